This is an optimization exercise on Yosys and OpenROAD, whose aim is small area, a short achievable clock period and few clock cycles per item, not a production implementation. RTL that was checked went through simulation tests only; none was proved equivalent to the original. Runs are listed by start time; runs that overlapped did not see each other's results, and the first one shown may already differ from the original design. Not every run is shown, and edits may drop behaviour that the tests do not exercise. No functional check of the RTL was part of runs 1 and 4. No activity file was given, so power comes from the tool's default toggle rates.

===== config.mk =====
export PLATFORM = sky130hd
export DESIGN_NAME = fcu
export DESIGN_NICKNAME = fcu
export VERILOG_FILES = /design/flow/design.v
export SDC_FILE = /design/flow/constraint.sdc
export NUM_CORES = 4
export LEC_CHECK = 0
export CAP_MARGIN = 20
export CORE_MARGIN = 2
export CORE_UTILIZATION = 30
export SLEW_MARGIN = 20

===== constraint.sdc =====
create_clock -name core_clock -period 28.0 [get_ports {clk}]
set_input_delay 5.6000 -clock core_clock [delete_from_list [all_inputs] [get_ports {clk}]]
set_output_delay 5.6000 -clock core_clock [all_outputs]
set_load 0.01 [all_outputs]

===== design.v =====
module fcu_fclose (
    input  wire [63:0] a,
    input  wire [63:0] b,
    output wire [63:0] udist,
    output wire        ucls,
    output wire        fclose,
    output wire        aeq
);
    wire        sa = a[63];
    wire        sb = b[63];
    wire [10:0] ea = a[62:52];
    wire [10:0] eb = b[62:52];
    wire [51:0] fa = a[51:0];
    wire [51:0] fb = b[51:0];
    wire a_expmax = &ea;
    wire b_expmax = &eb;
    wire a_nan    = a_expmax & (|fa);
    wire b_nan    = b_expmax & (|fb);
    wire [64:0] dab = {1'b0, a} - {1'b0, b};
    assign udist = dab[64] ? (64'd0 - dab[63:0]) : dab[63:0];
    assign ucls  = (udist[63:3] == 61'd0) & ~(udist[2] & (|udist[1:0]));
    wire        a_nz = |ea;
    wire        b_nz = |eb;
    wire [10:0] ea1  = {ea[10:1], ea[0] | ~a_nz};
    wire [10:0] eb1  = {eb[10:1], eb[0] | ~b_nz};
    wire [52:0] ma   = {a_nz, fa};
    wire [52:0] mb   = {b_nz, fb};
    wire        a_ge = (ea1 >= eb1);
    wire        eeq  = (ea1 == eb1);
    wire [10:0] dab_e = ea1 - eb1;
    wire [10:0] dba_e = eb1 - ea1;
    wire [10:0] dexp  = a_ge ? dab_e : dba_e;
    wire [10:0] ex1   = a_ge ? ea1 : eb1;
    wire [52:0] mx    = a_ge ? ma : mb;
    wire [52:0] my    = a_ge ? mb : ma;
    wire [5:0]  sh     = (dexp[10:6] != 5'd0) ? 6'd63 : dexp[5:0];
    wire [54:0] my_ext = {my, 2'b00};
    wire [54:0] my_sh  = my_ext >> sh;
    wire [54:0] lost   = ~({55{1'b1}} << sh);
    wire        sticky = |(my_ext & lost);
    wire        same = (sa == sb);
    wire [55:0] mx4  = {1'b0, mx, 2'b00};
    wire [55:0] yop  = same ? ~{1'b0, my_sh} : {1'b0, my_sh};
    wire [55:0] s    = mx4 + yop + {55'd0, same | sticky};
    wire [55:0] v = (same & eeq) ? {udist[53:0], 2'b00} : s;
    reg [55:0] k;
    always @(*) begin
        if (ex1 <= 11'd969)
            k = {56{1'b1}};
        else if (ex1 >= 11'd1026)
            k = 56'd0;
        else begin
            k = 56'd1 << (11'd1025 - ex1);
            if (ex1 <= 11'd972) k = k | (56'd1 << (11'd972 - ex1));
        end
    end
    assign fclose = ~a_expmax & ~b_expmax & (v <= k);
    assign aeq    = ~a_nan & ~b_nan & (fclose | (same & ucls));
endmodule
module fcu (
    input  wire        clk,
    input  wire        rst,
    input  wire        cmd_valid,
    output wire        cmd_ready,
    input  wire [7:0]  cmd_word,
    input  wire [63:0] cmd_data,
    output reg         rsp_valid,
    output reg  [1:0]  rsp_status,
    output wire [63:0] rsp_data
);
    localparam [3:0] OP_LDW   = 4'h1;
    localparam [3:0] OP_CPW   = 4'h2;
    localparam [3:0] OP_SIGN  = 4'h3;
    localparam [3:0] OP_EXPO  = 4'h4;
    localparam [3:0] OP_SIGF  = 4'h5;
    localparam [3:0] OP_BITS  = 4'h6;
    localparam [3:0] OP_FVAL  = 4'h7;
    localparam [3:0] OP_ISNAN = 4'h8;
    localparam [3:0] OP_FCLS  = 4'h9;
    localparam [3:0] OP_UCLS  = 4'hA;
    localparam [3:0] OP_UDIST = 4'hB;
    localparam [3:0] OP_AEQ   = 4'hC;
    localparam [3:0] OP_EQRW  = 4'hD;
    localparam [3:0] OP_EQWR  = 4'hE;
    reg [63:0] p0, p1;
    reg [1:0]  map;
    reg [1:0]  xv;
    reg [63:0] z;
    reg        busy;         
    reg        eqm;          
    assign cmd_ready = ~busy;
    assign rsp_data  = z;
    wire accept = cmd_valid & ~busy & ~rst;
    wire [3:0] op  = cmd_word[3:0];
    wire       sel = cmd_word[4];
    wire       illegal = (cmd_word[7:5] != 3'b000) | (op == 4'h0) | (op == 4'hF);
    wire       ms  = sel ? map[1] : map[0];
    wire       mt  = sel ? map[0] : map[1];
    wire       xvs = sel ? xv[1] : xv[0];
    wire       xvt = sel ? xv[0] : xv[1];
    wire       rd_s = (op >= OP_SIGN);
    wire       rd_t = (op == OP_CPW) | (op == OP_FCLS) | (op == OP_UCLS) |
                      (op == OP_UDIST) | (op == OP_AEQ);
    wire       uncons = (rd_s & ~xvs) | (rd_t & ~xvt);
    wire       ok  = ~illegal & ~uncons;
    wire       is_eq = (op == OP_EQRW) | (op == OP_EQWR);
    wire [63:0] ua = busy ? z : p0;
    wire [63:0] ub = (busy & ~eqm) ? p0 : p1;
    wire [63:0] u_dist;
    wire        u_ucls, u_fcls, u_aeq;
    fcu_fclose u_pair (
        .a      (ua),
        .b      (ub),
        .udist  (u_dist),
        .ucls   (u_ucls),
        .fclose (u_fcls),
        .aeq    (u_aeq)
    );
    wire        shared = (map[0] == map[1]);
    wire [63:0] pk     = map[0] ? p1 : p0;
    wire        pk_max = &pk[62:52];
    wire        pk_nan = pk_max & (|pk[51:0]);
    wire [63:0] xs    = ms ? p1 : p0;
    wire        nan_s = (&xs[62:52]) & (|xs[51:0]);
    reg [63:0] result;
    always @(*) begin
        case (op)
            OP_SIGN:  result = {xs[63], 63'd0};
            OP_EXPO:  result = {1'b0, xs[62:52], 52'd0};
            OP_SIGF:  result = {12'd0, xs[51:0]};
            OP_BITS:  result = xs;
            OP_FVAL:  result = xs;
            OP_ISNAN: result = {63'd0, nan_s};
            OP_FCLS:  result = {63'd0, shared ? ~pk_max : u_fcls};
            OP_UCLS:  result = {63'd0, shared | u_ucls};
            OP_UDIST: result = shared ? 64'd0 : u_dist;
            OP_AEQ:   result = {63'd0, shared ? ~pk_nan : u_aeq};
            OP_EQRW, OP_EQWR:
                      result = cmd_data;
            default:  result = 64'd0;
        endcase
    end
    wire do_ldw = accept & ok & (op == OP_LDW);
    wire do_cpw = accept & ok & (op == OP_CPW);
    wire do_eq  = accept & ok & is_eq;
    always @(posedge clk) begin
        if (do_ldw & ~mt) p1 <= cmd_data;
        if (do_ldw &  mt) p0 <= cmd_data;
    end
    always @(posedge clk) begin
        if (busy)
            z <= {63'd0, u_aeq};
        else
            z <= ok ? result : 64'd0;
        if (~busy)
            eqm <= ms;
    end
    always @(posedge clk) begin
        if (rst) begin
            xv        <= 2'b00;
            map       <= 2'b10;
            busy      <= 1'b0;
            rsp_valid <= 1'b0;
        end else begin
            busy      <= do_eq;
            rsp_valid <= busy | (accept & ~do_eq);
            if (do_ldw | do_cpw) begin
                xv[sel]  <= 1'b1;
                map[sel] <= do_ldw ? ~mt : mt;
            end
        end
    end
    always @(posedge clk) begin
        if (busy)
            rsp_status <= 2'd0;
        else
            rsp_status <= illegal ? 2'd1 : uncons ? 2'd2 : 2'd0;
    end
endmodule

===== run.sh =====
#!/bin/bash
# synth_recipe.tcl (not shown) runs the flow's synth.tcl, then flattens the netlist and writes it again
# the make line also repeats each setting of config.mk as NAME=value (left out here)
make -C /OpenROAD-flow-scripts/flow DESIGN_CONFIG=/design/flow/config.mk WORK_HOME=/design/flow/orfs CLKGATE_MAP_FILE= SYNTH_SCRIPT=/design/flow/synth_recipe.tcl finish

==> impl_metrics.csv, run 1 <==
group,metric,value,unit
run_status,outcome,"timing/DRC/antenna clean",
yosys,synth_fa_ha_area_frac,0.08695,
drt,dr.first_iter.drc_count,5297,
min_path,min_from,"xv[1]",
cells_and_area,drive_above_1_share,0.07409,
drt,drt_first_pass_iters,8,
global_route,grt_first_pass_wirelength,216000,microns
cells_and_area,layout_commonest_cell,"nand2_1",
critical_path,r2r_start,"busy",
drt,drcViolationCount,0,
critical_path,reg2reg_to,"z[0]",
cells_and_area,fill_cells,10347,
yosys,synthesis.nets,4305,
cells_and_area,nets,4332,
critical_path,critPathMaxStageDelay,850,ps
critical_path,critPathCaptureType,"register",
yosys,synth_enable_flop_cells,129,
power,power_frac_seq,0.449,
critical_path,r2r_slack,13590,ps
sta,setup_viol,0,
global_route,gr-total-overflow,0,
critical_path,critPathMaxFanout,91,
clock_tree,clk_path_buf_depth,3,
cells_and_area,most-common-layout-cells,"488 x nand2_1, 468 x nor2_1, 452 x a21oi_1, 193 x ha_1, 186 x o21ai_0",
die,die_w,315.0,microns
place,dpl_cell_area,31920,sq um
yosys,synth_cell_types,100,
clock_tree,hold_buffers,0,
place,dpl.hpwl,121000,microns
yosys,async_flop_share,0,
sta,finalCritPeriodShare,0.5148,
clock_tree,cts-htree-levels,1,
die,initial_core_util,0.3013,
drt,dr_total_vias,33906,
sta,max_slew.worst_pin.slew,1257,ps
critical_path,cp.required,28470,ps
yosys,yosys_warnings,2,
flow_run,cap_violations,0,
yosys,synthSimpleGateAreaFrac,0.2608,
min_path,hp-class,"reg2reg",
power,leakagePower,13.06,nW
drt,viasPerCell,6.329,
yosys,synth_mux_area_frac,0.08168,
global_route,grt_pass1_vias,30516,
drt,routedWlPerCell,28.38,microns
global_route,grt_max_degree,92,
place,port_buffers,142,
min_path,hold_depth,2,
critical_path,critPathArrivalTime,14880,ps
sta,slew_headroom,0.1563,
power,combPwrFrac,0.076,
sta,drv_slew,0,
critical_path,r2r_cells,47,
power,peakVddDrop,45.07,uV
die,dieArea,99210,sq um
sta,grt_setup_unrepaired,"no",
clock_tree,clk_latency,580,ps
clock_tree,clk_pin_slew,70,ps
critical_path,crit_slowest_cell,"a21oi_1",
yosys,synth_comb_area_leader,"compound AO/OA/AOI/OAI gates",
die,core_area,96280,sq um
critical_path,path_class,"reg2reg",
sta,hold_viol_final,0,
clock_tree,cts_tree,"built",
yosys,postSynthAreaPerCell,7.197,sq um
clock_tree,clock-root-buffer,"clkbuf_16",
sta,timing.final.ws_setup,13590,ps
critical_path,crit_top_cell,"a21oi_1",
place,place.gp.congestion,1.114,
power,p_clk_frac,0.476,
power,switching_share,0.2473,
power,power_density,21.48,nW/um^2
die,ioPinCount,143,
clock_tree,cts_sinks,201,
min_path,worstHoldEndpoint,"xv[1]",
sta,holdWs,470.6,ps
cells_and_area,area_delta_synth_final,12.99,%
global_route,grt_usage,0.2925,
yosys,yosys.area_share.xor_xnor,0.05947,
yosys,seq_area_frac_synth,0.1832,
cells_and_area,final_cell_area,32780,sq um
sta,period_minus_slack,14420,ps
drt,drt_wl_total,152000,microns
die,rows,114,
die,die_y,315.0,microns
sta,finalSetupTns,0,ps
yosys,synth_area,29010,sq um
sta,skew,22.85,ps
clock_tree,cts_setup_buffers,0,
power,p_switching,174.1,uW
clock_tree,cts_buffers,24,
drt,ant_nets,0,
yosys,synth_seq_cells,201,
yosys,synth_cells,4031,
global_route,antenna_found_initial,6,
yosys,ys.flop_type,"edfxtp_1",
power,p_int,529.9,uW
sta,max_freq,0.06937,GHz
yosys,synth_compound_area_frac,0.2772,
critical_path,start_kind,"register",
place,dpl_worst_slack,13970,ps
clock_tree,ctsResizeCount,0,
-- layout make-up --
cell class / count / area (sq um) / area share
tap: 1276 / 1597 / 0.04870
timing repair buffer: 259 / 2297 / 0.07008
clock buffer: 35 / 701.9 / 0.02141
sequential: 201 / 5319 / 0.1623
clock inverter: 9 / 117.6 / 0.003588
antenna: 5 / 12.51 / 0.0003817
inverter: 91 / 341.6 / 0.01042
multi-input combinational: 3481 / 22390 / 0.6832
-- cell usage after synthesis (all sizes together) (73+ instances only) --
library cell	instances	area, sq um
ha	196	2452
o21ai	203	1020
mux2	73	825.8
nand4	75	484.2
a21o	113	848.3
clkbuf	195	742.0
nor3	117	585.6
nor4	91	603.1
edfxtp	129	3874
nand3	98	495.5
nor2	472	1772
nand2	492	1849
mux2i	152	1521
a21oi	455	2288
inv	90	337.8
xor2	88	770.7
xnor2	109	954.7
-- power groups by stage --
| stage | logic, mW | registers [mW] | clock network (mW) |
|---|---|---|---|
| global route | 0.0565 | 0.316 | 0.345 |
| global placement | 0.0518 | 0.322 | 0 |
| CTS | 0.0522 | 0.316 | 0.336 |
| detailed placement | 0.0519 | 0.322 | 0 |
| floorplan | 0.0245 | 0.322 | 0 |
| finish | 0.0533 | 0.316 | 0.335 |
-- per-stage QoR --
stage,power (mW),std cells,util
after floorplan,0.3470,4031,-
after CTS,0.7037,5351,0.3401
after detailed placement,0.3742,5307,0.3316
after global routing,0.7176,5352,0.3403
final,0.7041,5357,0.3405
after global placement,0.3741,5307,0.3316
-- registers in the layout (all words and copies together), names as in the netlist, named ones only --
name and cells:
busy 1, rsp_valid 1, p0 64, xv 2, z 64, eqm 1, p1 64, rsp_status 2
-- logic make-up (layout without fill, tap and decap cells) --
family,after synthesis,after routing
DFF,201,201
other,0,5
buffers and inverters,349,394
xor gates and xnor gates,197,197
muxes,226,226
AOI/OAI and AO/OA,1249,1249
and+or+nand+nor,1609,1609
adders and majority gates,200,200
-- per-layer routing --
metal	part of all wire	wire length [microns]	global-route usage	vias to the layer above
met3	0.12	18590	0.06216	413
met5	0.00022	33	0	-
li1	-	-	-	15111
met2	0.41	62800	0.4339	2224
met4	0.054	8244	0.1287	4
met1	0.41	62360	0.4052	16154
-- worst max-delay path by stage --
stage | startpoint | end
CTS | busy | z[0]
detailed placement | busy | z[0]
finish | busy | z[0]
global placement | busy | z[0]
global route | busy | z[0]
floorplan | busy | z[0]
-- critical path: cells and delay by family, from the launching register on --
family / cells / cell delay (ps)
adders and majority gates: 3 / 1030
DFF: 1 / 700
buffers and inverters: 5 / 1830
muxes: 2 / 780
AOI/OAI and AO/OA: 20 / 6190
xor gates and xnor gates: 2 / 350
and+or+nand+nor: 15 / 3270
==> inputs of run 2 (changes only) <==
--- a/design.v
+++ b/design.v
@@ -17,6 +17,30 @@
     wire a_nan    = a_expmax & (|fa);
     wire b_nan    = b_expmax & (|fb);
-    wire [64:0] dab = {1'b0, a} - {1'b0, b};
-    assign udist = dab[64] ? (64'd0 - dab[63:0]) : dab[63:0];
+    wire same     = (sa == sb);
+    integer d, i;
+    wire [63:0] ug = a & ~b;
+    wire [63:0] up = ~(a ^ b);
+    reg  [63:0] uG, uP;
+    always @(*) begin
+        uG = ug;
+        uP = up;
+        for (d = 0; d < 6; d = d + 1)
+            for (i = 0; i < 64; i = i + 1)
+                if (((i + 1) % (2 << d)) == 0) begin
+                    uG[i] = uG[i] | (uP[i] & uG[i - (1 << d)]);
+                    uP[i] = uP[i] & uP[i - (1 << d)];
+                end
+        for (d = 4; d >= 0; d = d - 1)
+            for (i = 0; i < 64; i = i + 1)
+                if ((((i + 1) % (2 << d)) == (1 << d)) && (i >= (2 << d))) begin
+                    uG[i] = uG[i] | (uP[i] & uG[i - (1 << d)]);
+                    uP[i] = uP[i] & uP[i - (1 << d)];
+                end
+    end
+    wire [63:0] c0 = {uG[62:0], 1'b0};             
+    wire [63:0] c1 = {uG[62:0] | uP[62:0], 1'b1};  
+    wire        agt  = uG[63];                     
+    wire        eqab = uP[63];                     
+    assign udist = up ^ (agt ? c1 : ~c0);
     assign ucls  = (udist[63:3] == 61'd0) & ~(udist[2] & (|udist[1:0]));
     wire        a_nz = |ea;
@@ -24,36 +48,56 @@
     wire [10:0] ea1  = {ea[10:1], ea[0] | ~a_nz};
     wire [10:0] eb1  = {eb[10:1], eb[0] | ~b_nz};
-    wire [52:0] ma   = {a_nz, fa};
-    wire [52:0] mb   = {b_nz, fb};
-    wire        a_ge = (ea1 >= eb1);
+    wire        a_ge = (ea >= eb);
     wire        eeq  = (ea1 == eb1);
-    wire [10:0] dab_e = ea1 - eb1;
-    wire [10:0] dba_e = eb1 - ea1;
-    wire [10:0] dexp  = a_ge ? dab_e : dba_e;
-    wire [10:0] ex1   = a_ge ? ea1 : eb1;
-    wire [52:0] mx    = a_ge ? ma : mb;
-    wire [52:0] my    = a_ge ? mb : ma;
-    wire [5:0]  sh     = (dexp[10:6] != 5'd0) ? 6'd63 : dexp[5:0];
-    wire [54:0] my_ext = {my, 2'b00};
-    wire [54:0] my_sh  = my_ext >> sh;
-    wire [54:0] lost   = ~({55{1'b1}} << sh);
-    wire        sticky = |(my_ext & lost);
-    wire        same = (sa == sb);
-    wire [55:0] mx4  = {1'b0, mx, 2'b00};
-    wire [55:0] yop  = same ? ~{1'b0, my_sh} : {1'b0, my_sh};
-    wire [55:0] s    = mx4 + yop + {55'd0, same | sticky};
-    wire [55:0] v = (same & eeq) ? {udist[53:0], 2'b00} : s;
-    reg [55:0] k;
-    always @(*) begin
-        if (ex1 <= 11'd969)
-            k = {56{1'b1}};
-        else if (ex1 >= 11'd1026)
-            k = 56'd0;
-        else begin
-            k = 56'd1 << (11'd1025 - ex1);
-            if (ex1 <= 11'd972) k = k | (56'd1 << (11'd972 - ex1));
-        end
-    end
-    assign fclose = ~a_expmax & ~b_expmax & (v <= k);
+    wire [10:0] dexp = a_ge ? (ea1 - eb1) : (eb1 - ea1);
+    wire [10:0] ex1  = a_ge ? ea1 : eb1;
+    wire [52:0] mx   = a_ge ? {a_nz, fa} : {b_nz, fb};
+    wire [52:0] my   = a_ge ? {b_nz, fb} : {a_nz, fa};
+    wire [5:0] sh = (dexp[10:6] != 5'd0) ? 6'd63 : dexp[5:0];
+    reg [54:0] ysh;
+    reg        st;
+    integer k;
+    always @(*) begin
+        ysh = {my, 2'b00};
+        st  = 1'b0;
+        for (k = 5; k >= 0; k = k - 1)
+            if (sh[k]) begin
+                st  = st | (|(ysh & ~({55{1'b1}} << (1 << k))));
+                ysh = ysh >> (1 << k);
+            end
+    end
+    reg [55:0] kq;
+    always @(*) begin
+        kq = 56'd0;
+        for (i = 0; i < 56; i = i + 1)
+            if (ex1 == 11'd1025 - i) kq[i] = 1'b1;
+        for (i = 0; i < 3; i = i + 1)
+            if (ex1 == 11'd972 - i) kq[i] = 1'b1;
+    end
+    wire flip = same & eeq & (a_ge ? ~(agt | eqab) : agt);
+    wire [55:0] yv = (same ^ flip) ? {1'b0, ysh} : ~{1'b0, ysh};
+    wire [55:0] nx = {1'b0, mx, 2'b00} ^ {56{~flip}};
+    wire [55:0] cs = yv ^ nx ^ kq;
+    wire [55:0] cc = (yv & nx) | (yv & kq) | (nx & kq);
+    wire [55:0] cv = {cc[54:0], 1'b1};
+    wire        cin = ~same & ~st;
+    reg [63:0] tG, tP;
+    always @(*) begin
+        tG = {8'd0, cs & cv};
+        tP = {8'hFF, cs | cv};
+        tG[0] = tG[0] | (tP[0] & cin);
+        for (d = 0; d < 6; d = d + 1)
+            for (i = 0; i < 64; i = i + 1)
+                if (((i + 1) % (2 << d)) == 0) begin
+                    tG[i] = tG[i] | (tP[i] & tG[i - (1 << d)]);
+                    tP[i] = tP[i] & tP[i - (1 << d)];
+                end
+    end
+    wire c56     = tG[63];
+    wire s_close = cc[55] | c56;
+    wire a_close = cc[55] & c56;
+    wire fin = ~a_expmax & ~b_expmax;
+    assign fclose = fin & (same ? ((ex1 <= 11'd970) | s_close)
+                                : ((ex1 <= 11'd969) | a_close));
     assign aeq    = ~a_nan & ~b_nan & (fclose | (same & ucls));
 endmodule
@@ -118,27 +162,35 @@
     );
     wire        shared = (map[0] == map[1]);
-    wire [63:0] pk     = map[0] ? p1 : p0;
-    wire        pk_max = &pk[62:52];
-    wire        pk_nan = pk_max & (|pk[51:0]);
-    wire [63:0] xs    = ms ? p1 : p0;
-    wire        nan_s = (&xs[62:52]) & (|xs[51:0]);
-    reg [63:0] result;
+    wire        max0   = &p0[62:52];
+    wire        max1   = &p1[62:52];
+    wire        nan0   = max0 & (|p0[51:0]);
+    wire        nan1   = max1 & (|p1[51:0]);
+    wire        pk_max = map[0] ? max1 : max0;
+    wire        pk_nan = map[0] ? nan1 : nan0;
+    wire        nan_s = ms ? nan1 : nan0;
+    wire go   = ~busy & ok;
+    wire f_s  = (op == OP_SIGN) | (op == OP_BITS) | (op == OP_FVAL);
+    wire f_e  = (op == OP_EXPO) | (op == OP_BITS) | (op == OP_FVAL);
+    wire f_f  = (op == OP_SIGF) | (op == OP_BITS) | (op == OP_FVAL);
+    wire g_s0 = go & f_s & ~ms, g_s1 = go & f_s & ms;
+    wire g_e0 = go & f_e & ~ms, g_e1 = go & f_e & ms;
+    wire g_f0 = go & f_f & ~ms, g_f1 = go & f_f & ms;
+    wire g_u  = go & (op == OP_UDIST) & ~shared;
+    wire g_d  = go & is_eq;
+    wire [63:0] sel0 = {g_s0, {11{g_e0}}, {52{g_f0}}};
+    wire [63:0] sel1 = {g_s1, {11{g_e1}}, {52{g_f1}}};
+    reg bit0;
     always @(*) begin
         case (op)
-            OP_SIGN:  result = {xs[63], 63'd0};
-            OP_EXPO:  result = {1'b0, xs[62:52], 52'd0};
-            OP_SIGF:  result = {12'd0, xs[51:0]};
-            OP_BITS:  result = xs;
-            OP_FVAL:  result = xs;
-            OP_ISNAN: result = {63'd0, nan_s};
-            OP_FCLS:  result = {63'd0, shared ? ~pk_max : u_fcls};
-            OP_UCLS:  result = {63'd0, shared | u_ucls};
-            OP_UDIST: result = shared ? 64'd0 : u_dist;
-            OP_AEQ:   result = {63'd0, shared ? ~pk_nan : u_aeq};
-            OP_EQRW, OP_EQWR:
-                      result = cmd_data;
-            default:  result = 64'd0;
+            OP_ISNAN: bit0 = nan_s;
+            OP_FCLS:  bit0 = shared ? ~pk_max : u_fcls;
+            OP_UCLS:  bit0 = shared | u_ucls;
+            OP_AEQ:   bit0 = shared ? ~pk_nan : u_aeq;
+            default:  bit0 = 1'b0;
         endcase
     end
+    wire [63:0] znext = (sel0 & p0) | (sel1 & p1) | ({64{g_u}} & u_dist) |
+                        ({64{g_d}} & cmd_data) |
+                        {63'd0, busy ? u_aeq : (go & bit0)};
     wire do_ldw = accept & ok & (op == OP_LDW);
     wire do_cpw = accept & ok & (op == OP_CPW);
@@ -149,8 +201,5 @@
     end
     always @(posedge clk) begin
-        if (busy)
-            z <= {63'd0, u_aeq};
-        else
-            z <= ok ? result : 64'd0;
+        z <= znext;
         if (~busy)
             eqm <= ms;
--- a/config.mk
+++ b/config.mk
@@ -8,4 +8,5 @@
 export CAP_MARGIN = 20
 export CORE_MARGIN = 2
-export CORE_UTILIZATION = 30
+export CORE_UTILIZATION = 50
+export PLACE_DENSITY = 0.7
 export SLEW_MARGIN = 20
==> impl_metrics.csv, run 2 <==
group,metric,value,unit
clock_tree,cts-htree-levels,1,
critical_path,crit_slowest_cell,"dfxtp_4",
cells_and_area,antenna_cells,0,
cells_and_area,layout_commonest_cell,"nand2_1",
critical_path,start_kind,"register",
drt,drt_wl_total,112500,microns
place,dpl_cell_area,26950,sq um
critical_path,critPathMaxStageDelay,910,ps
sta,finalSetupTns,0,ps
yosys,synthesis.nets,3316,
flow_run,cap_violations,0,
global_route,grt_first_pass_wirelength,162900,microns
sta,max_slew.worst_pin.slew,1130,ps
yosys,synth_cells,3104,
die,die_w,229.1,microns
sta,timing.final.ws_setup,16560,ps
critical_path,r2r_slack,16560,ps
drt,drt_first_pass_iters,8,
sta,setup_viol,0,
clock_tree,clk_pin_slew,70,ps
critical_path,critPathCaptureType,"register",
cells_and_area,area_delta_synth_final,8.970,%
critical_path,critPathArrivalTime,11890,ps
die,die_y,229.1,microns
sta,period_minus_slack,11440,ps
min_path,hp-class,"reg2reg",
yosys,synthTopCellsByCount,"311 x nand2_1, 297 x mux2i_1, 258 x nor2_1",
yosys,synth_seq_cells,201,
yosys,async_flop_share,0,
sta,max_freq,0.08741,GHz
die,initial_core_util,0.5059,
cells_and_area,most-common-layout-cells,"310 x nand2_1, 296 x mux2i_1, 256 x nor2_1, 243 x a21oi_1, 155 x o21ai_0",
global_route,antenna_found_initial,1,
drt,drcViolationCount,0,
yosys,synth.most_common_cell,"nand2_1",
place,dpl.hpwl,89250,microns
sta,skew,22.50,ps
place,port_buffers,142,
yosys,synth_area,25330,sq um
clock_tree,hold_buffers,0,
clock_tree,cts_setup_buffers,0,
place,dpl_worst_slack,16930,ps
cells_and_area,nets,3329,
sta,finalCritPeriodShare,0.4086,
die,rows,82,
global_route,grt_max_degree,76,
critical_path,critPathMaxFanout,56,
yosys,synth_top_area_frac,0.1529,
die,core_area,50070,sq um
yosys,ys.flop_type,"edfxtp_1",
die,dieArea,52480,sq um
drt,ant_nets,0,
yosys,yosysTopAreaCell,"edfxtp_1",
cells_and_area,drive_above_1_share,0.07921,
yosys,yosys_warnings,2,
sta,slew_headroom,0.2388,
drt,dr_total_vias,26317,
critical_path,path_class,"reg2reg",
sta,grt_setup_unrepaired,"no",
cells_and_area,top_regs,"p0: 64 flops, p1: 64 flops, z: 64 flops",
clock_tree,clk_path_buf_depth,3,
drt,dr.first_iter.drc_count,3746,
clock_tree,clock-root-buffer,"clkbuf_16",
cells_and_area,fill_cells,4783,
global_route,grt_usage,0.4112,
sta,hold_viol_final,0,
yosys,synth_enable_flop_cells,129,
clock_tree,cts_sinks,201,
global_route,grt_pass1_vias,24322,
yosys,postSynthAreaPerCell,8.161,sq um
critical_path,cp.required,28450,ps
sta,drv_slew,0,
clock_tree,ctsResizeCount,0,
yosys,synth_cell_types,122,
die,ioPinCount,143,
cells_and_area,final_cell_area,27600,sq um
clock_tree,clk_latency,520,ps
drt,viasPerCell,6.920,
global_route,gr-total-overflow,0,
yosys,seq_area_frac_synth,0.2098,
place,place.gp.congestion,1.054,
run_status,outcome,"timing/DRC/antenna clean",
clock_tree,cts_buffers,20,
yosys,synth.area.top_cells,"edfxtp_1 15%, mux2i_1 12%, dfxtp_1 5.7%, a21oi_1 4.8%, nand2_1 4.6%",
drt,routedWlPerCell,29.57,microns
clock_tree,cts_tree,"built",
run 2: cells by family after synthesis:
logic type	synth area share
xor gates and xnor gates	0.06431
adders and majority gates	0.08693
and+or+nand+nor	0.1943
AOI/OAI and AO/OA	0.2304
buffers and inverters	0.06322
muxes	0.1510
DFF	0.2098
run 2: path summary, 6_finish.rpt:
| check | cells past startpoint | end | startpoint |
|---|---|---|---|
| min | 2 | xv[1] | xv[1] |
| max reg2reg | 32 | z[0] | busy |
| min reg2reg | 2 | xv[1] | xv[1] |
| max | 32 | z[0] | busy |
run 2: stage by stage:
step                      std cells  hold WS (ps)  utilization
after floorplan                3104         419.7            -
after detailed placement       3767         466.5       0.5382
after CTS                      3803         475.8       0.5513
after global routing           3803         502.4       0.5513
after global placement         3767         443.7       0.5381
final                          3803         469.1       0.5513
run 2: area by class of cell:
class | instances | area, sq um | area share
clock inverters | 8 | 73.82 | 0.002674
flip-flops and latches | 201 | 5319 | 0.1927
inverters | 135 | 506.7 | 0.01836
repair buffers | 192 | 1797 | 0.06509
multi-input cells | 2567 | 18490 | 0.6697
well taps | 672 | 840.8 | 0.03046
clock buffers | 28 | 581.8 | 0.02108
run 2: layer usage:
metal	global-route usage	part of all wire	up-vias
met2	0.6165	0.42	1840
met1	0.5629	0.40	12668
met3	0.08254	0.11	301
met4	0.2037	0.058	2
met5	0	0.00012	-
li1	-	-	11506
run 2: critical path, delay by kind of cell (launching register included):
kind	cells	cell delay (ps)
AO/OA/AOI/OAI	11	2900
XOR/XNOR	1	170
adder cells (fa/ha/maj)	3	1310
buffers and inverters	1	440
flip-flops	1	910
multiplexers	4	1290
AND/OR/NAND/NOR	12	4280
Testbench counts for the RTL of run 2, summed over its fixed seeds: cycles 37,783, items 32,000.
Power of run 2 is not shown: the default activity estimate is doubtful for this run.
==> inputs of run 3 (changes only) <==
==> flow/run.sh (new file) <==
#!/bin/bash
# Standard ORFS layout, with timing repair asked to leave setup margin so
# that it shortens the critical path although the 28 ns clock is met.
set -euo pipefail
export SETUP_SLACK_MARGIN=20
bash standard.sh > standard.log 2>&1
==> standard.sh (new file) <==
#!/bin/bash
# synth_recipe.tcl (not shown) runs the flow's synth.tcl, then flattens the netlist and writes it again
# the make line also repeats each setting of config.mk as NAME=value (left out here)
make -C /OpenROAD-flow-scripts/flow DESIGN_CONFIG=/design/flow/config.mk WORK_HOME=/design/flow/orfs CLKGATE_MAP_FILE= SYNTH_SCRIPT=/design/flow/synth_recipe.tcl "${@:-finish}"
removed: run.sh
==> impl_metrics.csv, run 3 <==
group,metric,value,unit
clock_tree,hold_buffers,0,
flow_run,cap_violations,0,
sta,finalCritPeriodShare,0.3070,
yosys,synth.most_common_cell,"nand2_1",
critical_path,r2r_slack,19400,ps
die,dieArea,52480,sq um
drt,ant_nets,0,
die,rows,82,
global_route,gr-total-overflow,0,
critical_path,r2r_start,"eqm",
yosys,synth_area,25330,sq um
sta,max_slew.worst_pin.slew,1250,ps
global_route,grt_max_degree,71,
critical_path,critPathCaptureType,"register",
cells_and_area,fill_cells,4566,
yosys,async_flop_share,0,
critical_path,r2r_cells,30,
global_route,grt_usage,0.4474,
place,dpl.hpwl,91480,microns
clock_tree,clock-root-buffer,"clkbuf_16",
min_path,hp-class,"reg2reg",
drt,dr.first_iter.drc_count,3878,
sta,finalSetupTns,0,ps
critical_path,start_kind,"register",
global_route,grt_pass1_vias,26186,
clock_tree,cts_sinks,201,
drt,drt_first_pass_iters,6,
yosys,synth_enable_flop_cells,129,
yosys,synthTopCellsByCount,"311 x nand2_1, 297 x mux2i_1, 258 x nor2_1",
min_path,worstHoldEndpoint,"xv[1]",
cells_and_area,most-common-layout-cells,"303 x nand2_1, 259 x mux2i_1, 241 x nor2_1, 222 x a21oi_1, 142 x o21ai_0",
yosys,synthSimpleGateAreaFrac,0.1943,
drt,viasPerCell,6.987,
cells_and_area,final-seq-area,5319,sq um
global_route,grt_first_pass_wirelength,176200,microns
critical_path,crit_slowest_cell,"mux2i_2",
die,initial_core_util,0.5059,
drt,routedWlPerCell,30.93,microns
die,die_w,229.1,microns
critical_path,cp.required,28440,ps
sta,skew,34.44,ps
yosys,yosys_warnings,2,
clock_tree,cts_tree,"built",
yosys,synthesis.nets,3316,
clock_tree,cts-htree-levels,1,
yosys,yosysTopAreaCell,"edfxtp_1",
yosys,yosys.area_share.xor_xnor,0.06431,
sta,grt_setup_unrepaired,"yes",
yosys,synth_cell_types,122,
cells_and_area,nets,3471,
drt,dr_total_vias,27579,
die,die_y,229.1,microns
place,place.gp.congestion,1.051,
sta,period_minus_slack,8597,ps
critical_path,path_class,"reg2reg",
cells_and_area,area_delta_synth_final,20.43,%
cells_and_area,top_regs,"p0: 64 flops, p1: 64 flops, z: 64 flops",
critical_path,reg2reg_to,"z[0]",
yosys,synth_mux_area_frac,0.1510,
sta,max_freq,0.1163,GHz
yosys,synth_cells,3104,
yosys,synth_compound_area_frac,0.2304,
yosys,synth_top_area_frac,0.1529,
sta,drv_slew,0,
min_path,min_from,"xv[1]",
clock_tree,clk_path_buf_depth,3,
sta,slew_headroom,0.1591,
clock_tree,clk_latency,540,ps
die,ioPinCount,143,
min_path,hold_depth,2,
yosys,seq_area_frac_synth,0.2098,
run_status,outcome,"timing/DRC/antenna clean",
yosys,ys.flop_type,"edfxtp_1",
yosys,synth_fa_ha_area_frac,0.08693,
cells_and_area,final_util,0.6093,
cells_and_area,layout_commonest_cell,"nand2_1",
sta,hold_viol_final,0,
cells_and_area,drive_above_1_share,0.1732,
critical_path,critPathMaxFanout,53,
global_route,antenna_found_initial,2,
clock_tree,clk_pin_slew,70,ps
cells_and_area,multi_input_area,19660,sq um
critical_path,critPathMaxStageDelay,660,ps
cells_and_area,fin_cells,3947,
yosys,postSynthAreaPerCell,8.161,sq um
place,port_buffers,142,
die,core_area,50070,sq um
place,dp_cells,3766,
critical_path,critPathArrivalTime,9040,ps
sta,setup_viol,0,
clock_tree,cts_buffers,21,
yosys,synth_seq_cells,201,
yosys,synth_comb_area_leader,"compound AO/OA/AOI/OAI gates",
drt,drt_wl_total,122100,microns
yosys,synth.area.top_cells,"edfxtp_1 15%, mux2i_1 12%, dfxtp_1 5.7%, a21oi_1 4.8%, nand2_1 4.6%",
drt,drcViolationCount,0,
[run 3: cell counts after synthesis]
Identical to the previous run, type by type.
[run 3: area by class of cell]
type | count | share of cell area
Sequential cell | 201 | 0.1743
Antenna cell | 2 | 0.0001641
Tap cell | 672 | 0.02756
Clock buffer | 25 | 0.01772
Inverter | 135 | 0.01661
Clock inverter | 12 | 0.006398
Multi-Input combinational cell | 2573 | 0.6444
Timing Repair Buffer | 327 | 0.1127
[run 3: how the worst max path moves through the flow]
stage / start / to / slack [ps] / cells after the start
after global routing: p0[56] / z[0] / 19210 / 36
after floorplan: cmd_word[0] / p0[0] / 19910 / 12
after detailed placement: busy / z[0] / 16800 / 29
after CTS: p0[62] / z[0] / 19930 / 37
final: eqm / z[0] / 19400 / 30
after global placement: busy / z[0] / 16860 / 30
[run 3: layer usage]
| metal | track usage | wire, microns | vias to the layer above |
|---|---|---|---|
| li1 | - | - | 11818 |
| met1 | 0.5764 | 45970 | 13147 |
| met2 | 0.6750 | 51390 | 2116 |
| met3 | 0.1058 | 15110 | 498 |
| met4 | 0.2806 | 9598 | 0 |
| met5 | 0 | 0 | - |
[run 3: stage by stage]
step	worst slack, ps	instance area (sq um)	hold WS, ps
floorplan	19910	25440	419.7
global placement	16860	26990	441.5
detailed placement	16800	26990	451.9
CTS	19930	30170	458.4
global route	19210	30500	470.6
finish	19400	30510	460.7
[run 3: logic make-up (layout without fill, tap and decap cells)]
family,count (synthesis),count (layout)
other,0,2
XOR/XNOR,186,186
AND/OR/NAND/NOR,1009,1015
adder cells (fa/ha/maj),143,143
AO/OA/AOI/OAI,863,863
multiplexers,366,366
flip-flops,201,201
buffers and inverters,336,499
[run 3: what timing repair did]
| action | CTS | global route |
|---|---|---|
| setup buffers | 110 | 14 |
| pin swaps | 77 | 26 |
| endpoints found under the setup margin | 197 | 140 |
| gates cloned | 16 | 2 |
| gates resized for setup | 270 | 41 |
[run 3: worst max-delay path: cells and delay by family (launching register included)]
family,cells,cell delay (ps)
AO/OA/AOI/OAI,11,2200
XOR/XNOR,1,320
adder cells (fa/ha/maj),3,1170
buffers and inverters,5,1130
flip-flops,1,470
multiplexers,1,660
AND/OR/NAND/NOR,9,2480
Power of run 3 is not shown: the default activity estimate is doubtful for this run.
==> inputs of run 4 (changes only) <==
--- a/design.v
+++ b/design.v
@@ -138,15 +138,23 @@
     wire [3:0] op  = cmd_word[3:0];
     wire       sel = cmd_word[4];
-    wire       illegal = (cmd_word[7:5] != 3'b000) | (op == 4'h0) | (op == 4'hF);
+    wire       hdr = (cmd_word[7:5] == 3'b000);
+    wire [15:0] dop;
+    genvar gi;
+    generate
+        for (gi = 0; gi < 16; gi = gi + 1) begin : g_dec
+            assign dop[gi] = hdr & (op == gi);
+        end
+    endgenerate
+    wire       illegal = ~(|dop[14:1]);
     wire       ms  = sel ? map[1] : map[0];
     wire       mt  = sel ? map[0] : map[1];
     wire       xvs = sel ? xv[1] : xv[0];
     wire       xvt = sel ? xv[0] : xv[1];
-    wire       rd_s = (op >= OP_SIGN);
-    wire       rd_t = (op == OP_CPW) | (op == OP_FCLS) | (op == OP_UCLS) |
-                      (op == OP_UDIST) | (op == OP_AEQ);
-    wire       uncons = (rd_s & ~xvs) | (rd_t & ~xvt);
+    wire       xvb = xv[0] & xv[1];
+    wire       one_s = |dop[8:3] | dop[13] | dop[14];       
+    wire       two   = |dop[12:9];                          
+    wire       uncons = (one_s & ~xvs) | (dop[OP_CPW] & ~xvt) | (two & ~xvb);
     wire       ok  = ~illegal & ~uncons;
-    wire       is_eq = (op == OP_EQRW) | (op == OP_EQWR);
+    wire       is_eq = dop[OP_EQRW] | dop[OP_EQWR];
     wire [63:0] ua = busy ? z : p0;
     wire [63:0] ub = (busy & ~eqm) ? p0 : p1;
@@ -169,34 +177,32 @@
     wire        pk_nan = map[0] ? nan1 : nan0;
     wire        nan_s = ms ? nan1 : nan0;
-    wire go   = ~busy & ok;
-    wire f_s  = (op == OP_SIGN) | (op == OP_BITS) | (op == OP_FVAL);
-    wire f_e  = (op == OP_EXPO) | (op == OP_BITS) | (op == OP_FVAL);
-    wire f_f  = (op == OP_SIGF) | (op == OP_BITS) | (op == OP_FVAL);
-    wire g_s0 = go & f_s & ~ms, g_s1 = go & f_s & ms;
-    wire g_e0 = go & f_e & ~ms, g_e1 = go & f_e & ms;
-    wire g_f0 = go & f_f & ~ms, g_f1 = go & f_f & ms;
-    wire g_u  = go & (op == OP_UDIST) & ~shared;
-    wire g_d  = go & is_eq;
+    wire nb   = ~busy;
+    wire f_s  = dop[OP_SIGN] | dop[OP_BITS] | dop[OP_FVAL];
+    wire f_e  = dop[OP_EXPO] | dop[OP_BITS] | dop[OP_FVAL];
+    wire f_f  = dop[OP_SIGF] | dop[OP_BITS] | dop[OP_FVAL];
+    wire s0   = nb & xvs & ~ms, s1 = nb & xvs & ms;
+    wire g_s0 = s0 & f_s, g_s1 = s1 & f_s;
+    wire g_e0 = s0 & f_e, g_e1 = s1 & f_e;
+    wire g_f0 = s0 & f_f, g_f1 = s1 & f_f;
+    wire g_u  = nb & xvb & dop[OP_UDIST] & ~shared;
+    wire g_d  = nb & xvs & is_eq;
     wire [63:0] sel0 = {g_s0, {11{g_e0}}, {52{g_f0}}};
     wire [63:0] sel1 = {g_s1, {11{g_e1}}, {52{g_f1}}};
-    reg bit0;
-    always @(*) begin
-        case (op)
-            OP_ISNAN: bit0 = nan_s;
-            OP_FCLS:  bit0 = shared ? ~pk_max : u_fcls;
-            OP_UCLS:  bit0 = shared | u_ucls;
-            OP_AEQ:   bit0 = shared ? ~pk_nan : u_aeq;
-            default:  bit0 = 1'b0;
-        endcase
-    end
+    wire r_fcls = shared ? ~pk_max : u_fcls;
+    wire r_ucls = shared | u_ucls;
+    wire r_aeq  = shared ? ~pk_nan : u_aeq;
+    wire bit0 = busy ? u_aeq :
+                ((dop[OP_ISNAN] & xvs & nan_s) |
+                 (xvb & ((dop[OP_FCLS] & r_fcls) | (dop[OP_UCLS] & r_ucls) |
+                         (dop[OP_AEQ] & r_aeq))));
     wire [63:0] znext = (sel0 & p0) | (sel1 & p1) | ({64{g_u}} & u_dist) |
-                        ({64{g_d}} & cmd_data) |
-                        {63'd0, busy ? u_aeq : (go & bit0)};
-    wire do_ldw = accept & ok & (op == OP_LDW);
-    wire do_cpw = accept & ok & (op == OP_CPW);
-    wire do_eq  = accept & ok & is_eq;
-    always @(posedge clk) begin
-        if (do_ldw & ~mt) p1 <= cmd_data;
-        if (do_ldw &  mt) p0 <= cmd_data;
+                        ({64{g_d}} & cmd_data) | {63'd0, bit0};
+    wire ld_ok  = cmd_valid & nb & dop[OP_LDW];
+    wire do_ldw = ld_ok & ~rst;
+    wire do_cpw = accept & dop[OP_CPW] & xvt;
+    wire do_eq  = accept & is_eq & xvs;
+    always @(posedge clk) begin
+        if (ld_ok & ~mt) p1 <= cmd_data;
+        if (ld_ok &  mt) p0 <= cmd_data;
     end
     always @(posedge clk) begin
==> flow/run.sh (replaced) <==
#!/bin/bash
# Standard ORFS layout, with timing repair asked to leave setup margin so
# that it shortens the critical path although the 28 ns clock is met.
set -euo pipefail
export SETUP_SLACK_MARGIN=21
bash standard.sh > standard.log 2>&1
--- a/config.mk
+++ b/config.mk
@@ -6,4 +6,5 @@
 export NUM_CORES = 4
 export LEC_CHECK = 0
+export ABC_AREA = 1
 export CAP_MARGIN = 20
 export CORE_MARGIN = 2
==> impl_metrics.csv, run 4 <==
group,metric,value,unit
run_status,outcome,"timing/DRC/antenna clean",
min_path,hp-class,"reg2reg",
min_path,min_from,"xv[1]",
critical_path,start_kind,"register",
critical_path,crit_top_cell,"nand2_1",
clock_tree,hold_buffers,0,
cells_and_area,layout_commonest_cell,"nand2_1",
yosys,ys.flop_type,"edfxtp_1",
yosys,synth_cell_types,67,
power,power.total,629.9,uW
drt,viasPerCell,6.411,
critical_path,r2r_slack,20470,ps
drt,drt_first_pass_iters,14,
yosys,synth_top_area_frac,0.1766,
global_route,grt_max_degree,110,
drt,drt_wl_total,114800,microns
sta,max_freq,0.1328,GHz
sta,holdWs,532.2,ps
drt,ant_nets,0,
critical_path,r2r_start,"eqm",
die,die_y,222.3,microns
cells_and_area,nets,4209,
place,dpl.hpwl,75840,microns
global_route,antenna_found_initial,4,
yosys,synth_area,23820,sq um
die,dieArea,49410,sq um
die,initial_core_util,0.5096,
yosys,synth.most_common_cell,"nand2_1",
global_route,grt_usage,0.4240,
yosys,synthTopCellsByCount,"1,121 x nand2_1, 455 x inv_1, 455 x o21ai_0",
critical_path,path_class,"reg2reg",
global_route,grt_pass1_vias,26096,
critical_path,reg2reg_to,"z[0]",
critical_path,endpoint,"z[0]",
place,dpl_cell_area,25560,sq um
critical_path,critPathCaptureType,"register",
drt,routedWlPerCell,24.85,microns
die,core_area,46750,sq um
sta,setup_viol,0,
yosys,synthesis.nets,3979,
clock_tree,cts-htree-levels,1,
sta,drv_slew,0,
critical_path,setup.worst_path.start,"eqm",
yosys,postSynthAreaPerCell,6.321,sq um
yosys,async_flop_share,0,
cells_and_area,final_util,0.6514,
sta,finalCritPeriodShare,0.2690,
sta,period_minus_slack,7532,ps
drt,dr_total_vias,29621,
sta,skew,12.60,ps
power,power_density,20.68,nW/um^2
die,ioPinCount,143,
clock_tree,cts_sinks,201,
yosys,yosys_warnings,2,
yosys,yosysTopAreaCell,"nand2_1",
power,leakagePower,13.81,nW
critical_path,critPathMaxFanout,37,
clock_tree,cts_tree,"built",
flow_run,cap_violations,0,
critical_path,cp.required,28410,ps
cells_and_area,final_cell_area,30460,sq um
clock_tree,clk_pin_slew,70,ps
yosys,synth.area.top_cells,"nand2_1 18%, edfxtp_1 16%, o21ai_0 9.6%, inv_1 7.2%, dfxtp_1 6.1%",
sta,grt_setup_unrepaired,"yes",
global_route,gr-total-overflow,0,
drt,drcViolationCount,0,
clock_tree,clk_path_buf_depth,3,
clock_tree,cts_buffers,19,
cells_and_area,area_delta_synth_final,27.83,%
power,peakVddDrop,63.95,uV
place,port_buffers,142,
yosys,synth_seq_cells,201,
yosys,synth_cells,3769,
clock_tree,clk_latency,520,ps
yosys,synth_enable_flop_cells,129,
sta,max_slew.worst_pin.slew,1050,ps
critical_path,critPathMaxStageDelay,830,ps
critical_path,r2r_cells,47,
min_path,hold_depth,2,
yosys,seq_area_frac_synth,0.2231,
cells_and_area,drive_above_1_share,0.1653,
place,place.gp.congestion,1.073,
critical_path,crit_slowest_cell,"o21ai_0",
cells_and_area,most-common-layout-cells,"1,071 x nand2_1, 440 x inv_1, 303 x o21ai_0, 232 x nor2_1, 193 x nand3_1",
sta,slew_headroom,0.2929,
drt,dr.first_iter.drc_count,5057,
critical_path,critPathArrivalTime,7940,ps
clock_tree,clock-root-buffer,"clkbuf_16",
cells_and_area,top_regs,"p0: 64 flops, p1: 64 flops, z: 64 flops",
sta,finalSetupTns,0,ps
die,rows,79,
sta,hold_viol_final,0,
die,die_w,222.3,microns
global_route,grt_first_pass_wirelength,159800,microns
run 4: changes by cell type in the layout (fill, tap and decap cells not counted), sizes merged, moves of 133 or more:
cell / delta
a21oi: -153
o21ai: +319
inv: +349
nand2: +832
mux2i: -274
nand3: +133
run 4: logic make-up (layout without fill, tap and decap cells):
logic type               count (synthesis)  in the layout  synth area share
adder cells (fa/ha/maj)                135            135           0.08886
flip-flops                             201            201            0.2231
buffers and inverters                  650            868            0.1124
other                                    0              1                 0
multiplexers                            27             27           0.01134
AO/OA/AOI/OAI                          779            779            0.1858
AND/OR/NAND/NOR                       1846           1871            0.3303
XOR/XNOR                               131            131           0.04816
run 4: where the power goes:
group / leakage [nW] / switching (mW) / internal (mW)
Clock: 0.297 / 0.122 / 0.145
Combinational: 11.8 / 0.0272 / 0.0201
Sequential: 1.74 / 0.000756 / 0.315
run 4: area by class of cell:
cell class,instances,area [sq um]
Antenna cell,1,2.502
Clock buffer,21,483.0
Clock inverter,13,123.9
Fill cell,4144,16300
Inverter,479,1913
Multi-Input combinational cell,2943,17790
Sequential cell,201,5324
Tap cell,607,759.5
Timing Repair Buffer,349,4001
Timing Repair inverter,6,62.56
run 4: worst min-delay path by stage:
| stage | to | slack, ps |
|---|---|---|
| after floorplan | xv[1] | 460 |
| after global placement | xv[1] | 490 |
| final | xv[1] | 530 |
| after CTS | xv[1] | 520 |
| after global routing | xv[0] | 560 |
| after detailed placement | xv[0] | 510 |
run 4: stage by stage:
step | worst slack, ps | std cells
final | 20470 | 4620
after global routing | 20160 | 4620
after CTS | 20860 | 4530
after detailed placement | 18660 | 4389
after global placement | 18780 | 4389
after floorplan | 20420 | 3769
run 4: repair_timing:
action | CTS | global route
pin swaps | 49 | 110
hold endpoints to repair | 0 | 0
setup buffers | 63 | 78
cloned | 44 | 11
resized for setup | 439 | 282
endpoints found under the setup margin | 249 | 198
run 4: critical path, delay by kind of cell, from the launching register on:
family          cells  cell delay, ps
flops               1             390
simple gates       28            2740
compound gates      8            1810
fa+ha+maj           2             950
buf+inv             8            1270
xor+xnor            1             220
run 4: layer usage:
layer  vias to the layer above  share of wire  track usage
met3                       664           0.16       0.1109
met1                     13256           0.36       0.5572
met2                      2692           0.40       0.6172
met5                         -        0.00079      0.01173
li1                      13005              -            -
met4                         4          0.086       0.2666
==> inputs of run 5 (changes only) <==
==> design.v: back to that of run 2 <==
==> impl_metrics.csv, run 5 <==
group,metric,value,unit
place,port_buffers,142,
clock_tree,hold_buffers,0,
global_route,antenna_found_initial,1,
cells_and_area,final_cell_area,29920,sq um
yosys,async_flop_share,0,
sta,finalCritPeriodShare,0.2613,
drt,dr.first_iter.drc_count,4645,
global_route,gr-total-overflow,0,
sta,setup_viol,0,
sta,finalSetupTns,0,ps
yosys,yosys_warnings,2,
drt,ant_nets,0,
sta,slew_headroom,0.07411,
drt,viasPerCell,6.241,
critical_path,critPathArrivalTime,7750,ps
critical_path,cp_top_family,"compound AO/OA/AOI/OAI gates",
critical_path,critPathCaptureType,"register",
clock_tree,clock-root-buffer,"clkbuf_16",
sta,max_slew.worst_pin.slew,1376,ps
clock_tree,cts_tree,"built",
sta,max_freq,0.1367,GHz
sta,skew,33.86,ps
place,place.gp.congestion,1.022,
yosys,synth_cells,3784,
yosys,synth.most_common_cell,"nand2_1",
cells_and_area,antenna_cells,0,
critical_path,critical_path.cell_chain,"buf_4, inv_4, nor2_2, nand2_1, nand3_1, a22oi_2, nand2_2, inv_4, buf_12, nand3_2, buf_12, o21ai_0, a221oi_2, o21ai_1, inv_1, nand2_1",
critical_path,start_kind,"input port",
sta,period_minus_slack,7316,ps
drt,routedWlPerCell,23.93,microns
die,die_y,221.4,microns
die,rows,79,
sta,grt_setup_unrepaired,"yes",
cells_and_area,nets,4193,
cells_and_area,area_delta_synth_final,26.61,%
critical_path,path_class,"in2reg",
global_route,grt_pass1_vias,25019,
yosys,yosysTopAreaCell,"nand2_1",
critical_path,critPathMaxFanout,5,
clock_tree,clk_path_buf_depth,3,
cells_and_area,top_regs,"p0: 64 flops, p1: 64 flops, z: 64 flops",
sta,holdWs,501.7,ps
cells_and_area,most-common-layout-cells,"1,243 x nand2_1, 411 x inv_1, 287 x o21ai_0, 217 x nor2_1, 202 x nand3_1",
min_path,hp-class,"reg2reg",
drt,drcViolationCount,0,
clock_tree,cts-htree-levels,1,
clock_tree,clk_pin_slew,70,ps
yosys,synth_top_area_frac,0.2028,
global_route,grt_first_pass_wirelength,154000,microns
die,initial_core_util,0.5076,
die,dieArea,49020,sq um
place,dpl.hpwl,73170,microns
cells_and_area,final_util,0.6426,
die,ioPinCount,143,
sta,drv_slew,0,
yosys,ys.flop_type,"edfxtp_1",
critical_path,cp.required,28430,ps
yosys,synth.area.top_cells,"nand2_1 20%, edfxtp_1 16%, o21ai_0 8.9%, inv_1 6.8%, dfxtp_1 6.1%",
cells_and_area,drive_above_1_share,0.1394,
global_route,grt_max_degree,97,
sta,hold_viol_final,0,
global_route,grt_usage,0.4072,
critical_path,r2r_cells,45,
critical_path,critPathMaxStageDelay,440,ps
drt,drt_wl_total,110100,microns
yosys,synthTopCellsByCount,"1,277 x nand2_1, 427 x inv_1, 421 x o21ai_0",
die,die_w,221.4,microns
cells_and_area,fill_cells,4178,
critical_path,crit_slowest_cell,"a221oi_2",
min_path,hold_depth,2,
critical_path,critical_path_cell_count,16,
yosys,synth_enable_flop_cells,129,
critical_path,path_buf_inv,6,
yosys,synthesis.nets,3996,
run_status,outcome,"timing/DRC/antenna clean",
clock_tree,cts_buffers,20,
flow_run,cap_violations,0,
yosys,synth_cell_types,68,
yosys,postSynthAreaPerCell,6.245,sq um
drt,drt_first_pass_iters,11,
place,dpl_cell_area,25580,sq um
die,core_area,46560,sq um
yosys,synth_area,23630,sq um
clock_tree,clk_latency,540,ps
clock_tree,cts_sinks,201,
cells_and_area,layout_commonest_cell,"nand2_1",
yosys,synth_seq_cells,201,
drt,dr_total_vias,28721,
yosys,seq_area_frac_synth,0.2249,
==> run 5: changes by cell type after synthesis, sizes merged, moves of 8 or more <==
cell / previous run / this run
inv: 478 / 446
o22ai: 47 / 19
nand2: 1139 / 1295
o2111ai: 5 / 37
o21ai: 515 / 455
a21oi: 96 / 82
nor4: 43 / 53
a221o: 16 / 0
nand4: 86 / 72
nor2: 288 / 270
xor2: 100 / 92
o221a: 14 / 0
a211oi: 18 / 6
a221oi: 2 / 29
==> run 5: timing repair <==
item	CTS	global route
setup buffers	63	45
endpoints found under the setup margin	252	206
pin swaps	35	49
gates cloned	48	17
gates resized for setup	357	237
==> run 5: logic make-up after synthesis <==
group | count (synthesis) | synth area share
AOI/OAI and AO/OA | 683 | 0.1654
adders and majority gates | 137 | 0.09065
xor gates and xnor gates | 128 | 0.04744
DFF | 201 | 0.2249
and+or+nand+nor | 1992 | 0.3558
muxes | 28 | 0.01186
buffers and inverters | 615 | 0.1039
==> run 5: through the flow <==
stage | setup WS [ps] | instances
6_report | 20680 | 4602
3_3_place_gp | 18120 | 4393
3_5_place_dp | 17970 | 4393
5_1_grt | 20330 | 4602
4_1_cts | 20890 | 4540
2_1_floorplan | 20350 | 3784
==> run 5: worst paths after layout <==
path          startpoint  endpoint  slack, ps
min reg2reg        xv[0]     xv[0]        500
min                xv[0]     xv[0]        500
max reg2reg         busy      z[0]      20750
max          cmd_word[3]      z[0]      20680
==> run 5: layout make-up <==
type	instances	area, sq um	share of cell area
Timing Repair inverter	11	140.1	0.004684
Multi-Input combinational cell	2990	17430	0.5827
Tap cell	607	759.5	0.02538
Clock buffer	25	540.5	0.01807
Sequential cell	201	5326	0.1780
Inverter	447	1817	0.06072
Timing Repair Buffer	310	3814	0.1275
Clock inverter	11	88.84	0.002969
==> run 5: tightest hold or removal path, stage by stage (launching register included) <==
cell     delay [ps]
dfxtp_1         310
inv_1            80
a21oi_2          60
==> run 5: metal layers <==
metal  track usage  vias up  wire (microns)
met5             0        -              15
met3       0.09614      518           15170
met2        0.5973     2262           45140
met1        0.5583    12979           41900
li1              -    12960               -
met4        0.2057        2            7906
Testbench counts for the RTL of run 5, summed over its fixed seeds: cycles 37,783, items 32,000.
Power of run 5 is not shown: the default activity estimate is doubtful for this run.
==> inputs of run 6 (changes only) <==
--- a/config.mk
+++ b/config.mk
@@ -9,5 +9,5 @@
 export CAP_MARGIN = 20
 export CORE_MARGIN = 2
-export CORE_UTILIZATION = 50
-export PLACE_DENSITY = 0.7
+export CORE_UTILIZATION = 65
+export PLACE_DENSITY = 0.8
 export SLEW_MARGIN = 20
==> impl_metrics.csv, run 6 <==
group,metric,value,unit
clock_tree,clock-root-buffer,"clkbuf_16",
run_status,stop_stage,"global routing (5_1_grt)",
yosys,ys.flop_type,"edfxtp_1",
yosys,synthTopCellsByCount,"1,277 x nand2_1, 427 x inv_1, 421 x o21ai_0",
yosys,synthesis.nets,3996,
die,die_y,194.7,microns
yosys,synth_seq_cells,201,
yosys,synth.most_common_cell,"nand2_1",
die,die_w,194.7,microns
die,initial_core_util,0.6627,
clock_tree,hold_buffers,0,
run_status,outcome,"did not finish",
clock_tree,clk_path_buf_depth,3,
global_route,grt_usage,0.7448,
global_route,grt_max_degree,106,
place,port_buffers,142,
yosys,yosysTopAreaCell,"nand2_1",
yosys,postSynthAreaPerCell,6.245,sq um
global_route,grt_pass1_vias,33602,
yosys,synth.area.top_cells,"nand2_1 20%, edfxtp_1 16%, o21ai_0 8.9%, inv_1 6.8%, dfxtp_1 6.1%",
yosys,async_flop_share,0,
yosys,seq_area_frac_synth,0.2249,
die,rows,69,
yosys,synth_cells,3784,
die,ioPinCount,143,
yosys,synth_enable_flop_cells,129,
place,dpl.hpwl,72190,microns
yosys,synth_cell_types,68,
clock_tree,cts_buffers,20,
place,place.gp.congestion,1.099,
yosys,synth_area,23630,sq um
global_route,gr-total-overflow,10,
clock_tree,cts_sinks,201,
yosys,yosys_warnings,2,
global_route,grt_first_pass_wirelength,212100,microns
yosys,synth_top_area_frac,0.2028,
clock_tree,cts-htree-levels,1,
run_status,stop_error,"[ERROR GRT-0116] Global routing finished with congestion. Check the congestion regions in the DRC Viewer.",
-- run 6: cell counts after synthesis --
Identical to the previous run, type by type.
-- run 6: cells by family after synthesis --
family	after synthesis	synth area share
xor+xnor	128	0.04744
mux	28	0.01186
buf+inv	615	0.1039
flops	201	0.2249
fa+ha+maj	137	0.09065
simple gates	1992	0.3558
compound gates	683	0.1654
-- run 6: per-layer routing --
layer / GRT usage / overflow
met5: 0.4074 / 0
met4: 0.6917 / 4
met3: 0.6139 / 4
met2: 0.8903 / 1
met1: 0.7567 / 1
-- run 6: how the worst max path moves through the flow --
stage | startpoint | to | slack (ps) | depth (start not counted)
after detailed placement | busy | z[0] | 18990 | 49
after floorplan | cmd_word[7] | p0[0] | 20350 | 10
after CTS | eqm | z[0] | 20720 | 47
after global placement | busy | z[0] | 19040 | 42
-- run 6: per-stage QoR --
| step | util | setup WS, ps | area [sq um] | hold WS (ps) | cells |
|---|---|---|---|---|---|
| after floorplan | - | 20350 | 24090 | 443.8 | 3784 |
| after global placement | 0.7110 | 19040 | 25350 | 459.7 | 4241 |
| after detailed placement | 0.7110 | 18990 | 25350 | 501.4 | 4241 |
| after CTS | 0.7945 | 20720 | 28330 | 515.3 | 4399 |
-- run 6: repair_timing --
| item | 4_1_cts |
|---|---|
| gates resized for setup | 348 |
| pin swaps | 32 |
| setup buffers | 77 |
| endpoints found under the setup margin | 248 |
| gates cloned | 45 |
-- run 6: power groups by stage --
stage	Clock, mW	Combinational, mW	Sequential (mW)
floorplan	0	0.0119	0.323
global placement	0	0.0309	0.323
detailed placement	0	0.0324	0.323
CTS	0.273	0.0383	0.316
==> inputs of run 7 (changes only) <==
==> flow/run.sh (replaced) <==
#!/bin/bash
# Standard ORFS layout, with timing repair asked to leave setup margin so
# that it shortens the critical path although the 28 ns clock is met.
set -euo pipefail
export SETUP_SLACK_MARGIN=20.5
bash standard.sh > standard.log 2>&1
--- a/config.mk
+++ b/config.mk
@@ -9,5 +9,5 @@
 export CAP_MARGIN = 20
 export CORE_MARGIN = 2
-export CORE_UTILIZATION = 65
-export PLACE_DENSITY = 0.8
+export CORE_UTILIZATION = 50
+export PLACE_DENSITY = 0.7
 export SLEW_MARGIN = 20
==> impl_metrics.csv, run 7 <==
group,metric,value,unit
cells_and_area,final_cell_area,28360,sq um
place,dpl_cell_area,25320,sq um
clock_tree,clk_path_buf_depth,3,
place,place.gp.congestion,1.044,
yosys,ys.flop_type,"edfxtp_1",
cells_and_area,most-common-layout-cells,"1,258 x nand2_1, 415 x inv_1, 305 x o21ai_0, 245 x nor2_1, 202 x nand3_1",
sta,finalCritPeriodShare,0.2665,
yosys,yosysTopAreaCell,"nand2_1",
cells_and_area,nets,4133,
critical_path,critPathMaxFanout,22,
clock_tree,cts-htree-levels,1,
yosys,synth.area.top_cells,"nand2_1 20%, edfxtp_1 16%, o21ai_0 8.9%, inv_1 6.8%, dfxtp_1 6.1%",
critical_path,start_kind,"input port",
drt,ant_nets,0,
yosys,synthesis.nets,3996,
critical_path,path_class,"in2reg",
cells_and_area,fin_cells,4541,
drt,drt_wl_total,99270,microns
run_status,outcome,"timing/DRC/antenna clean",
yosys,synth_area,23630,sq um
clock_tree,clk_pin_slew,70,ps
clock_tree,cts_buffers,20,
drt,drcViolationCount,0,
yosys,synth_cells,3784,
sta,finalSetupTns,0,ps
critical_path,cp.required,28450,ps
yosys,yosys_warnings,2,
critical_path,crit_slowest_cell,"dlygate4sd2_1",
place,dpl.hpwl,70970,microns
yosys,synthSimpleGateAreaFrac,0.3558,
yosys,synth_compound_area_frac,0.1654,
clock_tree,cts_tree,"built",
yosys,async_flop_share,0,
sta,max_slew.worst_pin.slew,1317,ps
drt,dr.first_iter.drc_count,4542,
min_path,hp-class,"reg2reg",
clock_tree,clk_latency,510,ps
die,die_w,221.4,microns
drt,drt_first_pass_iters,12,
yosys,synth_enable_flop_cells,129,
drt,dr_total_vias,27428,
critical_path,critical_path.cell_chain,"dlygate4sd2_1, o21ai_0, a22oi_2, nand2_1, buf_4, nor2_1, nand3_2, nor2_4, buf_12, clkinv_4, nor2_1, a221oi_2, o21ai_0",
sta,max_freq,0.1340,GHz
global_route,grt_usage,0.3723,
yosys,synth.most_common_cell,"nand2_1",
cells_and_area,layout_commonest_cell,"nand2_1",
clock_tree,cts_sinks,201,
cells_and_area,antenna_cells,0,
drt,wl_met3,12740,microns
cells_and_area,drive_above_1_share,0.1047,
yosys,synth_mux_area_frac,0.01186,
yosys,postSynthAreaPerCell,6.245,sq um
cells_and_area,top_regs,"p0: 64 flops, p1: 64 flops, z: 64 flops",
sta,grt_setup_unrepaired,"yes",
flow_run,cap_violations,0,
yosys,synth_seq_cells,201,
clock_tree,hold_buffers,0,
critical_path,critPathMaxStageDelay,370,ps
die,die_y,221.4,microns
global_route,grt_pass1_vias,23841,
place,dp_cells,4390,
global_route,grt_max_degree,98,
critical_path,critPathArrivalTime,7910,ps
die,ioPinCount,143,
cells_and_area,area_delta_synth_final,20.03,%
sta,drv_slew,0,
die,core_area,46560,sq um
global_route,grt_first_pass_wirelength,142200,microns
die,initial_core_util,0.5076,
yosys,synth_fa_ha_area_frac,0.09065,
cells_and_area,fill_cells,4393,
clock_tree,clock-root-buffer,"clkbuf_16",
yosys,synth_top_area_frac,0.2028,
drt,highest_layer,"met4",
sta,holdWs,479.0,ps
sta,skew,13.58,ps
place,port_buffers,142,
sta,hold_viol_final,0,
yosys,yosys.area_share.xor_xnor,0.04744,
die,dieArea,49020,sq um
drt,viasPerCell,6.040,
sta,setup_viol,0,
drt,wl_met2,40640,microns
global_route,gr-total-overflow,0,
drt,met1Wirelength,39680,microns
drt,routedWlPerCell,21.86,microns
yosys,synth_comb_area_leader,"simple AND/OR/NAND/NOR gates",
global_route,antenna_found_initial,0,
yosys,seq_area_frac_synth,0.2249,
sta,period_minus_slack,7463,ps
die,rows,79,
critical_path,critPathCaptureType,"register",
sta,slew_headroom,0.1142,
yosys,synth_cell_types,68,
yosys,synthTopCellsByCount,"1,277 x nand2_1, 427 x inv_1, 421 x o21ai_0",
[run 7: cell counts after synthesis]
No cell type changed its count.
[run 7: logic make-up after synthesis]
logic type      count (synthesis)
simple gates                 1992
buf+inv                       615
fa+ha+maj                     137
xor+xnor                      128
mux                            28
flops                         201
compound gates                683
[run 7: what timing repair did]
item,in CTS,in global routing
pin swaps,14,64
gates cloned,25,15
resized for setup,149,238
setup buffers,21,55
setup endpoints to repair,196,187
[run 7: cell type report]
cell class                      instances  area (sq um)  area share
Tap cell                              607         759.5     0.02678
Multi-Input combinational cell       2987         16960      0.5979
Timing Repair inverter                  6         47.55    0.001676
Inverter                              447          1748     0.06163
Clock inverter                         11         61.31    0.002162
Timing Repair Buffer                  258          2923      0.1030
Clock buffer                           24         546.8     0.01928
Sequential cell                       201          5319      0.1875
[run 7: final timing paths]
kind,from,to,slack [ps],depth (start not counted)
setup / recovery,cmd_word[4],z[37],20540,13
hold / removal,xv[0],xv[0],480,2
setup reg to reg,busy,z[0],20620,44
hold reg to reg,xv[0],xv[0],480,2
[run 7: worst max-delay path, delay by kind of cell]
kind	cells	cell delay (ps)
AO/OA/AOI/OAI	4	610
buffers and inverters	4	900
AND/OR/NAND/NOR	5	760
[run 7: layer usage]
metal,vias to the layer above,GRT usage
li1,12804,-
met4,0,0.1697
met3,387,0.06825
met5,-,0
met1,12272,0.5299
met2,1965,0.5460
[run 7: stage by stage]
step / setup slack, ps / utilization
floorplan: 20350 / -
global placement: 18200 / 0.5438
detailed placement: 18130 / 0.5438
CTS: 20410 / 0.5802
global route: 20260 / 0.6092
finish: 20540 / 0.6092
Power of run 7 is not shown: the default activity estimate is doubtful for this run.
==> inputs of run 8 (changes only) <==
==> flow/run.sh (replaced) <==
#!/bin/bash
# Standard ORFS layout, with timing repair asked to leave setup margin so
# that it shortens the critical path although the 28 ns clock is met.
set -euo pipefail
export SETUP_SLACK_MARGIN=20
bash standard.sh > standard.log 2>&1
==> impl_metrics.csv, run 8 <==
group,metric,value,unit
global_route,grt_usage,0.3569,
min_path,hp-class,"reg2reg",
critical_path,reg2reg_to,"z[0]",
yosys,synth_comb_area_leader,"simple AND/OR/NAND/NOR gates",
drt,routedWlPerCell,21.25,microns
cells_and_area,drive_above_1_share,0.06741,
clock_tree,cts_sinks,201,
global_route,antenna_found_initial,0,
drt,dr_total_vias,26779,
sta,max_slew.worst_pin.slew,1121,ps
sta,finalCritPeriodShare,0.2817,
place,dpl.hpwl,71980,microns
min_path,worstHoldEndpoint,"xv[1]",
clock_tree,hold_buffers,0,
drt,viasPerCell,5.979,
sta,period_minus_slack,7886,ps
cells_and_area,fill_cells,4634,
critical_path,critPathMaxFanout,30,
die,die_y,221.4,microns
clock_tree,clock-root-buffer,"clkbuf_16",
critical_path,path_buf_inv,4,
yosys,postSynthAreaPerCell,6.245,sq um
die,die_w,221.4,microns
die,core_area,46560,sq um
yosys,synthSimpleGateAreaFrac,0.3558,
sta,setup_viol,0,
global_route,grt_pass1_vias,23184,
critical_path,start_kind,"input port",
sta,finalSetupTns,0,ps
critical_path,critPathMaxStageDelay,500,ps
yosys,synth_fa_ha_area_frac,0.09065,
die,initial_core_util,0.5076,
yosys,ys.flop_type,"edfxtp_1",
die,rows,79,
critical_path,crit_slowest_cell,"clkdlybuf4s50_1",
yosys,synth.most_common_cell,"nand2_1",
critical_path,cp.required,28380,ps
sta,slew_headroom,0.2450,
yosys,seq_area_frac_synth,0.2249,
sta,drv_slew,0,
drt,drt_first_pass_iters,9,
critical_path,r2r_cells,48,
clock_tree,cts-htree-levels,1,
yosys,synth_enable_flop_cells,129,
place,place.gp.congestion,1.013,
critical_path,path_class,"in2reg",
clock_tree,clk_latency,520,ps
cells_and_area,most-common-layout-cells,"1,270 x nand2_1, 421 x inv_1, 356 x o21ai_0, 252 x nor2_1, 206 x nand3_1",
yosys,synthTopCellsByCount,"1,277 x nand2_1, 427 x inv_1, 421 x o21ai_0",
yosys,synth_cells,3784,
min_path,min_from,"xv[1]",
min_path,hold_depth,2,
clock_tree,clk_path_buf_depth,3,
clock_tree,cts_tree,"built",
critical_path,critPathArrivalTime,8270,ps
cells_and_area,top_regs,"p0: 64 flops, p1: 64 flops, z: 64 flops",
drt,drt_wl_total,95180,microns
cells_and_area,layout_commonest_cell,"nand2_1",
sta,skew,19.65,ps
critical_path,r2r_slack,20220,ps
die,dieArea,49020,sq um
drt,ant_nets,0,
yosys,synth_top_area_frac,0.2028,
yosys,synth_area,23630,sq um
cells_and_area,multi_input_area,16420,sq um
drt,dr.first_iter.drc_count,4043,
run_status,outcome,"timing/DRC/antenna clean",
clock_tree,clk_pin_slew,70,ps
global_route,grt_max_degree,88,
yosys,async_flop_share,0,
critical_path,critical_path.cell_chain,"clkdlybuf4s50_1, nor2_2, nand2_1, nand3_1, a22oi_1, nand2_1, nor2_1, nand3_1, nor2_2, buf_12, clkinvlp_4, buf_4, nor2_1, a221oi_1, o21ai_0",
cells_and_area,antenna_cells,0,
critical_path,cp_top_family,"simple AND/OR/NAND/NOR gates",
yosys,yosys.area_share.xor_xnor,0.04744,
sta,hold_viol_final,0,
cells_and_area,nets,4069,
cells_and_area,area_delta_synth_final,14.40,%
place,port_buffers,142,
yosys,synth_mux_area_frac,0.01186,
drt,drcViolationCount,0,
yosys,synth_seq_cells,201,
clock_tree,cts_buffers,21,
die,ioPinCount,143,
global_route,gr-total-overflow,0,
critical_path,r2r_start,"busy",
yosys,synth_cell_types,68,
global_route,grt_first_pass_wirelength,137500,microns
yosys,yosysTopAreaCell,"nand2_1",
cells_and_area,final-seq-area,5319,sq um
sta,grt_setup_unrepaired,"yes",
critical_path,critPathCaptureType,"register",
sta,max_freq,0.1268,GHz
yosys,synth.area.top_cells,"nand2_1 20%, edfxtp_1 16%, o21ai_0 8.9%, inv_1 6.8%, dfxtp_1 6.1%",
yosys,synthesis.nets,3996,
flow_run,cap_violations,0,
yosys,synth_compound_area_frac,0.1654,
yosys,yosys_warnings,2,
## run 8: cells by family (layout without fill, tap and decap cells)
logic type / Yosys count / count (layout)
simple gates: 1992 / 2008
flops: 201 / 201
mux: 28 / 28
fa+ha+maj: 137 / 137
buf+inv: 615 / 687
compound gates: 683 / 683
xor+xnor: 128 / 128
## run 8: how the worst max path moves through the flow
stage	depth (start not counted)	slack, ps	endpoint	from
after detailed placement	46	18390	z[0]	busy
after global routing	49	19730	z[0]	busy
after floorplan	10	19950	p0[0]	cmd_word[7]
after CTS	52	19770	z[0]	busy
after global placement	48	18500	z[0]	busy
final	15	20110	z[8]	cmd_word[0]
## run 8: final cells by class
type                    instances  area share
flip-flops and latches        201      0.1968
clock inverters                12    0.003842
multi-input cells            2984      0.6073
well taps                     607     0.02810
clock buffers                  26     0.02013
repair buffers                199     0.07781
repair inverters                3   0.0008794
inverters                     447     0.06522
## run 8: worst register-to-register path, delay by kind of cell, from the launching register on
| kind | cells | cell delay [ps] |
|---|---|---|
| simple gates | 23 | 2610 |
| compound gates | 7 | 1500 |
| fa+ha+maj | 2 | 870 |
| buf+inv | 15 | 2070 |
| flops | 1 | 400 |
| xor+xnor | 1 | 220 |
## run 8: layer usage
layer	vias up	GRT usage	routed length (microns)
li1	12657	-	-
met1	12121	0.5322	40220
met2	1755	0.5305	39500
met3	246	0.04966	11620
met4	0	0.1093	3847
met5	-	0	0
## run 8: repair_timing
item                                   in CTS  in global routing
endpoints found under the hold margin       0                  0
gates cloned                                7                 15
setup buffers                               6                 18
setup endpoints to repair                 163                179
pin swaps                                   5                 14
resized for setup                          70                146
## run 8: metrics by stage
stage	instance area, sq um	cells	setup slack (ps)	hold WS, ps	utilization
floorplan	23640	3784	19950	440.6	-
global placement	25300	4395	18500	459.9	0.5435
detailed placement	25300	4395	18390	463.7	0.5435
CTS	26310	4446	19770	473.3	0.5651
global route	27030	4479	19730	488.1	0.5806
finish	27030	4479	20110	470.8	0.5806
Power of run 8 is not shown: the default activity estimate is doubtful for this run.

==> re-timing with driven ports <==
In the flow no input, the clock included, has a driving cell. The finished layouts below were timed again as built, in two steps.
Step 1 assumes that a clkbuf_16 drives the clock port and a buf_2 every other input.
Step 2 adds t to the input delays and takes it off the output delays; t is the mean of the earliest and latest rising clock arrival at the registers after step 1. Input paths then give back, and output paths get back, about the clock's delay inside the block.
Three values: ideal ports, drivers, drivers and shift; two values: the first two.
run | t (ns) | setup slack, ns | latest minus earliest clock arrival (ns) | worst data-port slew with drivers (ns)
run 1 | 0.611 | 13.585 / 13.585 / 13.585 | 0.022 / 0.023 | 0.09
run 2 | 0.562 | 16.560 / 16.560 / 16.560 | 0.023 / 0.022 | 0.05
run 3 | 0.581 | 19.403 / 19.403 / 19.383 | 0.035 / 0.034 | 0.06
run 4 | 0.569 | 20.468 / 20.468 / 20.468 | 0.013 / 0.013 | 0.05
run 5 | 0.578 | 20.684 / 20.698 / 20.120 | 0.035 / 0.035 | 0.07
run 7 | 0.559 | 20.537 / 20.558 / 19.999 | 0.014 / 0.014 | 0.04
run 8 | 0.562 | 20.114 / 20.129 / 19.567 | 0.019 / 0.020 | 0.04
After both steps every run listed still meets setup and hold. The setup slack of run 5, which loses most, moves by +0.014 ns with the drivers and by -0.564 ns with both steps.
